This design comes from an exercise in tuning for small area, a short achievable clock period and few clock cycles per item on the open sky130 flow, not from production work.
Function was checked by simulation only, so behaviour that the tests miss may differ from the original.
The runs stand in the order in which they began. Some may have run side by side, so a run need not build on the results above it, and the first need not be the original design.
Some runs may be left out. An edit can pass the tests and still lose a function that they never use.
Power is estimated from default activity; no workload was simulated.

==> design/flow/design.v <==
module nt_unit (
    input  wire        clk,
    input  wire        rst,
    input  wire        start,
    input  wire [2:0]  op,
    input  wire [63:0] opa,
    input  wire [63:0] opb,
    input  wire [63:0] opc,
    output wire        ready,
    output reg         done,
    output reg  [7:0]  err,
    output reg  [63:0] res0,
    output reg  [63:0] res1,
    output reg  [63:0] res2
);
    localparam [2:0] OP_EGCD   = 3'd0,
                     OP_MODINV = 3'd1,
                     OP_POW    = 3'd2,
                     OP_ISPOW2 = 3'd3,
                     OP_BITREV = 3'd4;
    localparam [7:0] E_NONE        = 8'h00,
                     E_INVALID_GCD = 8'h06,
                     E_INVALID_EXP = 8'h07,
                     E_ILLEGAL     = 8'h10,
                     E_INVALID_MOD = 8'h13,
                     E_OPERAND_RNG = 8'h15;
    localparam [3:0] S_IDLE    = 4'd0,
                     S_RED     = 4'd1,    
                     S_POW_CHK = 4'd2,    
                     S_POW_MR  = 4'd3,    
                     S_POW_SQ  = 4'd4,    
                     S_EG_CHK  = 4'd5,    
                     S_EG_DIV  = 4'd6,    
                     S_EG_MUL  = 4'd7,    
                     S_EG_END  = 4'd8;
    reg [3:0]  state;
    reg        inv;         
    reg        red_neg;     
    reg [63:0] m;           
    reg [63:0] k;           
    reg [63:0] pr;          
    reg [63:0] px;          
    reg [63:0] r0, r1, s0, s1, t0, t1;
    reg [6:0]  cnt;
    reg [63:0] dv_rem;
    reg [63:0] dv_quo;
    reg [63:0] dv_d;
    reg [63:0] mm_acc;
    reg [63:0] mm_a;
    reg [63:0] mm_b;
    reg [63:0] ms_q;
    reg [63:0] ms_s, ms_t;
    reg [63:0] ms_ms, ms_mt;
    assign ready = (state == S_IDLE);
    wire signed [63:0] sa = opa;
    wire signed [63:0] sb = opb;
    wire signed [63:0] sc = opc;
    wire [63:0] abs_a = sa[63] ? (~opa + 64'd1) : opa;
    function [63:0] bitrev64;
        input [63:0] v;
        integer i;
        begin
            for (i = 0; i < 64; i = i + 1)
                bitrev64[i] = v[63 - i];
        end
    endfunction
    wire        is_pow2   = !sa[63] && (opa > 64'd1) && ((opa & (opa - 64'd1)) == 64'd0);
    wire [63:0] brev_full = bitrev64(opa);
    wire [63:0] brev_res  = (opb == 64'd0) ? 64'd0 : (brev_full >> (7'd64 - opb[6:0]));
    wire [64:0] dv_sh  = {dv_rem, dv_quo[63]};
    wire        dv_ge  = (dv_sh >= {1'b0, dv_d});
    wire [64:0] dv_sub = dv_sh - {1'b0, dv_d};
    wire [63:0] dv_nrem = dv_ge ? dv_sub[63:0] : dv_sh[63:0];
    wire [63:0] dv_nquo = {dv_quo[62:0], dv_ge};
    wire [63:0] mm_dbl  = {mm_acc[62:0], 1'b0};
    wire [63:0] mm_dblr = (mm_dbl >= m) ? (mm_dbl - m) : mm_dbl;
    wire [63:0] mm_add  = mm_dblr + (mm_b[63] ? mm_a : 64'd0);
    wire [63:0] mm_nacc = (mm_add >= m) ? (mm_add - m) : mm_add;
    wire [63:0] red_val = (red_neg && dv_nrem != 64'd0) ? (m - dv_nrem) : dv_nrem;
    wire [63:0] inv_a = s0[63] ? (s0 + m) : s0;
    wire [63:0] inv_x = (inv_a >= m) ? (inv_a - m) : inv_a;
    always @(posedge clk) begin
        if (rst) begin
            state   <= S_IDLE;
            done    <= 1'b0;
            err     <= 8'd0;
            res0    <= 64'd0;
            res1    <= 64'd0;
            res2    <= 64'd0;
            inv     <= 1'b0;
            red_neg <= 1'b0;
            cnt     <= 7'd0;
        end else begin
            done <= 1'b0;
            case (state)
            S_IDLE: begin
                if (start) begin
                    res0 <= 64'd0;
                    res1 <= 64'd0;
                    res2 <= 64'd0;
                    err  <= E_NONE;
                    case (op)
                    OP_EGCD: begin
                        if (sa[63] || sb[63]) begin
                            err  <= E_OPERAND_RNG;
                            done <= 1'b1;
                        end else begin
                            inv   <= 1'b0;
                            r0    <= opa;
                            r1    <= opb;
                            s0    <= 64'd1;
                            s1    <= 64'd0;
                            t0    <= 64'd0;
                            t1    <= 64'd1;
                            state <= S_EG_CHK;
                        end
                    end
                    OP_MODINV: begin
                        if (sb <= 0) begin
                            err  <= E_INVALID_MOD;
                            done <= 1'b1;
                        end else begin
                            inv     <= 1'b1;
                            m       <= opb;
                            red_neg <= sa[63];
                            dv_rem  <= 64'd0;
                            dv_quo  <= abs_a;
                            dv_d    <= opb;
                            cnt     <= 7'd0;
                            state   <= S_RED;
                        end
                    end
                    OP_POW: begin
                        if (sb < -64'sd1) begin
                            err  <= E_INVALID_EXP;
                            done <= 1'b1;
                        end else if (sc <= 0) begin
                            err  <= E_INVALID_MOD;
                            done <= 1'b1;
                        end else begin
                            inv     <= sb[63];        
                            m       <= opc;
                            k       <= opb;
                            red_neg <= sa[63];
                            dv_rem  <= 64'd0;
                            dv_quo  <= abs_a;
                            dv_d    <= opc;
                            cnt     <= 7'd0;
                            state   <= S_RED;
                        end
                    end
                    OP_ISPOW2: begin
                        res0 <= {63'd0, is_pow2};
                        done <= 1'b1;
                    end
                    OP_BITREV: begin
                        if (opb > 64'd64)
                            err <= E_OPERAND_RNG;
                        else
                            res0 <= brev_res;
                        done <= 1'b1;
                    end
                    default: begin
                        err  <= E_ILLEGAL;
                        done <= 1'b1;
                    end
                    endcase
                end
            end
            S_RED: begin
                dv_rem <= dv_nrem;
                dv_quo <= dv_nquo;
                cnt    <= cnt + 7'd1;
                if (cnt == 7'd63) begin
                    if (inv) begin
                        r0    <= red_val;
                        r1    <= m;
                        s0    <= 64'd1;
                        s1    <= 64'd0;
                        t0    <= 64'd0;
                        t1    <= 64'd1;
                        state <= S_EG_CHK;
                    end else begin
                        px    <= red_val;
                        pr    <= (m == 64'd1) ? 64'd0 : 64'd1;
                        state <= S_POW_CHK;
                    end
                end
            end
            S_POW_CHK: begin
                cnt    <= 7'd0;
                mm_acc <= 64'd0;
                if (k == 64'd0) begin
                    res0  <= pr;
                    done  <= 1'b1;
                    state <= S_IDLE;
                end else if (k[0]) begin
                    mm_a  <= pr;
                    mm_b  <= px;
                    state <= S_POW_MR;
                end else begin
                    mm_a  <= px;
                    mm_b  <= px;
                    state <= S_POW_SQ;
                end
            end
            S_POW_MR: begin
                mm_acc <= mm_nacc;
                mm_b   <= {mm_b[62:0], 1'b0};
                cnt    <= cnt + 7'd1;
                if (cnt == 7'd63) begin
                    pr     <= mm_nacc;
                    mm_acc <= 64'd0;
                    mm_a   <= px;
                    mm_b   <= px;
                    cnt    <= 7'd0;
                    state  <= S_POW_SQ;
                end
            end
            S_POW_SQ: begin
                mm_acc <= mm_nacc;
                mm_b   <= {mm_b[62:0], 1'b0};
                cnt    <= cnt + 7'd1;
                if (cnt == 7'd63) begin
                    px    <= mm_nacc;
                    k     <= {1'b0, k[63:1]};
                    state <= S_POW_CHK;
                end
            end
            S_EG_CHK: begin
                cnt <= 7'd0;
                if (r1 == 64'd0) begin
                    state <= S_EG_END;
                end else begin
                    dv_rem <= 64'd0;
                    dv_quo <= r0;
                    dv_d   <= r1;
                    state  <= S_EG_DIV;
                end
            end
            S_EG_DIV: begin
                dv_rem <= dv_nrem;
                dv_quo <= dv_nquo;
                cnt    <= cnt + 7'd1;
                if (cnt == 7'd63) begin
                    ms_q  <= dv_nquo;
                    ms_s  <= s0;
                    ms_t  <= t0;
                    ms_ms <= s1;
                    ms_mt <= t1;
                    cnt   <= 7'd0;
                    state <= S_EG_MUL;
                end
            end
            S_EG_MUL: begin
                ms_s  <= ms_s - (ms_q[0] ? ms_ms : 64'd0);
                ms_t  <= ms_t - (ms_q[0] ? ms_mt : 64'd0);
                ms_ms <= {ms_ms[62:0], 1'b0};
                ms_mt <= {ms_mt[62:0], 1'b0};
                ms_q  <= {1'b0, ms_q[63:1]};
                cnt   <= cnt + 7'd1;
                if (cnt == 7'd63) begin
                    r0    <= r1;
                    r1    <= dv_rem;
                    s0    <= s1;
                    s1    <= ms_s - (ms_q[0] ? ms_ms : 64'd0);
                    t0    <= t1;
                    t1    <= ms_t - (ms_q[0] ? ms_mt : 64'd0);
                    state <= S_EG_CHK;
                end
            end
            S_EG_END: begin
                if (inv) begin
                    if (r0 != 64'd1)
                        err <= E_INVALID_GCD;
                    else
                        res0 <= inv_x;
                end else begin
                    res0 <= r0;
                    res1 <= s0;
                    res2 <= t0;
                end
                done  <= 1'b1;
                state <= S_IDLE;
            end
            default: state <= S_IDLE;
            endcase
        end
    end
endmodule
==> design/flow/run.sh <==
#!/bin/bash
# synth_recipe.tcl (not shown) runs the flow's synth.tcl, then flattens the netlist and writes it again
# the make line also repeats each setting of config.mk as NAME=value (left out here)
make -C /OpenROAD-flow-scripts/flow DESIGN_CONFIG=/design/flow/config.mk WORK_HOME=/design/flow/orfs CLKGATE_MAP_FILE= SYNTH_SCRIPT=/design/flow/synth_recipe.tcl finish
==> design/flow/config.mk <==
export PLATFORM = sky130hd
export DESIGN_NAME = nt_unit
export DESIGN_NICKNAME = nt_unit
export VERILOG_FILES = /design/flow/design.v
export SDC_FILE = /design/flow/constraint.sdc
export NUM_CORES = 4
export LEC_CHECK = 0
export CAP_MARGIN = 20
export CORE_MARGIN = 2
export CORE_UTILIZATION = 40
export PLACE_DENSITY = 0.6
export SLEW_MARGIN = 20
==> design/flow/constraint.sdc <==
create_clock -name core_clock -period 15.0 [get_ports {clk}]
set_input_delay 3.0000 -clock core_clock [delete_from_list [all_inputs] [get_ports {clk}]]
set_output_delay 3.0000 -clock core_clock [all_outputs]
set_load 0.01 [all_outputs]
==> results.txt, run 1 <==
R2R cell count 39; Final setup viols 0; kind of critical path reg2reg; crit end category register; power consumption 0.02895 W; RSZ-0062 raised after global routing false; I/O Buffers 395; hold_buf cts 0; clock sink total 1553; Final min period 12.96 ns; CTS Buffer Depth 4; CTS root buffer clkbuf_16; register area share after synthesis 41.98%; P per Cell Area 239.9 mW/mm^2; core area 0.2644 mm^2; max cap viols 0; Residual DRC 0; WL final 527200 um; fin. max-slew vios 0; PnR worst setup slack 2.035 ns; CTS tree done; total gr overflow 0; Post-Syn Area 0.1061 mm^2; Post-CTS Setup Repair Bufs 0; complex-gate fraction of the synthesized area 18.83%; commonest non-fill, non-tap cell in the layout nand2_1; DR top layer met5; skew final 0.05123 ns; Worst setup startpoint m[0]; routed length per instance 33.65 um; mux contribution to synthesized area 5.205%; CP max FO 47; DP Worst Slack 2.579 ns; worst flop-to-flop path startpoint m[0]; final critical-path share of the clock period 86.43%; most frequent cells in the layout 2059 x nand2_1, 1343 x edfxtp_1, 934 x nor2_1, 859 x a21oi_1, 664 x o21ai_0; DPL Wire Length 405900 um; initial antenna violation count 124; DR WL met3 61390 um; DRT met1 WL 203800 um; adder-cell share of the synthesized area 6.987%; Worst Hold Class reg2reg; largest net degree at the start of global routing 184; quantity of gates resized following cts 0; XOR/XNOR Fraction of Synth Area 4.549%; Synthesis Warnings 1; Worst slew margin 14.31%; area delta synth->final 13.75%; Num CTS Buffers 185; Final Hold Vio Count 0; P_leak 47.17 nW; CP required 15.66 ns; # IOs 400; area share of and/or/nand/nor cells after synthesis 18.91%; slowest CP cell a311oi_1; number of global-route vias before repair 92260; EDFF count, synth 1343; Total Routing Usage GR 37.56%; reg-to-reg critical path endpoint px[30]; average size of a mapped cell 9.055 um^2; Die ar. 0.2693 mm^2; Core Rows 189; synth unique cells 102; routed wl met2 216900 um; gpl congestion 1.094; most used cell, CP o21ai_0; Final #Nets 12680; first-pass GRT wire length 720200 um; largest family of logic cells by synthesized area simple AND/OR/NAND/NOR gates; Reg2Reg Setup Slack 2.04 ns; Max Fclk 0.07713 GHz; drt pass-1 iters 7; layout cell share with drive strength beyond 1 7.932%; DR vias/cell 6.352; Mapped Cells 11720; Worst-Skew Late Latency 0.94 ns; chip height 519.0 um; total negative slack 0 ns; clock-pin transition on the worst setup and hold timing paths 0.06 ns; prevailing post-synth register cell edfxtp_1; Worst Setup EP px[30]; Arrival @ worst endpoint 13.62 ns; post-route ant nets 0; Initial Util 40.12%; Chip Width 519.0 um; Vias 99500; DRT iter0 DRCs 13890; htree depth 4; maximum vdd drop 0.2330 mV; status no timing/DRC/antenna violations; Slew @ Worst Pin 1.279 ns; Startpoint Class register; asr flop ratio synth 0%; flip-flop and latch count after synthesis 1553; final core utilization 45.64%; placed cells 15240; final std cells w/o fill 15670; slowest stage delay, CP 0.98 ns
[state kept, by name, indices dropped and copies added (netlist names), 63 cells and up]
register	count
dv_d	64
dv_quo	64
dv_rem	64
k	64
m	64
mm_a	64
mm_acc	63
mm_b	64
ms_ms	64
ms_mt	64
ms_q	64
ms_s	64
ms_t	64
pr	64
px	64
r0	64
r1	64
res0	64
res1	64
res2	64
s0	64
s1	64
t0	64
t1	64
[synth_stat cells (19+ instances only)]
cell / count / area, um^2
nand2b_1: 91 / 569.3
buf_1: 49 / 183.9
a221o_1: 29 / 290.3
a211o_1: 20 / 175.2
mux2_2: 230 / 2590
nand4_1: 162 / 1013
dfxtp_1: 210 / 4204
xor2_1: 261 / 2286
xnor2_1: 290 / 2540
mux2i_1: 168 / 1682
nand2_1: 2062 / 7740
a2111oi_0: 19 / 166.4
o21ai_0: 676 / 3383
inv_1: 323 / 1212
o21ai_1: 22 / 110.1
or3_1: 56 / 350.3
nor3_1: 157 / 785.8
a211oi_1: 90 / 675.7
a21boi_0: 21 / 157.7
edfxtp_1: 1343 / 40330
and2_1: 274 / 1714
nor3b_1: 23 / 172.7
mux4_2: 48 / 1081
or2_2: 37 / 231.5
clkbuf_1: 583 / 2188
o31ai_1: 54 / 405.4
and3_1: 72 / 450.4
nor4_1: 153 / 957.2
a22oi_1: 201 / 1509
nand3_1: 273 / 1366
ha_1: 578 / 7232
o21bai_1: 111 / 833.3
a31oi_1: 90 / 563.0
a21oi_1: 862 / 4314
nor2_1: 947 / 3555
nor2b_1: 90 / 563.0
o211ai_1: 63 / 473.0
a221oi_1: 70 / 613.1
o22ai_1: 25 / 156.4
a311oi_1: 28 / 245.2
o21a_1: 79 / 593.1
a21o_1: 464 / 3483
[layout make-up]
| type | instances | area (um^2) |
|---|---|---|
| Sequential cell | 1553 | 44530 |
| Tap cell | 3533 | 4420 |
| Timing Repair Buffer | 648 | 5988 |
| Clock buffer | 274 | 5319 |
| Multi-Input combinational cell | 9182 | 58280 |
| Clock inverter | 70 | 699.4 |
| Inverter | 325 | 1220 |
| Fill cell | 25760 | 143700 |
| Antenna cell | 80 | 200.2 |
[where the power goes]
| group | leakage [nW] | internal (W) | switching [W] | total, W |
|---|---|---|---|---|
| combinational | 30.2 | 0.00560 | 0.0118 | 0.0174 |
| clock | 2.93 | 0.00261 | 0.00201 | 0.00461 |
| sequential | 14.1 | 0.00597 | 0.00100 | 0.00697 |
| total | 47.2 | 0.0142 | 0.0148 | 0.0290 |
[per-stage QoR]
stage | hold slack, ns | area (um^2)
2_1_floorplan | 0.4599 | 106200
3_3_place_gp | 0.4371 | 114300
3_5_place_dp | 0.4444 | 114400
6_report | 0.4486 | 120700
4_1_cts | 0.4502 | 120400
5_1_grt | 0.4670 | 120600
[routing by layer]
layer | GRT usage (%) | up-vias
li1 | - | 43310
met2 | 53.53 | 6084
met5 | 0.6579 | -
met1 | 47.22 | 48620
met3 | 12.85 | 1422
met4 | 26.81 | 74
[worst max-delay path, delay by kind of cell, from the launching register on]
family | cells | cell delay [ns]
multiplexers | 1 | 0.32
XOR/XNOR | 1 | 0.27
AND/OR/NAND/NOR | 6 | 1.11
AO/OA/AOI/OAI | 24 | 7.48
adder cells (fa/ha/maj) | 3 | 1.26
buffers and inverters | 4 | 1.61
flip-flops | 1 | 0.55
[cell families (layout without fill, tap and decap cells)]
| family | after synthesis | count (layout) |
|---|---|---|
| AO/OA/AOI/OAI | 3114 | 3114 |
| XOR/XNOR | 551 | 551 |
| adder cells (fa/ha/maj) | 587 | 587 |
| buffers and inverters | 983 | 1317 |
| flip-flops | 1553 | 1553 |
| multiplexers | 461 | 461 |
| other | 1 | 84 |
| AND/OR/NAND/NOR | 4465 | 4465 |
[how the worst min path moves through the flow]
stage / from / endpoint / depth (start not counted)
4_1_cts: res1[48] / res1[48] / 2
6_report: res1[44] / res1[44] / 2
3_5_place_dp: res2[7] / res2[7] / 2
2_1_floorplan: cnt[5] / cnt[5] / 2
3_3_place_gp: res1[39] / res1[39] / 2
5_1_grt: res2[46] / res2[46] / 2
Testbench counts, summed over its fixed seeds: cycles 4,710,265, ops 2,000.
==> run 2, diff against run 1 <==
==> design/flow/design.v (replaced) <==
module nt_unit (
    input  wire        clk,
    input  wire        rst,
    input  wire        start,
    input  wire [2:0]  op,
    input  wire [63:0] opa,
    input  wire [63:0] opb,
    input  wire [63:0] opc,
    output wire        ready,
    output reg         done,
    output reg  [7:0]  err,
    output wire [63:0] res0,
    output wire [63:0] res1,
    output wire [63:0] res2
);
    localparam [2:0] OP_EGCD   = 3'd0,
                     OP_MODINV = 3'd1,
                     OP_POW    = 3'd2,
                     OP_ISPOW2 = 3'd3,
                     OP_BITREV = 3'd4;
    localparam [7:0] E_NONE        = 8'h00,
                     E_INVALID_GCD = 8'h06,
                     E_INVALID_EXP = 8'h07,
                     E_ILLEGAL     = 8'h10,
                     E_INVALID_MOD = 8'h13,
                     E_OPERAND_RNG = 8'h15;
    localparam [4:0] S_IDLE = 5'd0,
                     S_DEC  = 5'd1,
                     S_G    = 5'd2,    
                     S_D    = 5'd3,    
                     S_NEG  = 5'd4,    
                     S_CONV = 5'd5,    
                     S_XLD  = 5'd6,    
                     S_LOOP = 5'd7,    
                     S_MM   = 5'd8,    
                     S_MMC  = 5'd9,    
                     S_FIN  = 5'd10,   
                     S_FB1  = 5'd11,   
                     S_FB2  = 5'd12,   
                     S_FB3  = 5'd13,   
                     S_FB4  = 5'd14,   
                     S_EEND = 5'd15,   
                     S_INV3 = 5'd16,   
                     S_BREV = 5'd17,
                     S_FBE  = 5'd18;   
    localparam [1:0] M_EGCD = 2'd0, M_INV = 2'd1, M_RED = 2'd2;
    localparam [1:0] D_P = 2'd0, D_X = 2'd1, D_FIN = 2'd2;
    reg [4:0]  state;
    reg        rdy;
    reg        go;
    reg [2:0]  opq;
    reg [1:0]  emode;
    reg        neg;         
    reg        flip;
    reg        pvalid;
    reg        modd;        
    reg [1:0]  dest;
    reg [6:0]  cnt;
    reg [4:0]  nd;          
    reg [3:0]  mu;          
    reg        en0, en12;
    reg [63:0] R0, R1, S0, S1, T0, T1;
    reg [63:0] C;           
    reg [63:0] E;           
    reg [63:0] X, P;
    reg [63:0] AS;
    reg [65:0] CS, CC;
    reg        cin;
    assign ready = rdy;
    assign res0  = R0 & {64{en0}};
    assign res1  = S0 & {64{en12}};
    assign res2  = T0 & {64{en12}};
    reg [63:0] xop;
    reg        rcin;
    always @(*) begin
        case (state)
            S_G:                 xop = {1'b0, R0[63:1]};
            S_CONV, S_FB1:       xop = {R0[62:0], 1'b0};
            default:             xop = R0;
        endcase
        rcin = !(state == S_NEG || state == S_INV3);
    end
    wire [64:0] rs  = {1'b0, xop} + {1'b0, ~R1} + {64'd0, rcin};
    wire        rge = rs[64];
    wire [63:0] rdf = rs[63:0];
    wire [63:0] rrev = ~rs[63:0];    
    wire [63:0] sdf = S0 - S1;
    wire [63:0] tdf = T0 - T1;
    wire        r1z = (R1 == 64'd0);
    wire        r0z = (R0 == 64'd0);
    wire        ez  = (E == 64'd0);
    wire [63:0] absin = (state == S_EEND) ? S0 : R0;
    wire [63:0] absv  = absin[63] ? (~absin + 64'd1) : absin;
    function [139:0] csa;    
        input [69:0] a, b, c;
        begin
            csa[69:0]   = a ^ b ^ c;
            csa[139:70] = {((a & b) | (a & c) | (b & c)), 1'b0} ;
        end
    endfunction
    wire [3:0] ad = AS[3:0];
    wire [3:0] u4 = CS[3:0] + CC[3:0] + {3'd0, cin} + (ad * X[3:0]);
    wire [3:0] q  = u4 * mu;
    wire [69:0] p0 = ad[0] ? {6'd0, X}       : 70'd0;
    wire [69:0] p1 = ad[1] ? {5'd0, X, 1'b0} : 70'd0;
    wire [69:0] p2 = ad[2] ? {4'd0, X, 2'd0} : 70'd0;
    wire [69:0] p3 = ad[3] ? {3'd0, X, 3'd0} : 70'd0;
    wire [69:0] q0 = q[0] ? {6'd0, C}       : 70'd0;
    wire [69:0] q1 = q[1] ? {5'd0, C, 1'b0} : 70'd0;
    wire [69:0] q2 = q[2] ? {4'd0, C, 2'd0} : 70'd0;
    wire [69:0] q3 = q[3] ? {3'd0, C, 3'd0} : 70'd0;
    wire [139:0] l1a = csa({4'd0, CS}, {4'd0, CC}, p0);
    wire [139:0] l1b = csa(p1, p2, p3);
    wire [69:0]  l1ac = l1a[139:70] | {69'd0, cin};
    wire [139:0] l2  = csa(l1a[69:0], l1ac, l1b[69:0]);
    wire [139:0] l3  = csa(l2[69:0], l2[139:70], l1b[139:70]);
    wire [139:0] l4a = csa(l3[69:0], l3[139:70], q0);
    wire [139:0] l4b = csa(q1, q2, q3);
    wire [139:0] l5  = csa(l4a[69:0], l4a[139:70], l4b[69:0]);
    wire [139:0] l6  = csa(l5[69:0], l5[139:70], l4b[139:70]);
    wire [69:0]  vs  = l6[69:0];
    wire [69:0]  vc  = l6[139:70];
    wire [65:0]  cpa = CS + CC + {65'd0, cin};
    wire        a_neg   = R0[63];
    wire        b_neg   = R1[63];
    wire        c_le0   = C[63] || (C == 64'd0);
    wire        b_le0   = R1[63] || r1z;
    wire        b_m1    = (R1 == 64'hFFFF_FFFF_FFFF_FFFF);
    wire [63:0] r0m1    = R0 - 64'd1;
    wire        is_pow2 = !R0[63] && !R0[0] && !r0z && ((R0 & r0m1) == 64'd0);
    reg [6:0] cw;
    integer i;
    always @(*) begin
        cw = 7'd0;
        for (i = 0; i < 64; i = i + 1)
            if (C[i]) cw = i + 1;
    end
    wire [6:0] cw5 = cw + 7'd5;
    wire [4:0] ndv = cw5[6:2];
    reg [3:0] muv;
    always @(*) begin
        case (C[3:1])
            3'd0: muv = 4'd15;   
            3'd1: muv = 4'd5;    
            3'd2: muv = 4'd3;    
            3'd3: muv = 4'd9;    
            3'd4: muv = 4'd7;    
            3'd5: muv = 4'd13;   
            3'd6: muv = 4'd11;   
            default: muv = 4'd1;  
        endcase
    end
    always @(posedge clk) begin
        if (rst) begin
            state <= S_IDLE;
            rdy   <= 1'b0;
            done  <= 1'b0;
            go    <= 1'b0;
            err   <= 8'd0;
            en0   <= 1'b0;
            en12  <= 1'b0;
        end else begin
            done <= 1'b0;
            case (state)
            S_IDLE: begin
                rdy <= 1'b1;
                R0  <= opa;
                R1  <= opb;
                C   <= opc;
                opq <= op;
                if (start && rdy) begin
                    rdy   <= 1'b0;
                    state <= S_DEC;
                end
            end
            S_DEC: begin
                err  <= E_NONE;
                en0  <= 1'b1;
                en12 <= 1'b0;
                neg  <= a_neg;
                S0   <= a_neg ? 64'hFFFF_FFFF_FFFF_FFFF : 64'd1;
                S1   <= 64'd0;
                T0   <= 64'd0;
                T1   <= 64'd1;
                cnt  <= 7'd0;
                pvalid <= 1'b0;
                case (opq)
                OP_EGCD: begin
                    if (a_neg || b_neg) begin
                        err   <= E_OPERAND_RNG;
                        en0   <= 1'b0;
                        done  <= 1'b1;
                        rdy   <= 1'b1;
                        state <= S_IDLE;
                    end else begin
                        S0    <= 64'd1;
                        emode <= M_EGCD;
                        en12  <= 1'b1;
                        state <= S_G;
                    end
                end
                OP_MODINV: begin
                    if (b_le0) begin
                        err   <= E_INVALID_MOD;
                        en0   <= 1'b0;
                        done  <= 1'b1;
                        rdy   <= 1'b1;
                        state <= S_IDLE;
                    end else begin
                        R0    <= absv;
                        C     <= R1;
                        emode <= M_INV;
                        state <= S_G;
                    end
                end
                OP_POW: begin
                    if (R1[63] && !b_m1) begin
                        err   <= E_INVALID_EXP;
                        en0   <= 1'b0;
                        done  <= 1'b1;
                        rdy   <= 1'b1;
                        state <= S_IDLE;
                    end else if (c_le0) begin
                        err   <= E_INVALID_MOD;
                        en0   <= 1'b0;
                        done  <= 1'b1;
                        rdy   <= 1'b1;
                        state <= S_IDLE;
                    end else begin
                        R0    <= absv;
                        R1    <= C;
                        E     <= R1;
                        nd    <= ndv;
                        mu    <= muv;
                        modd  <= C[0];
                        emode <= b_m1 ? M_INV : M_RED;
                        state <= S_G;
                    end
                end
                OP_ISPOW2: begin
                    R0    <= {63'd0, is_pow2};
                    done  <= 1'b1;
                    rdy   <= 1'b1;
                    state <= S_IDLE;
                end
                OP_BITREV: begin
                    if (R1 > 64'd64) begin
                        err   <= E_OPERAND_RNG;
                        en0   <= 1'b0;
                        done  <= 1'b1;
                        rdy   <= 1'b1;
                        state <= S_IDLE;
                    end else begin
                        S0  <= R0;
                        R0  <= 64'd0;
                        cnt <= R1[6:0];
                        if (R1[6:0] == 7'd0) begin
                            done  <= 1'b1;
                            rdy   <= 1'b1;
                            state <= S_IDLE;
                        end else
                            state <= S_BREV;
                    end
                end
                default: begin
                    err   <= E_ILLEGAL;
                    en0   <= 1'b0;
                    done  <= 1'b1;
                    rdy   <= 1'b1;
                    state <= S_IDLE;
                end
                endcase
            end
            S_BREV: begin
                R0  <= {R0[62:0], S0[0]};
                S0  <= {1'b0, S0[63:1]};
                cnt <= cnt - 7'd1;
                if (cnt == 7'd1) begin
                    done  <= 1'b1;
                    rdy   <= 1'b1;
                    state <= S_IDLE;
                end
            end
            S_G: begin
                if (r1z && emode != M_RED) begin
                    state <= S_EEND;
                end else if (rge) begin
                    R1  <= {R1[62:0], 1'b0};
                    S1  <= {S1[62:0], 1'b0};
                    T1  <= {T1[62:0], 1'b0};
                    cnt <= cnt + 7'd1;
                end else begin
                    state <= S_D;
                end
            end
            S_D: begin
                if (cnt != 7'd0) begin
                    if (rge) begin
                        R0 <= rdf;
                        S0 <= sdf;
                        T0 <= tdf;
                    end
                    R1  <= {1'b0, R1[63:1]};
                    S1  <= {S1[63], S1[63:1]};
                    T1  <= {T1[63], T1[63:1]};
                    cnt <= cnt - 7'd1;
                end else if (emode == M_RED) begin
                    if (rge) R0 <= rdf;
                    state <= S_NEG;
                end else begin
                    R0 <= R1;
                    R1 <= rge ? rdf : R0;
                    S0 <= S1;
                    S1 <= rge ? sdf : S0;
                    T0 <= T1;
                    T1 <= rge ? tdf : T0;
                    state <= S_G;
                end
            end
            S_EEND: begin
                if (emode == M_EGCD) begin
                    done  <= 1'b1;
                    rdy   <= 1'b1;
                    state <= S_IDLE;
                end else if (R0 != 64'd1) begin
                    err   <= E_INVALID_GCD;
                    en0   <= 1'b0;
                    done  <= 1'b1;
                    rdy   <= 1'b1;
                    state <= S_IDLE;
                end else begin
                    R0    <= absv;
                    flip  <= S0[63];
                    R1    <= C;
                    state <= S_INV3;
                end
            end
            S_INV3: begin
                if (flip) R0 <= rrev;
                done  <= 1'b1;
                rdy   <= 1'b1;
                state <= S_IDLE;
            end
            S_NEG: begin
                if (neg && !r0z) R0 <= rrev;
                cnt <= {nd, 2'b00};
                state <= modd ? S_CONV : S_XLD;
            end
            S_CONV: begin
                R0  <= rge ? rdf : {R0[62:0], 1'b0};
                cnt <= cnt - 7'd1;
                if (cnt == 7'd1) state <= S_XLD;
            end
            S_XLD: begin
                X     <= R0;
                state <= S_LOOP;
            end
            S_LOOP: begin
                CS  <= 66'd0;
                CC  <= 66'd0;
                cin <= 1'b0;
                R0  <= 64'd0;
                if (ez) begin
                    if (!pvalid) begin
                        R0    <= {63'd0, (C != 64'd1)};
                        done  <= 1'b1;
                        rdy   <= 1'b1;
                        state <= S_IDLE;
                    end else if (modd) begin
                        AS    <= P;
                        X     <= 64'd1;
                        dest  <= D_FIN;
                        cnt   <= {2'b00, nd};
                        state <= S_MM;
                    end else begin
                        R0    <= P;
                        done  <= 1'b1;
                        rdy   <= 1'b1;
                        state <= S_IDLE;
                    end
                end else if (E[0]) begin
                    E[0] <= 1'b0;
                    if (!pvalid) begin
                        P      <= X;
                        pvalid <= 1'b1;
                    end else begin
                        AS    <= P;
                        dest  <= D_P;
                        cnt   <= modd ? {2'b00, nd} : 7'd64;
                        state <= modd ? S_MM : S_FB1;
                    end
                end else begin
                    E     <= {1'b0, E[63:1]};
                    AS    <= X;
                    dest  <= D_X;
                    cnt   <= modd ? {2'b00, nd} : 7'd64;
                    state <= modd ? S_MM : S_FB1;
                end
            end
            S_MM: begin
                CS  <= vs[69:4];
                CC  <= vc[69:4];
                cin <= |vs[3:0];
                AS  <= {4'd0, AS[63:4]};
                cnt <= cnt - 7'd1;
                if (cnt == 7'd1) state <= S_MMC;
            end
            S_MMC: begin
                case (dest)
                    D_P:     begin P  <= cpa[63:0]; state <= S_LOOP; end
                    D_X:     begin X  <= cpa[63:0]; state <= S_LOOP; end
                    default: begin R0 <= cpa[63:0]; state <= S_FIN;  end
                endcase
            end
            S_FIN: begin
                if (rge) R0 <= rdf;
                done  <= 1'b1;
                rdy   <= 1'b1;
                state <= S_IDLE;
            end
            S_FB1: begin
                R0  <= rge ? rdf : {R0[62:0], 1'b0};
                AS  <= {AS[62:0], 1'b0};
                cnt <= cnt - 7'd1;
                if (AS[63])
                    state <= S_FB2;
                else if (cnt == 7'd1)
                    state <= S_FBE;
            end
            S_FB2: begin
                CS  <= {2'd0, R0};
                CC  <= {2'd0, X};
                cin <= 1'b0;
                state <= S_FB3;
            end
            S_FB3: begin
                R0    <= cpa[63:0];
                state <= S_FB4;
            end
            S_FB4: begin
                if (rge) R0 <= rdf;
                if (cnt == 7'd0) state <= S_FBE;
                else             state <= S_FB1;
            end
            S_FBE: begin
                CS    <= {2'd0, R0};
                CC    <= 66'd0;
                cin   <= 1'b0;
                state <= S_MMC;
            end
            default: state <= S_IDLE;
            endcase
        end
    end
endmodule
==> run 2 against run 1 <==
Compared with the run above: register-to-register slack better by 2.8 ns; critical path depth fell by 17; count of clock-buffer cells in the layout down 138; hold slack improved by 0.11 ns; die area shrank 21%; setup slack improved by 2.8 ns; fmax rose by 28%; clock skew fell by 0.013 ns; via count shrank 19%; cell area shrank 22%; area after synthesis shrank 21%; synthesized cell count decreased by 18%; critical endpoint is now T1[63].
==> results.txt, run 2 <==
Max Fclk 0.09844 GHz (+28%); first-pass GRT wire length 559800 um (-22%); clock sink total 874 (-44%); Final #Nets 10590 (-16%); Num CTS Buffers 111 (-40%); routed length per instance 31.40 um (-6.7%); mux contribution to synthesized area 1.891% (-3.3 points); largest family of logic cells by synthesized area compound AO/OA/AOI/OAI gates; synth top area cells edfxtp_1 31%, fa_1 12%, o21ai_0 5.4%; Multi-input gate area 0.05270 mm^2 (-9.6%); Vias 80930 (-19%); max cap viols 0 (unchanged); quantity of gates resized following cts 0 (unchanged); gpl congestion 1.056 (-3.5%); top-count cell post-synth nand2_1; area share of and/or/nand/nor cells after synthesis 16.91% (-2.0 points); number of global-route vias before repair 78290 (-15%); Residual DRC 0 (unchanged); Final min period 10.16 ns (-2.806 ns); Die ar. 0.2128 mm^2 (-21%); most frequent cells in the layout 1062 x nand2_1, 904 x o21ai_0, 861 x edfxtp_1, 696 x inv_1, 687 x a21oi_1; Post-Syn Area 0.08365 mm^2 (-21%); Initial Util 40.31% (+0.19 points); post-synth top area share 30.91% (-7.1 points); complex-gate fraction of the synthesized area 23.26% (+4.4 points); flip-flop and latch count after synthesis 874 (-44%); htree depth 3 (-1); adder-cell share of the synthesized area 16.69% (+9.7 points); prevailing post-synth register cell edfxtp_1; # IOs 400 (unchanged); total negative slack 0 ns (unchanged); Slew @ Worst Pin 1.238 ns (-0.04180 ns); RSZ-0062 raised after global routing false; Final Hold Vio Count 0 (unchanged); Worst Hold Class reg2reg; fillers 20000 (-22%); Post-CTS Setup Repair Bufs 0 (unchanged); largest net degree at the start of global routing 133 (-28%); most frequent cells after synthesis 1074 x nand2_1, 904 x o21ai_0, 861 x edfxtp_1; largest registers CC (65), CS (65); Chip Width 461.3 um (-11%); Core Rows 167 (-12%); hold_buf cts 0 (unchanged); post-route ant nets 0 (unchanged); average size of a mapped cell 8.744 um^2 (-3.4%); CTS tree done; CP max FO 67 (+43%); Mapped Cells 9566 (-18%); XOR/XNOR Fraction of Synth Area 3.665% (-0.88 points); final critical-path share of the clock period 67.72% (-19 points); commonest non-fill, non-tap cell in the layout nand2_1; kind of critical path reg2reg; PnR worst setup slack 4.841 ns (+2.806 ns); chip height 461.3 um (-11%); DRT iter0 DRCs 12370 (-11%); total gr overflow 0 (unchanged); crit end category register; CTS Buffer Depth 3 (-1); Synthesis Warnings 1 (unchanged); CTS root buffer clkbuf_16; Total Routing Usage GR 35.97% (-1.6 points); DP Worst Slack 5.277 ns (+2.698 ns); CP required 15.51 ns (-0.15 ns); I/O Buffers 395 (unchanged); Final setup viols 0 (unchanged); FF/Latch Area 0.02612 mm^2 (-41%); Yosys top cell by area edfxtp_1; clock-pin transition on the worst setup and hold timing paths 0.06 ns (about the same); core area 0.2075 mm^2 (-22%); WL final 391900 um (-26%); Worst slew margin 17.00% (+2.7 points); Worst-Skew Late Latency 0.79 ns (-0.15 ns); drt pass-1 iters 12 (+5); skew final 0.03860 ns (-0.01263 ns); status no timing/DRC/antenna violations; synth unique cells 104 (+2.0%); fin. max-slew vios 0 (unchanged); EDFF count, synth 861 (-36%); initial antenna violation count 8 (-94%); Startpoint Class register; Arrival @ worst endpoint 10.67 ns (-2.95 ns); register area share after synthesis 31.22% (-11 points); asr flop ratio synth 0% (unchanged); DPL Wire Length 282700 um (-30%); layout cell share with drive strength beyond 1 5.257% (-2.7 points); DR vias/cell 6.485 (+2.1%); area delta synth->final 12.55%
-- run 2: cell types whose count changed in the layout (fill, tap and decap cells not counted), moves of 171 or more --
cell	before	now
nor2_1	934	595
a21o_1	463	215
o21ai_0	664	904
dfxtp_1	209	10
fa_1	9	518
a21oi_1	859	687
inv_1	323	696
mux2_2	230	6
edfxtp_1	1343	861
ha_1	577	280
nand3_1	270	99
nand2_1	2059	1062
and2_1	272	653
-- run 2: kinds of logic after synthesis --
group / count (synthesis)
adders and majority gates: 806
buffers and inverters: 1388
and+or+nand+nor: 2951
muxes: 156
AOI/OAI and AO/OA: 3040
DFF: 874
xor gates and xnor gates: 350
other: 1
-- run 2: path summary, 6_finish.rpt --
kind	from	to	slack [ns]	depth (start not counted)
max	state[2]	T1[63]	4.84	22
min	E[59]	E[58]	0.56	2
max reg2reg	state[2]	T1[63]	4.84	22
min reg2reg	E[59]	E[58]	0.56	2
-- run 2: metal layers --
metal	wire length, um	GRT usage, %	part of all wire, %
met5	14	0	0.0036
met4	27810	21.56	7.1
met3	48250	8.375	12
met2	162100	51.96	41
met1	153800	48.75	39
-- run 2: area by class of cell --
cell class | count | area share [%]
Antenna cell | 10 | 0.02658
Clock buffer | 136 | 3.174
Clock inverter | 70 | 0.7456
Inverter | 698 | 2.786
Multi-Input combinational cell | 7307 | 55.98
Sequential cell | 874 | 27.75
Tap cell | 2788 | 3.705
Timing Repair Buffer | 597 | 5.841
-- run 2: stage by stage --
step / instance area [um^2] / hold slack (ns) / utilization, % / cells
2_1_floorplan: 83660 / 0.4244 / - / 9569
3_3_place_gp: 90370 / 0.5311 / 43.55 / 12260
3_5_place_dp: 90400 / 0.5504 / 43.57 / 12260
4_1_cts: 94090 / 0.5655 / 45.35 / 12470
5_1_grt: 94120 / 0.5889 / 45.36 / 12470
6_report: 94150 / 0.5615 / 45.37 / 12480
-- run 2: worst max-delay path: stages, from the launching register on --
cell and delay [ns]:
dfxtp_2 1.05, buf_4 0.66, xnor2_1 0.26, nor4_2 0.17
buf_4 0.33, inv_1 0.45, buf_4 0.41, fa_1 0.46
inv_1 0.10, fa_1 0.21, nor2b_1 0.07, o31a_1 0.28
o2111ai_1 0.46, a311oi_1 0.41, o311ai_2 0.67, a211oi_2 0.26
a221oi_4 0.42, buf_4 0.59, buf_4 0.80, buf_4 0.73
nor4_1 0.12, mux4_2 0.47, a221o_1 0.27
Testbench counts for the RTL of run 2, summed over its fixed seeds: cycles 649,669, ops 2,000.
Power of run 2 is not shown: the default activity estimate is doubtful for this run.
==> run 3, diff against run 2 <==
==> design/flow/design.v (replaced) <==
module nt_unit (
    input  wire        clk,
    input  wire        rst,
    input  wire        start,
    input  wire [2:0]  op,
    input  wire [63:0] opa,
    input  wire [63:0] opb,
    input  wire [63:0] opc,
    output wire        ready,
    output reg         done,
    output reg  [7:0]  err,
    output wire [63:0] res0,
    output wire [63:0] res1,
    output wire [63:0] res2
);
    localparam [2:0] OP_EGCD   = 3'd0,
                     OP_MODINV = 3'd1,
                     OP_POW    = 3'd2,
                     OP_ISPOW2 = 3'd3,
                     OP_BITREV = 3'd4;
    localparam [7:0] E_NONE        = 8'h00,
                     E_INVALID_GCD = 8'h06,
                     E_INVALID_EXP = 8'h07,
                     E_ILLEGAL     = 8'h10,
                     E_INVALID_MOD = 8'h13,
                     E_OPERAND_RNG = 8'h15;
    localparam [4:0] S_IDLE = 5'd0,
                     S_DEC  = 5'd1,
                     S_G    = 5'd2,    
                     S_D    = 5'd3,    
                     S_NEG  = 5'd4,    
                     S_CONV = 5'd5,    
                     S_XLD  = 5'd6,    
                     S_LOOP = 5'd7,    
                     S_MM   = 5'd8,    
                     S_MMC  = 5'd9,    
                     S_FIN  = 5'd10,   
                     S_FB1  = 5'd11,   
                     S_FB2  = 5'd12,   
                     S_FB3  = 5'd13,   
                     S_FB4  = 5'd14,   
                     S_EEND = 5'd15,   
                     S_INV3 = 5'd16,   
                     S_BREV = 5'd17,
                     S_FBE  = 5'd18,   
                     S_ABS  = 5'd19,   
                     S_P2   = 5'd20;   
    localparam [1:0] M_EGCD = 2'd0, M_INV = 2'd1, M_RED = 2'd2;
    localparam [1:0] D_P = 2'd0, D_X = 2'd1, D_FIN = 2'd2;
    localparam [1:0] C_NOP = 2'd0, C_SHL = 2'd1, C_SUB = 2'd2, C_SWAP = 2'd3;
    reg [4:0]  state;
    reg        rdy;
    reg [2:0]  opq;
    reg [1:0]  emode;
    reg        neg;         
    reg        pvalid;
    reg        modd;        
    reg        wb;          
    reg [1:0]  dest;
    reg [6:0]  cnt;
    reg [4:0]  nd;          
    reg [3:0]  mu;          
    reg        en0, en12;
    reg        isg;         
    reg        rcin;
    reg [1:0]  cop;         
    reg        cge;
    reg [63:0] IA, IB, IC;      
    reg [63:0] R0, R1, S0, S1, T0, T1;
    reg [63:0] AS;
    reg [65:0] CS, CC;
    reg        cin;
    reg [3:0]  beta;        
    assign ready = rdy;
    assign res0  = R0 & {64{en0}};
    assign res1  = S0 & {64{en12}};
    assign res2  = T0 & {64{en12}};
    function [64:0] ksadd;
        input [63:0] x, y;
        input        ci;
        reg   [63:0] g, p, gn, pn, c;
        integer k, l;
        begin
            g = x & y;
            p = x ^ y;
            g[0] = g[0] | (p[0] & ci);
            for (l = 1; l < 64; l = l * 2) begin
                gn = g;
                pn = p;
                for (k = l; k < 64; k = k + 1) begin
                    gn[k] = g[k] | (p[k] & g[k - l]);
                    pn[k] = p[k] & p[k - l];
                end
                g = gn;
                p = pn;
            end
            c = {g[62:0], ci};
            ksadd = {g[63], x ^ y ^ c};
        end
    endfunction
    function ge64;
        input [63:0] x, y;
        reg   [63:0] gt, eq, gn, en;
        integer k, l;
        begin
            gt = x & ~y;
            eq = ~(x ^ y);
            for (l = 1; l < 64; l = l * 2) begin
                gn = gt;
                en = eq;
                for (k = l; k < 64; k = k + 1) begin
                    gn[k] = gt[k] | (eq[k] & gt[k - l]);
                    en[k] = eq[k] & eq[k - l];
                end
                gt = gn;
                eq = en;
            end
            ge64 = gt[63] | eq[63];
        end
    endfunction
    wire [64:0] rs   = ksadd(R0, ~R1, rcin);    
    wire        dge  = rs[64];
    wire [63:0] rdf  = rs[63:0];
    wire [63:0] rrev = ~rs[63:0];    
    wire        gge  = ge64({1'b0, R0[63:1]}, R1);
    wire        rge  = isg ? gge : dge;
    wire [63:0] sdf = S0 - S1;
    wire [63:0] tdf = T0 - T1;
    wire        r1z = (R1 == 64'd0);
    wire        r0z = (R0 == 64'd0);
    wire        ez  = (T1 == 64'd0);
    wire        eh  = (T1[63:1] == 63'd0);
    wire        s0z = (S0 == 64'd0);
    function [139:0] csa;    
        input [69:0] a, b, c;
        begin
            csa[69:0]   = a ^ b ^ c;
            csa[139:70] = {((a & b) | (a & c) | (b & c)), 1'b0} ;
        end
    endfunction
    wire [63:0] XB = S0;
    wire [3:0] ad = AS[3:0];
    function [3:0] add4;
        input [3:0] x, y;
        input       ci;
        reg   [3:0] g, p, c;
        begin
            g = x & y;
            p = x ^ y;
            c[0] = ci;
            c[1] = g[0] | (p[0] & ci);
            c[2] = g[1] | (p[1] & g[0]) | (p[1] & p[0] & ci);
            c[3] = g[2] | (p[2] & g[1]) | (p[2] & p[1] & g[0]) | (p[2] & p[1] & p[0] & ci);
            add4 = p ^ c;
        end
    endfunction
    function [3:0] mulo4;
        input [3:0] x, m;
        reg         k1, s2a, s2b, s2c, c2;
        begin
            mulo4[0] = x[0];
            mulo4[1] = x[1] ^ (x[0] & m[1]);
            k1  = x[1] & x[0] & m[1];
            s2a = x[2];
            s2b = x[1] & m[1];
            s2c = x[0] & m[2];
            mulo4[2] = s2a ^ s2b ^ s2c ^ k1;
            c2  = ((s2a & s2b) ^ (s2a & s2c) ^ (s2a & k1) ^ (s2b & s2c) ^ (s2b & k1) ^ (s2c & k1));
            mulo4[3] = x[3] ^ (x[2] & m[1]) ^ (x[1] & m[2]) ^ (x[0] & m[3]) ^ c2;
        end
    endfunction
    function [3:0] mul4;
        input [3:0] x, y;
        reg         k1, s2a, s2b, s2c, c2;
        begin
            mul4[0] = x[0] & y[0];
            mul4[1] = (x[1] & y[0]) ^ (x[0] & y[1]);
            k1  = x[1] & y[0] & x[0] & y[1];
            s2a = x[2] & y[0];
            s2b = x[1] & y[1];
            s2c = x[0] & y[2];
            mul4[2] = s2a ^ s2b ^ s2c ^ k1;
            c2  = ((s2a & s2b) ^ (s2a & s2c) ^ (s2a & k1) ^ (s2b & s2c) ^ (s2b & k1) ^ (s2c & k1));
            mul4[3] = (x[3] & y[0]) ^ (x[2] & y[1]) ^ (x[1] & y[2]) ^ (x[0] & y[3]) ^ c2;
        end
    endfunction
    reg  [3:0] qbn;
    wire [3:0] tl = add4(CS[3:0], CC[3:0], cin);
    wire [3:0] q  = add4(mulo4(tl, mu), qbn, 1'b0);
    wire [69:0] p0 = ad[0] ? {6'd0, XB}       : 70'd0;
    wire [69:0] p1 = ad[1] ? {5'd0, XB, 1'b0} : 70'd0;
    wire [69:0] p2 = ad[2] ? {4'd0, XB, 2'd0} : 70'd0;
    wire [69:0] p3 = ad[3] ? {3'd0, XB, 3'd0} : 70'd0;
    wire [69:0] q0 = q[0] ? {6'd0, R1}       : 70'd0;
    wire [69:0] q1 = q[1] ? {5'd0, R1, 1'b0} : 70'd0;
    wire [69:0] q2 = q[2] ? {4'd0, R1, 2'd0} : 70'd0;
    wire [69:0] q3 = q[3] ? {3'd0, R1, 3'd0} : 70'd0;
    wire [139:0] l1a = csa({4'd0, CS}, {4'd0, CC}, p0);
    wire [139:0] l1b = csa(p1, p2, p3);
    wire [69:0]  l1ac = l1a[139:70] | {69'd0, cin};
    wire [139:0] l2  = csa(l1a[69:0], l1ac, l1b[69:0]);
    wire [139:0] l3  = csa(l2[69:0], l2[139:70], l1b[139:70]);
    wire [139:0] l4a = csa(l3[69:0], l3[139:70], q0);
    wire [139:0] l4b = csa(q1, q2, q3);
    wire [139:0] l5  = csa(l4a[69:0], l4a[139:70], l4b[69:0]);
    wire [139:0] l6  = csa(l5[69:0], l5[139:70], l4b[139:70]);
    wire [69:0]  vs  = l6[69:0];
    wire [69:0]  vc  = l6[139:70];
    wire         vcin = |vs[3:0];
    wire [66:0]  cpx = {CS, 1'b1} + {CC, cin};
    wire [65:0]  cpa = cpx[66:1];
    wire [63:0] xv = (wb && dest == D_X) ? cpa[63:0] : S0;
    wire [63:0] pv = (wb && dest == D_P) ? cpa[63:0] : S1;
    wire [3:0]  x4    = (wb && dest == D_X) ? tl : S0[3:0];
    wire [3:0]  p4    = (wb && dest == D_P) ? tl : S1[3:0];
    wire [3:0]  xbeta = mul4(x4, mu);
    wire        a_neg   = IA[63];
    wire        b_neg   = IB[63];
    wire        c_le0   = IC[63] || (IC == 64'd0);
    wire        b_le0   = IB[63] || (IB == 64'd0);
    wire        b_m1    = (IB == 64'hFFFF_FFFF_FFFF_FFFF);
    function onehot64;
        input [63:0] x;
        reg   [63:0] a, m, an, mn;
        integer k, l;
        begin
            a = x;
            m = 64'd0;
            for (l = 1; l < 64; l = l * 2) begin
                an = a;
                mn = m;
                for (k = 0; k < 64; k = k + 2 * l) begin
                    an[k] = a[k] | a[k + l];
                    mn[k] = m[k] | m[k + l] | (a[k] & a[k + l]);
                end
                a = an;
                m = mn;
            end
            onehot64 = a[0] & ~m[0];
        end
    endfunction
    wire        is_pow2 = !R0[63] && !R0[0] && onehot64(R0);
    reg [6:0] cw;
    integer i;
    always @(*) begin
        cw = 7'd0;
        for (i = 0; i < 64; i = i + 1)
            if (IC[i]) cw = i + 1;
    end
    wire [6:0] cw5 = cw + 7'd5;
    wire [4:0] ndv = cw5[6:2];
    reg [3:0] muv;
    always @(*) begin
        case (IC[3:1])
            3'd0: muv = 4'd15;   
            3'd1: muv = 4'd5;    
            3'd2: muv = 4'd3;    
            3'd3: muv = 4'd9;    
            3'd4: muv = 4'd7;    
            3'd5: muv = 4'd13;   
            3'd6: muv = 4'd11;   
            default: muv = 4'd1;  
        endcase
    end
    reg [4:0] ns;
    always @(posedge clk) begin
        IA <= opa;
        IB <= opb;
        IC <= opc;
    end
    always @(posedge clk) begin
        begin
            done <= 1'b0;
            ns   = state;
            cop  <= C_NOP;
            cge  <= rge;
            if (emode != M_RED) begin
                case (cop)
                C_SHL: begin
                    S1 <= {S1[62:0], 1'b0};
                    if (emode == M_EGCD) T1 <= {T1[62:0], 1'b0};
                end
                C_SUB: begin
                    if (cge) S0 <= sdf;
                    S1 <= {S1[63], S1[63:1]};
                    if (emode == M_EGCD) begin
                        if (cge) T0 <= tdf;
                        T1 <= {T1[63], T1[63:1]};
                    end
                end
                C_SWAP: begin
                    S0 <= S1;
                    S1 <= cge ? sdf : S0;
                    if (emode == M_EGCD) begin
                        T0 <= T1;
                        T1 <= cge ? tdf : T0;
                    end
                end
                default: ;
                endcase
            end
            case (state)
            S_IDLE: begin
                rdy <= 1'b1;
                opq <= op;
                if (start && rdy) begin
                    rdy <= 1'b0;
                    ns  = S_DEC;
                end
            end
            S_DEC: begin
                err    <= E_NONE;
                en0    <= 1'b1;
                en12   <= 1'b0;
                neg    <= a_neg;
                cnt    <= 7'd0;
                pvalid <= 1'b0;
                wb     <= 1'b0;
                emode  <= M_RED;
                case (opq)
                OP_EGCD: begin
                    if (a_neg || b_neg) begin
                        err   <= E_OPERAND_RNG;
                        en0   <= 1'b0;
                        done  <= 1'b1;
                        rdy   <= 1'b1;
                        ns    = S_IDLE;
                    end else begin
                        R0    <= IA;
                        R1    <= IB;
                        S0    <= 64'd1;
                        S1    <= 64'd0;
                        T0    <= 64'd0;
                        T1    <= 64'd1;
                        emode <= M_EGCD;
                        en12  <= 1'b1;
                        ns    = S_G;
                    end
                end
                OP_MODINV: begin
                    if (b_le0) begin
                        err   <= E_INVALID_MOD;
                        en0   <= 1'b0;
                        done  <= 1'b1;
                        rdy   <= 1'b1;
                        ns    = S_IDLE;
                    end else begin
                        R0    <= IA;
                        S0    <= a_neg ? 64'd1 : 64'hFFFF_FFFF_FFFF_FFFF;
                        S1    <= 64'd0;
                        T0    <= IB;
                        R1    <= 64'd0;
                        emode <= M_INV;
                        ns    = S_ABS;
                    end
                end
                OP_POW: begin
                    if (b_neg && !b_m1) begin
                        err   <= E_INVALID_EXP;
                        en0   <= 1'b0;
                        done  <= 1'b1;
                        rdy   <= 1'b1;
                        ns    = S_IDLE;
                    end else if (c_le0) begin
                        err   <= E_INVALID_MOD;
                        en0   <= 1'b0;
                        done  <= 1'b1;
                        rdy   <= 1'b1;
                        ns    = S_IDLE;
                    end else begin
                        R0    <= IA;
                        R1    <= 64'd0;
                        S0    <= a_neg ? 64'd1 : 64'hFFFF_FFFF_FFFF_FFFF;
                        S1    <= 64'd0;
                        T0    <= IC;
                        T1    <= IB;
                        nd    <= ndv;
                        mu    <= muv;
                        modd  <= IC[0];
                        emode <= b_m1 ? M_INV : M_RED;
                        ns    = S_ABS;
                    end
                end
                OP_ISPOW2: begin
                    R0    <= IA;
                    ns    = S_P2;
                end
                OP_BITREV: begin
                    if (IB > 64'd64) begin
                        err   <= E_OPERAND_RNG;
                        en0   <= 1'b0;
                        done  <= 1'b1;
                        rdy   <= 1'b1;
                        ns    = S_IDLE;
                    end else begin
                        S0  <= IA;
                        R0  <= 64'd0;
                        cnt <= IB[6:0];
                        if (IB[6:0] == 7'd0) begin
                            done  <= 1'b1;
                            rdy   <= 1'b1;
                            ns    = S_IDLE;
                        end else
                            ns    = S_BREV;
                    end
                end
                default: begin
                    err   <= E_ILLEGAL;
                    en0   <= 1'b0;
                    done  <= 1'b1;
                    rdy   <= 1'b1;
                    ns    = S_IDLE;
                end
                endcase
            end
            S_P2: begin
                R0    <= {63'd0, is_pow2};
                done  <= 1'b1;
                rdy   <= 1'b1;
                ns    = S_IDLE;
            end
            S_ABS: begin
                if (R0[63]) R0 <= rrev;
                R1 <= T0;
                ns = S_G;
            end
            S_BREV: begin
                R0  <= {R0[62:0], S0[0]};
                S0  <= {1'b0, S0[63:1]};
                cnt <= cnt - 7'd1;
                if (cnt == 7'd1) begin
                    done  <= 1'b1;
                    rdy   <= 1'b1;
                    ns    = S_IDLE;
                end
            end
            S_G: begin
                if (r1z && emode != M_RED) begin
                    ns = S_EEND;
                end else if (rge) begin
                    R1  <= {R1[62:0], 1'b0};
                    cop <= C_SHL;
                    cnt <= cnt + 7'd1;
                end else begin
                    ns = S_D;
                end
            end
            S_D: begin
                if (cnt != 7'd0) begin
                    if (rge) R0 <= rdf;
                    R1  <= {1'b0, R1[63:1]};
                    cop <= C_SUB;
                    cnt <= cnt - 7'd1;
                end else if (emode == M_RED) begin
                    if (rge) R0 <= rdf;
                    ns = S_NEG;
                end else begin
                    R0  <= R1;
                    R1  <= rge ? rdf : R0;
                    cop <= C_SWAP;
                    ns  = S_G;
                end
            end
            S_EEND: begin
                if (emode == M_EGCD) begin
                    done  <= 1'b1;
                    rdy   <= 1'b1;
                    ns    = S_IDLE;
                end else if (R0 != 64'd1) begin
                    err   <= E_INVALID_GCD;
                    en0   <= 1'b0;
                    done  <= 1'b1;
                    rdy   <= 1'b1;
                    ns    = S_IDLE;
                end else begin
                    R0    <= S0;
                    R1    <= (!S0[63] && !s0z) ? T0 : 64'd0;
                    ns    = S_INV3;
                end
            end
            S_INV3: begin
                R0    <= rrev;
                done  <= 1'b1;
                rdy   <= 1'b1;
                ns    = S_IDLE;
            end
            S_NEG: begin
                if (neg && !r0z) R0 <= rrev;
                cnt <= {nd, 2'b00};
                if (modd) R1 <= {1'b0, R1[63:1]};
                ns  = modd ? S_CONV : S_XLD;
            end
            S_CONV: begin
                R0  <= rge ? {rdf[62:0], 1'b1} : {R0[62:0], 1'b0};
                cnt <= cnt - 7'd1;
                if (cnt == 7'd1) begin
                    R1 <= {R1[62:0], 1'b1};
                    ns = S_XLD;
                end
            end
            S_XLD: begin
                S0 <= R0;
                ns = S_LOOP;
            end
            S_LOOP: begin
                wb   <= 1'b0;
                CS   <= 66'd0;
                CC   <= 66'd0;
                cin  <= 1'b0;
                beta <= xbeta;
                qbn  <= mul4(T1[0] ? p4 : x4, xbeta);
                R0  <= 64'd0;
                if (wb) begin
                    if (dest == D_X) S0 <= cpa[63:0];
                    else             S1 <= cpa[63:0];
                end
                if (ez) begin
                    if (!pvalid) begin
                        R0    <= {63'd0, (R1 != 64'd1)};
                        done  <= 1'b1;
                        rdy   <= 1'b1;
                        ns    = S_IDLE;
                    end else if (modd) begin
                        AS    <= pv;
                        S0    <= 64'd1;
                        beta  <= mu;
                        qbn   <= mul4(p4, mu);
                        dest  <= D_FIN;
                        cnt   <= {2'b00, nd};
                        ns    = S_MM;
                    end else begin
                        R0    <= S1;
                        done  <= 1'b1;
                        rdy   <= 1'b1;
                        ns    = S_IDLE;
                    end
                end else if (T1[0]) begin
                    T1[0] <= 1'b0;
                    if (!pvalid) begin
                        S1     <= xv;
                        pvalid <= 1'b1;
                    end else begin
                        AS    <= pv;
                        dest  <= D_P;
                        cnt   <= modd ? {2'b00, nd} : 7'd64;
                        if (!modd) R1 <= {1'b0, R1[63:1]};
                        ns    = modd ? S_MM : S_FB1;
                    end
                end else begin
                    T1    <= {1'b0, T1[63:1]};
                    AS    <= xv;
                    dest  <= D_X;
                    cnt   <= modd ? {2'b00, nd} : 7'd64;
                    if (!modd) R1 <= {1'b0, R1[63:1]};
                    ns    = modd ? S_MM : S_FB1;
                end
            end
            S_MM: begin
                CS   <= vs[69:4];
                CC   <= vc[69:4];
                cin  <= vcin;
                qbn  <= mul4(AS[7:4], beta);
                AS  <= {4'd0, AS[63:4]};
                cnt <= cnt - 7'd1;
                if (cnt == 7'd1) begin
                    if (dest == D_FIN) ns = S_MMC;
                    else begin
                        wb <= 1'b1;
                        ns = S_LOOP;
                    end
                end
            end
            S_MMC: begin
                R0 <= cpa[63:0];
                ns = S_FIN;
            end
            S_FIN: begin
                if (rge) R0 <= rdf;
                done  <= 1'b1;
                rdy   <= 1'b1;
                ns    = S_IDLE;
            end
            S_FB1: begin
                R0  <= rge ? {rdf[62:0], 1'b0} : {R0[62:0], 1'b0};
                AS  <= {AS[62:0], 1'b0};
                cnt <= cnt - 7'd1;
                if (AS[63]) begin
                    R1 <= {R1[62:0], 1'b0};
                    ns = S_FB2;
                end else if (cnt == 7'd1) begin
                    R1 <= {R1[62:0], 1'b0};
                    ns = S_FBE;
                end
            end
            S_FB2: begin
                CS  <= {2'd0, R0};
                CC  <= {2'd0, S0};
                cin <= 1'b0;
                ns  = S_FB3;
            end
            S_FB3: begin
                R0 <= cpa[63:0];
                ns = S_FB4;
            end
            S_FB4: begin
                if (rge) R0 <= rdf;
                if (cnt == 7'd0) ns = S_FBE;
                else begin
                    R1 <= {1'b0, R1[63:1]};
                    ns = S_FB1;
                end
            end
            S_FBE: begin
                if (dest == D_X) S0 <= R0;
                else             S1 <= R0;
                ns = S_LOOP;
            end
            default: ns = S_IDLE;
            endcase
            state <= ns;
            isg   <= (ns == S_G);
            rcin  <= !(ns == S_NEG || ns == S_INV3 || ns == S_ABS || ns == S_CONV);
        end
        if (rst) begin
            state <= S_IDLE;
            rdy   <= 1'b0;
            done  <= 1'b0;
            err   <= 8'd0;
            en0   <= 1'b0;
            en12  <= 1'b0;
            isg   <= 1'b0;
            rcin  <= 1'b1;
            cop   <= C_NOP;
        end
    end
endmodule
==> design/flow/flow/run.sh (new file) <==
#!/bin/bash
set -euo pipefail
cd "$(dirname "${BASH_SOURCE[0]}")/.."
echo "export SETUP_SLACK_MARGIN = 9.5" >> config.mk
bash standard.sh finish > flow_make.log 2>&1
==> design/flow/standard.sh (new file) <==
#!/bin/bash
# synth_recipe.tcl (not shown) runs the flow's synth.tcl, then flattens the netlist and writes it again
# the make line also repeats each setting of config.mk as NAME=value (left out here)
make -C /OpenROAD-flow-scripts/flow DESIGN_CONFIG=/design/flow/config.mk WORK_HOME=/design/flow/orfs CLKGATE_MAP_FILE= SYNTH_SCRIPT=/design/flow/synth_recipe.tcl "${@:-finish}"
--- a/design/flow/config.mk
+++ b/design/flow/config.mk
@@ -6,7 +6,11 @@
 export NUM_CORES = 4
 export LEC_CHECK = 0
 export CAP_MARGIN = 20
+export CELL_PAD_IN_SITES_DETAIL_PLACEMENT = 1
+export CELL_PAD_IN_SITES_GLOBAL_PLACEMENT = 1
 export CORE_MARGIN = 2
 export CORE_UTILIZATION = 40
 export PLACE_DENSITY = 0.6
 export SLEW_MARGIN = 20
+export TNS_END_PERCENT = 10
+export SETUP_SLACK_MARGIN = 9.5
removed: design/flow/run.sh
==> run 3 against run 2 <==
Compared with the run above: die area barely moved; sequential share of layout area fell by 6.9 points; highest routed layer unchanged; critical path type unchanged; global-route usage is 13 points higher.
==> results.txt, run 3 <==
status no timing/DRC/antenna violations; register area share after synthesis 23.95% (-7.3 points); EDFF count, synth 357 (-59%); adder-cell share of the synthesized area 17.44% (+0.75 points); Clk pwr share 17.2%; XOR/XNOR Fraction of Synth Area 2.871% (-0.79 points); PnR worst setup slack 9.168 ns (+4.327 ns); Logic pwr share 62.6%; total gr overflow 0 (unchanged); largest family of logic cells by synthesized area compound AO/OA/AOI/OAI gates; flip-flop and latch count after synthesis 823 (-5.8%); Sw Ratio 51.77%; total negative slack 0 ns (unchanged); Total Routing Usage GR 48.74% (+13 points); asr flop ratio synth 0% (unchanged); Final min period 5.832 ns (-4.327 ns); final critical-path share of the clock period 38.88% (-29 points); number of global-route vias before repair 94550 (+21%); Core Rows 167 (unchanged); max cap viols 0 (unchanged); clock-pin transition on the worst setup and hold timing paths 0.07 ns (about the same); Num CTS Buffers 113 (+1.8%); WL final 536900 um (+37%); core area 0.2075 mm^2 (unchanged); skew final 0.06096 ns (+0.02237 ns); CP max FO 56 (-16%); Max Fclk 0.1715 GHz (+74%); clock sink total 823 (-5.8%); Int Power 0.008487 W; CP Buf/Inv Count 6 (-2); post-route ant nets 0 (unchanged); synth top area cells edfxtp_1 13%, fa_1 12%, dfxtp_1 11%; fin. max-slew vios 0 (unchanged); prevailing post-synth register cell dfxtp_1; kind of critical path reg2reg; Startpoint Class register; maximum vdd drop 0.1077 mV; slowest CP cell buf_4; Mapped Cells 10510 (+9.9%); synth unique cells 116 (+12%); largest net degree at the start of global routing 90 (-32%); Synthesis Warnings 1 (unchanged); worst flop-to-flop path startpoint emode[0]; # IOs 400 (unchanged); DRT iter0 DRCs 15020 (+21%); Worst-Skew Late Latency 0.83 ns (+0.04 ns); initial antenna violation count 47 (+39); first-pass GRT wire length 738500 um (+32%); hold_sp en0; Worst Hold Class reg2reg; Yosys top cell by area edfxtp_1; Final setup viols 0 (unchanged); P_leak 37.33 nW; CTS Buffer Depth 3 (unchanged); layout cell share with drive strength beyond 1 8.239% (+3.0 points); DR vias/cell 7.086 (+9.3%); hold_buf cts 0 (unchanged); mux contribution to synthesized area 2.021% (+0.13 points); routed length per instance 39.70 um (+26%); Residual DRC 0 (unchanged); post-synth top area share 12.80% (-18 points); DPL Wire Length 390800 um (+38%); final std cells w/o fill 13530 (+8.4%); P per Cell Area 182.8 mW/mm^2; average size of a mapped cell 7.964 um^2 (-8.9%); crit end category register; chip height 461.5 um (about the same); top-count cell post-synth nand2_1; Chip Width 461.5 um (about the same); commonest non-fill, non-tap cell in the layout nand2_1; I/O Buffers 395 (unchanged); gpl congestion 1.063 (+0.66%); area share of and/or/nand/nor cells after synthesis 17.49% (+0.58 points); Reg power frac 20.2%; complex-gate fraction of the synthesized area 28.41% (+5.2 points); Worst slew margin 8.413% (-8.6 points); largest registers CC (65), CS (65); most frequent cells after synthesis 1123 x nand2_1, 875 x inv_1, 832 x a21oi_1; Worst setup startpoint emode[0]; Final Hold Vio Count 0 (unchanged); htree depth 3 (unchanged); Die ar. 0.2130 mm^2 (about the same); CTS root buffer clkbuf_16; RSZ-0062 raised after global routing true; Vias 95830 (+18%); placed cells 13250 (+8.0%); area delta synth->final 14.99%; Net Switching 0.009109 W; slowest stage delay, CP 0.86 ns (-0.19 ns); power consumption 0.01760 W; Slew @ Worst Pin 1.369 ns (+0.1316 ns); Initial Util 40.35% (about the same); crit path cell chain buf_4 > clkinv_1 > buf_4 > nand2_2 > buf_4 > nand2_4 > buf_4 > nand2_1 > buf_4 > o21ai_0 > a21oi_1 > o21ai_0 > o221ai_1; CTS tree done; Arrival @ worst endpoint 6.48 ns (-4.19 ns); most used cell, CP buf_4; drt pass-1 iters 15 (+3); most frequent cells in the layout 1109 x nand2_1, 871 x inv_1, 820 x a21oi_1, 779 x o21ai_0, 725 x nor2_1; Final #Nets 11660 (+10%); CP required 15.65 ns (+0.14 ns); Post-Syn Area 0.08372 mm^2 (about the same); crit-path leading delay family buffers and inverters; DP Worst Slack 8.229 ns (+2.952 ns)
run 3: cell count changes after synthesis, sizes merged, moves of 113 or more:
cell,change
a21oi,+145
a222oi,+113
edfxtp,-504
nor2,+149
dfxtp,+453
clkbuf,+151
and2,-162
inv,+181
run 3: logic make-up after synthesis:
logic type | after synthesis
AO/OA/AOI/OAI | 3548
XOR/XNOR | 271
adder cells (fa/ha/maj) | 859
buffers and inverters | 1711
flip-flops | 823
multiplexers | 165
other | 1
AND/OR/NAND/NOR | 3134
run 3: worst min-delay path: cells and delay by family (launching register included):
| kind | cells | cell delay [ns] |
|---|---|---|
| flops | 1 | 0.33 |
| simple gates | 1 | 0.05 |
| compound gates | 1 | 0.05 |
run 3: per-layer routing:
layer,vias to the layer above,wire [um],track usage (%)
met2,7728,214200,68.60
met5,-,138,0
met4,24,48300,35.90
met3,2050,75060,18.92
met1,47900,199300,59.96
li1,38130,-,-
run 3: cell type report:
class                      instances  area, um^2
multi-input combinational       7981       57940
tap                             2788        3488
timing repair buffer             806        7355
sequential                       823       20070
clock inverter                    55       520.5
clock buffer                     159        3511
antenna                           32       80.08
inverter                         881        3314
fill                           24700      111200
run 3: worst paths after layout:
kind / end / slack (ns) / cells past startpoint
worst max-delay path: S1[10] / 9.17 / 13
worst max register to register: S1[10] / 9.17 / 13
worst min-delay path: en0 / 0.47 / 2
worst min register to register: en0 / 0.47 / 2
run 3: timing repair:
| item | 4_1_cts | 5_1_grt |
|---|---|---|
| cloned | 3 | 4 |
| pin swaps | 5 | 20 |
| setup endpoints to repair | 531 | 533 |
| endpoints found under the hold margin | 0 | 0 |
| setup buffers | 8 | 14 |
| gates resized for setup | 34 | 50 |
run 3: metrics by stage:
stage / hold WS, ns / util (%) / instance area (um^2)
floorplan: 0.4462 / - / 83730
global placement: 0.4392 / 43.99 / 91260
detailed placement: 0.4513 / 43.99 / 91270
CTS: 0.4659 / 46.08 / 95620
global route: 0.4917 / 46.36 / 96190
finish: 0.4667 / 46.40 / 96270
run 3: power groups by stage:
| stage | clock, W | sequential (W) | combinational [W] |
|---|---|---|---|
| 6_report | 0.00303 | 0.00355 | 0.0110 |
| 5_1_grt | 0.00309 | 0.00354 | 0.0120 |
| 4_1_cts | 0.00301 | 0.00349 | 0.0107 |
| 3_5_place_dp | 0 | 0.00353 | 0.0105 |
| 3_3_place_gp | 0 | 0.00353 | 0.0102 |
| 2_1_floorplan | 0 | 0.00302 | 0.00711 |
Testbench counts for the RTL of run 3, summed over its fixed seeds: cycles 615,697, ops 2,000.
==> run 4, diff against run 3 <==
--- a/design/flow/design.v
+++ b/design/flow/design.v
@@ -123,7 +123,7 @@
     wire [63:0] rdf  = rs[63:0];
     wire [63:0] rrev = ~rs[63:0];    
     wire        gge  = ge64({1'b0, R0[63:1]}, R1);
-    wire        rge  = isg ? gge : dge;
+    wire        rge  = dge;
     wire [63:0] sdf = S0 - S1;
     wire [63:0] tdf = T0 - T1;
     wire        r1z = (R1 == 64'd0);
@@ -273,7 +273,7 @@
             done <= 1'b0;
             ns   = state;
             cop  <= C_NOP;
-            cge  <= rge;
+            cge  <= dge;
             if (emode != M_RED) begin
                 case (cop)
                 C_SHL: begin
@@ -319,6 +319,13 @@
                 emode  <= M_RED;
                 case (opq)
                 OP_EGCD: begin
+                    R0    <= IA;
+                    R1    <= IB;
+                    S0    <= 64'd1;
+                    S1    <= 64'd0;
+                    T0    <= 64'd0;
+                    T1    <= 64'd1;
+                    emode <= M_EGCD;
                     if (a_neg || b_neg) begin
                         err   <= E_OPERAND_RNG;
                         en0   <= 1'b0;
@@ -326,18 +333,17 @@
                         rdy   <= 1'b1;
                         ns    = S_IDLE;
                     end else begin
-                        R0    <= IA;
-                        R1    <= IB;
-                        S0    <= 64'd1;
-                        S1    <= 64'd0;
-                        T0    <= 64'd0;
-                        T1    <= 64'd1;
-                        emode <= M_EGCD;
                         en12  <= 1'b1;
                         ns    = S_G;
                     end
                 end
                 OP_MODINV: begin
+                    R0    <= IA;
+                    S0    <= a_neg ? 64'd1 : 64'hFFFF_FFFF_FFFF_FFFF;
+                    S1    <= 64'd0;
+                    T0    <= IB;
+                    R1    <= 64'd0;
+                    emode <= M_INV;
                     if (b_le0) begin
                         err   <= E_INVALID_MOD;
                         en0   <= 1'b0;
@@ -345,16 +351,20 @@
                         rdy   <= 1'b1;
                         ns    = S_IDLE;
                     end else begin
-                        R0    <= IA;
-                        S0    <= a_neg ? 64'd1 : 64'hFFFF_FFFF_FFFF_FFFF;
-                        S1    <= 64'd0;
-                        T0    <= IB;
-                        R1    <= 64'd0;
-                        emode <= M_INV;
                         ns    = S_ABS;
                     end
                 end
                 OP_POW: begin
+                    R0    <= IA;
+                    R1    <= 64'd0;
+                    S0    <= a_neg ? 64'd1 : 64'hFFFF_FFFF_FFFF_FFFF;
+                    S1    <= 64'd0;
+                    T0    <= IC;
+                    T1    <= IB;
+                    nd    <= ndv;
+                    mu    <= muv;
+                    modd  <= IC[0];
+                    emode <= b_m1 ? M_INV : M_RED;
                     if (b_neg && !b_m1) begin
                         err   <= E_INVALID_EXP;
                         en0   <= 1'b0;
@@ -368,16 +378,6 @@
                         rdy   <= 1'b1;
                         ns    = S_IDLE;
                     end else begin
-                        R0    <= IA;
-                        R1    <= 64'd0;
-                        S0    <= a_neg ? 64'd1 : 64'hFFFF_FFFF_FFFF_FFFF;
-                        S1    <= 64'd0;
-                        T0    <= IC;
-                        T1    <= IB;
-                        nd    <= ndv;
-                        mu    <= muv;
-                        modd  <= IC[0];
-                        emode <= b_m1 ? M_INV : M_RED;
                         ns    = S_ABS;
                     end
                 end
@@ -386,23 +386,21 @@
                     ns    = S_P2;
                 end
                 OP_BITREV: begin
+                    S0  <= IA;
+                    R0  <= 64'd0;
+                    cnt <= IB[6:0];
                     if (IB > 64'd64) begin
                         err   <= E_OPERAND_RNG;
                         en0   <= 1'b0;
                         done  <= 1'b1;
                         rdy   <= 1'b1;
                         ns    = S_IDLE;
-                    end else begin
-                        S0  <= IA;
-                        R0  <= 64'd0;
-                        cnt <= IB[6:0];
-                        if (IB[6:0] == 7'd0) begin
-                            done  <= 1'b1;
-                            rdy   <= 1'b1;
-                            ns    = S_IDLE;
-                        end else
-                            ns    = S_BREV;
-                    end
+                    end else if (IB[6:0] == 7'd0) begin
+                        done  <= 1'b1;
+                        rdy   <= 1'b1;
+                        ns    = S_IDLE;
+                    end else
+                        ns    = S_BREV;
                 end
                 default: begin
                     err   <= E_ILLEGAL;
@@ -437,12 +435,23 @@
             S_G: begin
                 if (r1z && emode != M_RED) begin
                     ns = S_EEND;
-                end else if (rge) begin
+                end else if (gge) begin
                     R1  <= {R1[62:0], 1'b0};
                     cop <= C_SHL;
                     cnt <= cnt + 7'd1;
+                end else if (cnt != 7'd0) begin
+                    if (dge) R0 <= rdf;
+                    R1  <= {1'b0, R1[63:1]};
+                    cop <= C_SUB;
+                    cnt <= cnt - 7'd1;
+                    ns  = S_D;
+                end else if (emode == M_RED) begin
+                    if (dge) R0 <= rdf;
+                    ns = S_NEG;
                 end else begin
-                    ns = S_D;
+                    R0  <= R1;
+                    R1  <= dge ? rdf : R0;
+                    cop <= C_SWAP;
                 end
             end
             S_D: begin
@@ -462,6 +471,10 @@
                 end
             end
             S_EEND: begin
+                if (emode != M_EGCD) begin
+                    R0    <= S0;
+                    R1    <= (!S0[63] && !s0z) ? T0 : 64'd0;
+                end
                 if (emode == M_EGCD) begin
                     done  <= 1'b1;
                     rdy   <= 1'b1;
@@ -473,8 +486,6 @@
                     rdy   <= 1'b1;
                     ns    = S_IDLE;
                 end else begin
-                    R0    <= S0;
-                    R1    <= (!S0[63] && !s0z) ? T0 : 64'd0;
                     ns    = S_INV3;
                 end
             end
@@ -485,7 +496,7 @@
                 ns    = S_IDLE;
             end
             S_NEG: begin
-                if (neg && !r0z) R0 <= rrev;
+                if (neg) R0 <= rrev;
                 cnt <= {nd, 2'b00};
                 if (modd) R1 <= {1'b0, R1[63:1]};
                 ns  = modd ? S_CONV : S_XLD;
@@ -530,9 +541,7 @@
                         ns    = S_MM;
                     end else begin
                         R0    <= S1;
-                        done  <= 1'b1;
-                        rdy   <= 1'b1;
-                        ns    = S_IDLE;
+                        ns    = S_FIN;
                     end
                 end else if (T1[0]) begin
                     T1[0] <= 1'b0;
--- a/design/flow/config.mk
+++ b/design/flow/config.mk
@@ -10,7 +10,7 @@
 export CELL_PAD_IN_SITES_GLOBAL_PLACEMENT = 1
 export CORE_MARGIN = 2
 export CORE_UTILIZATION = 40
-export PLACE_DENSITY = 0.6
+export PLACE_DENSITY = 0.55
 export SLEW_MARGIN = 20
 export TNS_END_PERCENT = 10
 export SETUP_SLACK_MARGIN = 9.5
==> run 4 against run 3 <==
Compared with the run above: the layout now fails its checks (slew limit); via count increased by 4.3%; cell count increased by 3.0%; utilization about the same; die area increased by 1.9%; fmax decreased by 0.13%; register-to-register slack about the same; critical path type unchanged; critical endpoint is now R0[46].
==> results.txt, run 4 <==
post-route ant nets 0 (unchanged); maximum vdd drop 0.1132 mV (+5.0%); Post-Layout Inst Area 0.09835 mm^2 (+2.2%); largest net degree at the start of global routing 141 (+57%); flip-flop and latch count after synthesis 822 (-0.12%); Final setup viols 0 (unchanged); chip height 465.9 um (+0.95%); Worst slew margin -1.626% (-10 points); gpl congestion 1.049 (-1.3%); CTS Buffer Depth 3 (unchanged); drt pass-1 iters 10 (-5); total negative slack 0 ns (unchanged); DPL Wire Length 413000 um (+5.7%); placed cells 13590 (+2.6%); crit end category register; Worst-Skew Late Latency 0.87 ns (+0.04 ns); core area 0.2121 mm^2 (+2.2%); most frequent cells in the layout 988 x nand2_1, 977 x o21ai_0, 884 x a21oi_1, 875 x nor2_1, 861 x inv_1; kind of critical path reg2reg; initial antenna violation count 104 (+120%); status finished with violations; Arrival @ worst endpoint 6.39 ns (-0.09 ns); Max Fclk 0.1713 GHz (-0.13%); P per Cell Area 165.2 mW/mm^2 (-9.6%); number of global-route vias before repair 97540 (+3.2%); htree depth 3 (unchanged); CTS root buffer clkbuf_16; largest registers CC (65), CS (65); I/O Buffers 395 (unchanged); Num CTS Buffers 113 (unchanged); prevailing post-synth register cell dfxtp_1; commonest non-fill, non-tap cell in the layout nand2_1; Slew @ Worst Pin 1.524 ns (+0.1552 ns); synth top area cells edfxtp_1 13%, fa_1 12%, dfxtp_1 11%; slowest CP cell a21boi_0; DRT iter0 DRCs 16290 (+8.5%); most frequent cells after synthesis 1009 x nand2_1, 986 x o21ai_0, 922 x nor2_1; CP Buf/Inv Count 1 (-5); Final Hold Vio Count 0 (unchanged); CP max FO 6 (-89%); EDFF count, synth 357 (unchanged); crit path cell chain ha_1 > a21o_1 > a21oi_1 > o211a_1 > a211o_1 > buf_4 > a31oi_1 > or2_2 > a21boi_0 > xnor2_1 > a221oi_1 > o21ai_0 > a21oi_1 > o21ai_0; max cap viols 0 (unchanged); CP required 15.55 ns (-0.10 ns); placed inst area 0.09297 mm^2 (+1.9%); Initial Util 40.23% (-0.12 points); total gr overflow 0 (unchanged); DR vias/cell 7.176 (+1.3%); Mapped Cells 10910 (+3.7%); RSZ-0062 raised after global routing true; Post-Syn Area 0.08533 mm^2 (+1.9%); Total Routing Usage GR 51.12% (+2.4 points); P_leak 38.44 nW (+2.9%); Startpoint Class register; fillers 25250 (+2.2%); Yosys top cell by area edfxtp_1; layout cell share with drive strength beyond 1 8.372% (+0.13 points); CTS tree done; Core Rows 169 (+1.2%); first-pass GRT wire length 786200 um (+6.5%); routed length per instance 41.43 um (+4.4%); power consumption 0.01625 W (-7.7%); final critical-path share of the clock period 38.93% (+0.049 points); Worst Hold Class reg2reg; Residual DRC 0 (unchanged); skew final 0.06920 ns (+0.008234 ns); crit-path leading delay family compound AO/OA/AOI/OAI gates; synth unique cells 100 (-14%); Die ar. 0.2170 mm^2 (+1.9%); area delta synth->final 15.26%; final std cells w/o fill 13930 (+3.0%); Chip Width 465.9 um (+0.95%); post-synth top area share 12.56% (-0.24 points); clock-pin transition on the worst setup and hold timing paths 0.06 ns (about the same); clock sink total 822 (-0.12%); WL final 577100 um (+7.5%); asr flop ratio synth 0% (unchanged); Vias 99940 (+4.3%); Final min period 5.839 ns (+0.007340 ns); slowest stage delay, CP 0.83 ns (-0.03 ns); # IOs 400 (unchanged); Synthesis Warnings 1 (unchanged); average size of a mapped cell 7.824 um^2 (-1.8%); Final #Nets 12010 (+3.0%); SO Viols slew limit; register area share after synthesis 23.47% (-0.48 points); top-count cell post-synth nand2_1; fin. max-slew vios 23 (+23)
## run 4: stage by stage
stage / worst slack, ns / hold WS [ns] / utilization (%)
floorplan: 9.650 / 0.4064 / -
global placement: 7.969 / 0.4639 / 43.79
detailed placement: 7.871 / 0.4895 / 43.84
CTS: 9.335 / 0.5410 / 46.03
global route: 9.293 / 0.5760 / 46.32
finish: 9.161 / 0.5570 / 46.37
## run 4: power by group
part / total (W) / leakage (nW) / internal (W) / switching, W
clock: 0.00305 / 1.93 / 0.00170 / 0.00136
sequential: 0.00361 / 7.49 / 0.00273 / 0.000886
combinational: 0.00958 / 29.0 / 0.00348 / 0.00611
## run 4: final timing paths
check        start      to  slack [ns]  cells past startpoint
min            en0     en0        0.56                      2
max reg2reg  CS[7]  R0[46]        9.16                     14
max          CS[7]  R0[46]        9.16                     14
min reg2reg    en0     en0        0.56                      2
## run 4: cells by family after synthesis
family	synth area share (%)
compound gates	28.66
simple gates	18.11
buf+inv	7.996
fa+ha+maj	17.09
flops	23.47
xor+xnor	2.664
mux	2.013
other cells	0.004395
## run 4: final cells by class
cell class / instances / area (um^2) / area share (%)
well taps: 2821 / 3530 / 3.589
clock buffers: 146 / 3224 / 3.278
flip-flops and latches: 822 / 20050 / 20.39
inverters: 871 / 3274 / 3.329
multi-input cells: 8283 / 59420 / 60.42
repair buffers: 861 / 7986 / 8.120
diodes: 58 / 145.1 / 0.1476
clock inverters: 66 / 716.9 / 0.7289
## run 4: worst min-delay path, cell delays in order, from the launching register on
cell and delay (ns):
dfxtp_2 0.34, a21oi_1 0.12, nor2_1 0.05
## run 4: timing repair
action,CTS,global route
hold buffers,0,0
pin swaps,12,55
endpoints found under the setup margin,501,423
setup buffers,29,22
resized for setup,64,47
cloned,5,4
## run 4: layer usage
| layer | GRT usage [%] | share of wire, % | routed length (um) |
|---|---|---|---|
| met5 | 0.06588 | 0.075 | 432 |
| met4 | 39.08 | 9.2 | 53310 |
| met3 | 21.56 | 15 | 85410 |
| met2 | 70.78 | 40 | 228100 |
| met1 | 62.35 | 36 | 209900 |
Testbench counts for the RTL of run 4, summed over its fixed seeds: cycles 597,501, ops 2,000.
==> run 5, diff against run 4 <==
--- a/design/flow/design.v
+++ b/design/flow/design.v
@@ -47,7 +47,7 @@
                      S_P2   = 5'd20;   
     localparam [1:0] M_EGCD = 2'd0, M_INV = 2'd1, M_RED = 2'd2;
     localparam [1:0] D_P = 2'd0, D_X = 2'd1, D_FIN = 2'd2;
-    localparam [1:0] C_NOP = 2'd0, C_SHL = 2'd1, C_SUB = 2'd2, C_SWAP = 2'd3;
+    localparam [2:0] C_NOP = 3'd0, C_SHL = 3'd1, C_SUB = 3'd2, C_SWAP = 3'd3, C_SHL4 = 3'd4;
     reg [4:0]  state;
     reg        rdy;
     reg [2:0]  opq;
@@ -63,7 +63,7 @@
     reg        en0, en12;
     reg        isg;         
     reg        rcin;
-    reg [1:0]  cop;         
+    reg [2:0]  cop;         
     reg        cge;
     reg [63:0] IA, IB, IC;      
     reg [63:0] R0, R1, S0, S1, T0, T1;
@@ -123,6 +123,7 @@
     wire [63:0] rdf  = rs[63:0];
     wire [63:0] rrev = ~rs[63:0];    
     wire        gge  = ge64({1'b0, R0[63:1]}, R1);
+    wire        gge4 = ge64({4'b0, R0[63:4]}, R1);
     wire        rge  = dge;
     wire [63:0] sdf = S0 - S1;
     wire [63:0] tdf = T0 - T1;
@@ -280,6 +281,10 @@
                     S1 <= {S1[62:0], 1'b0};
                     if (emode == M_EGCD) T1 <= {T1[62:0], 1'b0};
                 end
+                C_SHL4: begin
+                    S1 <= {S1[59:0], 4'b0};
+                    if (emode == M_EGCD) T1 <= {T1[59:0], 4'b0};
+                end
                 C_SUB: begin
                     if (cge) S0 <= sdf;
                     S1 <= {S1[63], S1[63:1]};
@@ -435,6 +440,10 @@
             S_G: begin
                 if (r1z && emode != M_RED) begin
                     ns = S_EEND;
+                end else if (gge4) begin
+                    R1  <= {R1[59:0], 4'b0};
+                    cop <= C_SHL4;
+                    cnt <= cnt + 7'd4;
                 end else if (gge) begin
                     R1  <= {R1[62:0], 1'b0};
                     cop <= C_SHL;
==> run 5 against run 4 <==
Compared with the run above: the run now finishes clean; area after synthesis increased by 4.2%; hold slack worse by 0.012 ns; sequential share of layout area fell by 0.80 points; die area is 4.2% higher; largest cell class unchanged.
==> results.txt, run 5 <==
status no timing/DRC/antenna violations; synth unique cells 107 (+7.0%); Core Rows 173 (+2.4%); CTS root buffer clkbuf_16; largest registers CC (65), CS (65); placed inst area 0.09670 mm^2 (+4.0%); register area share after synthesis 22.55% (-0.92 points); most frequent cells in the layout 1027 x nand2_1, 923 x a21oi_1, 887 x o21ai_0, 875 x nor2_1, 864 x inv_1; I/O Buffers 395 (unchanged); P per Cell Area 183.8 mW/mm^2 (+11%); Int Power 0.008922 W (+13%); CP max FO 5 (-1); routed length per instance 42.73 um (+3.1%); crit end category register; hold_sp en0; Residual DRC 0 (unchanged); Final Hold Vio Count 0 (unchanged); Total Routing Usage GR 52.97% (+1.8 points); R2R cell count 18 (+4); initial antenna violation count 89 (-14%); DR top layer met5; core area 0.2217 mm^2 (+4.5%); power consumption 0.01883 W (+16%); Synthesis Warnings 1 (unchanged); DRT iter0 DRCs 17800 (+9.2%); number of global-route vias before repair 103700 (+6.3%); Hold EP en0; drt pass-1 iters 13 (+3); largest net degree at the start of global routing 86 (-39%); Vias 107000 (+7.1%); Reg power frac 20.1% (-2.1 points); Mapped Cells 11420 (+4.7%); slowest stage delay, CP 0.96 ns (+0.13 ns); mux contribution to synthesized area 1.960% (-0.053 points); CP Buf/Inv Count 3 (+2); area delta synth->final 15.21% (about the same); Die ar. 0.2261 mm^2 (+4.2%); XOR/XNOR Fraction of Synth Area 2.612% (-0.053 points); Slew @ Worst Pin 1.329 ns (-0.1957 ns); adder-cell share of the synthesized area 17.28% (+0.19 points); Worst Hold Class reg2reg; Final min period 5.922 ns (+0.08283 ns); Net Switching 0.009911 W (+19%); skew final 0.04802 ns (-0.02117 ns); P_leak 40.49 nW (+5.3%); worst hold path stage count 2 (unchanged); Worst-Skew Late Latency 0.86 ns (about the same); kind of critical path reg2reg; total gr overflow 0 (unchanged); post-route ant nets 0 (unchanged); gpl congestion 1.069 (+1.9%); WL final 623700 um (+8.1%); largest family of logic cells by synthesized area compound AO/OA/AOI/OAI gates; Startpoint Class register; hold_buf cts 0 (unchanged); commonest non-fill, non-tap cell in the layout nand2_1; clock sink total 823 (+0.12%); Final setup viols 0 (unchanged); average size of a mapped cell 7.787 um^2 (-0.48%); Post-Syn Area 0.08892 mm^2 (+4.2%); fillers 26570 (+5.2%); maximum vdd drop 0.1193 mV (+5.4%); worst flop-to-flop path startpoint T0[0]; DR vias/cell 7.332 (+2.2%); max cap viols 0 (unchanged); Reg2Reg Setup Slack 9.08 ns (-0.08 ns); Clk pwr share 16.4% (-2.4 points); flip-flop and latch count after synthesis 823 (+0.12%); Worst slew margin 10.48% (+12 points); DR WL met3 92180 um (+7.9%); total negative slack 0 ns (unchanged); crit path cell chain inv_1 > ha_1 > inv_1 > fa_1 > a21o_1 > a21oi_2 > o21ai_1 > a221o_1 > a22o_1 > o211ai_1 > nand3_2 > buf_4 > o41ai_2 > a21oi_1 > o41ai_1 > mux2i_1 > o31ai_1 > a21oi_1; DRT met1 WL 217300 um (+3.5%); area share of and/or/nand/nor cells after synthesis 18.01% (-0.096 points); Post-Layout Inst Area 0.1024 mm^2 (+4.2%); top-count cell post-synth nand2_1; CP required 15.76 ns (+0.21 ns); first-pass GRT wire length 842200 um (+7.1%); # IOs 400 (unchanged); htree depth 3 (unchanged); DPL Wire Length 448800 um (+8.7%); Max Fclk 0.1689 GHz (-1.4%); reg-to-reg critical path endpoint T1[60]; CTS tree done; complex-gate fraction of the synthesized area 29.58% (+0.92 points); post-synth top area share 12.06% (-0.51 points); fin. max-slew vios 0 (-100%); Final #Nets 12560 (+4.6%); Logic pwr share 63.5% (+4.5 points); Initial Util 40.12% (-0.12 points); crit-path leading delay family compound AO/OA/AOI/OAI gates; Num CTS Buffers 112 (-0.88%); Sw Ratio 52.63% (+1.2 points); routed wl met2 246000 um (+7.9%); asr flop ratio synth 0% (unchanged); final core utilization 46.22% (-0.16 points); Chip Width 475.5 um (+2.1%); slowest CP cell o211ai_1; layout cell share with drive strength beyond 1 8.665% (+0.29 points); RSZ-0062 raised after global routing true; CTS Buffer Depth 3 (unchanged); synth top area cells edfxtp_1 12%, fa_1 12%, dfxtp_1 10%; final critical-path share of the clock period 39.48% (+0.55 points); most frequent cells after synthesis 1044 x nand2_1, 936 x a21oi_1, 931 x nor2_1; Yosys top cell by area edfxtp_1; chip height 475.5 um (+2.1%); prevailing post-synth register cell dfxtp_1; Arrival @ worst endpoint 6.68 ns (+0.29 ns); EDFF count, synth 357 (unchanged); clock-pin transition on the worst setup and hold timing paths 0.08 ns (+0.02 ns)
## run 5: layout make-up
type	instances	area (um^2)	area share [%]
antenna	81	202.7	0.1979
sequential	823	20070	19.59
clock buffer	146	3287	3.209
inverter	877	3302	3.223
clock inverter	67	705.7	0.6888
timing repair buffer	905	8228	8.032
multi-input combinational	8723	62930	61.43
tap	2975	3722	3.634
## run 5: how the worst max path moves through the flow
stage,startpoint,end,slack (ns),cells past startpoint
after floorplan,T1[34],AS[0],9.57,10
after global placement,R1[41],R0[22],8.24,16
after detailed placement,CS[0],CS[47],8.32,18
after CTS,en12,res1[26],9.22,3
after global routing,en0,res0[62],9.21,3
final,T0[0],T1[60],9.08,18
## run 5: worst reg2reg max path: cells and delay by family, from the launching register on
| family | cells | cell delay, ns |
|---|---|---|
| flops | 1 | 0.43 |
| simple gates | 1 | 0.15 |
| fa+ha+maj | 2 | 0.64 |
| mux | 1 | 0.31 |
| buf+inv | 3 | 0.43 |
| compound gates | 11 | 3.87 |
## run 5: cells by family after synthesis
| logic type | count (synthesis) |
|---|---|
| compound gates | 3963 |
| xor+xnor | 262 |
| fa+ha+maj | 920 |
| buf+inv | 1878 |
| flops | 823 |
| mux | 168 |
| other cells | 1 |
| simple gates | 3404 |
## run 5: metrics by stage
step	setup slack, ns	hold WS (ns)	std cells
global route	9.214	0.5660	14530
CTS	9.217	0.5371	14460
global placement	8.242	0.4674	14220
finish	9.078	0.5454	14600
detailed placement	8.322	0.4947	14220
floorplan	9.573	0.4527	11420
## run 5: repair_timing
item	4_1_cts	5_1_grt
pin swaps	9	58
endpoints found under the setup margin	528	386
cloned	4	3
resized for setup	69	98
setup buffers	24	55
## run 5: layer usage
metal | global-route usage (%) | up-vias
met4 | 47.02 | 26
met3 | 22.45 | 2987
li1 | - | 41350
met1 | 61.82 | 52930
met2 | 73.56 | 9731
met5 | 0.08529 | -
## run 5: power by group through the flow
stage | clock network [W] | registers (W) | logic (W)
global placement | 0 | 0.00375 | 0.0109
detailed placement | 0 | 0.00376 | 0.0113
finish | 0.00308 | 0.00379 | 0.0120
CTS | 0.00305 | 0.00371 | 0.0115
floorplan | 0 | 0.00311 | 0.00763
global route | 0.00312 | 0.00377 | 0.0130
Testbench counts for the RTL of run 5, summed over its fixed seeds: cycles 567,732, ops 2,000.

==> static timing again, ports no longer ideal <==
No port has a modelled driver above. Below, the same layouts with a new extraction and two added sets of constraints.
Step 1, drivers: a clkbuf_16 drives clk and a buf_2 each remaining input, both assumed.
Step 2 also shifts input and output timing later by t, the mid clock arrival at the registers, as if the neighbouring blocks saw the same clock.
Three values: ideal ports, drivers, drivers and shift; two values: the first two.
run | shift t [ns] | setup slack, ns | clock arrival spread, ns
run 1 | 1.010 | 2.035 / 2.035 / 2.035 | 0.053 / 0.053
run 2 | 0.857 | 4.841 / 4.841 / 4.841 | 0.039 / 0.039
run 3 | 0.907 | 9.168 / 9.143 / 9.168 | 0.062 / 0.061
run 4 | 0.930 | 9.161 / 9.118 / 9.122 | 0.069 / 0.069
run 5 | 0.949 | 9.078 / 9.016 / 9.078 | 0.049 / 0.049
For run 4, which loses most, drivers alone change the setup slack by -0.043 ns; drivers and shift together by -0.039 ns.
